This is an optimization exercise on Yosys and OpenROAD, whose aim is small area, not a production implementation.
Where RTL was checked, it was by simulation tests only, not by an equivalence proof against the original.
Runs are listed by start time; runs that overlapped did not see each other's results, and the first one shown may already differ from the original design.
Some runs may be left out. An edit can pass the tests and still lose a function that they never use.
The RTL of runs 1 and 10 was laid out without a check of its function.
No driver is modelled on the clock port, so clocking that relies on it looks cheaper here than on a real chip.
No activity file was given, so power comes from the tool's default toggle rates.

==> design/flow/design.v <==
module zc_dimmer (
    input  wire        clk,
    input  wire        rst,         
    input  wire        zc_in,       
    input  wire        en_in,       
    input  wire        dim_in,      
    input  wire        cmd_valid,
    input  wire [19:0] cmd_word,
    output reg         gate_out,
    output reg         status_out,
    output wire        cmd_ready,
    output reg  [15:0] rsp
);
    localparam [15:0] HALF_CYCLE_US    = 16'd10000;
    localparam [15:0] ZERO_PULSE_US    = 16'd600;
    localparam [15:0] SAFETY_MARGIN_US = 16'd400;
    localparam [15:0] T_MAX_DELAY      = HALF_CYCLE_US - ZERO_PULSE_US - SAFETY_MARGIN_US;
    localparam [15:0] TRIG_PULSE_US    = 16'd10;
    localparam [14:0] RAMP_MAX         = 15'd200;
    localparam [15:0] ONE              = 16'd32768;
    localparam [1:0] S_IDLE = 2'b00;
    localparam [1:0] S_WAIT = 2'b01;
    localparam [1:0] S_GATE = 2'b10;
    localparam [3:0] OP_MASK      = 4'h1;
    localparam [3:0] OP_UNMASK    = 4'h2;
    localparam [3:0] OP_DRAIN     = 4'h3;
    localparam [3:0] OP_PUBLISH   = 4'h4;
    localparam [3:0] OP_SETTARGET = 4'h5;
    localparam [3:0] OP_ADDTICKS  = 4'h6;
    localparam [3:0] OP_RELVALUE  = 4'h7;
    localparam [3:0] OP_CALCDELAY = 4'h8;
    localparam [3:0] OP_RDPINS    = 4'h9;
    localparam [3:0] OP_STATUSOFF = 4'hA;
    localparam ERR_LATE   = 0;
    localparam ERR_LOST   = 1;
    localparam ERR_SAT    = 2;
    localparam ERR_BADCMD = 3;
    reg        zc_meta, zc_sync, zc_prev;
    reg        en_meta, en_sync, dim_meta, dim_sync;
    reg        zc_pend;
    reg        irq_mask;
    reg [1:0]  seq_state;
    reg [15:0] tmr;
    reg [7:0]  zc_count;
    reg [15:0] shared_delay;
    reg [14:0] ramp_cur;
    reg [14:0] ramp_tgt;
    reg [3:0]  err;
    wire        edge_det = zc_sync & ~zc_prev;
    wire        idle     = (seq_state == S_IDLE);
    wire        dispatch = idle & zc_pend & ~irq_mask;
    assign      cmd_ready = ~rst & idle & ~dispatch;
    wire        accept   = cmd_valid & cmd_ready;
    wire [3:0]  op  = cmd_word[19:16];
    wire [15:0] arg = cmd_word[15:0];
    wire        cnt_full = (zc_count == 8'd255);
    wire [7:0]  cnt_inc  = cnt_full ? zc_count : zc_count + 8'd1;
    wire signed [15:0] tgt_s = arg;
    wire [14:0] tgt_clamped = (tgt_s < 0)                          ? 15'd0 :
                              (tgt_s > $signed({1'b0, RAMP_MAX}))  ? RAMP_MAX :
                              arg[14:0];
    wire [14:0] dist_up   = ramp_tgt - ramp_cur;
    wire [14:0] dist_down = ramp_cur - ramp_tgt;
    wire [15:0] step_up   = (arg < {1'b0, dist_up})   ? arg : {1'b0, dist_up};
    wire [15:0] step_down = (arg < {1'b0, dist_down}) ? arg : {1'b0, dist_down};
    reg  [14:0] ramp_next;
    always @(*) begin
        if (ramp_cur < ramp_tgt)
            ramp_next = ramp_cur + step_up[14:0];
        else if (ramp_cur > ramp_tgt)
            ramp_next = ramp_cur - step_down[14:0];
        else
            ramp_next = ramp_cur;
    end
    wire [29:0] rel_num = {ramp_cur, 15'd0};
    wire [29:0] rel_quo = rel_num / RAMP_MAX;
    wire [15:0] lvl_c     = (arg > ONE) ? ONE : arg;
    wire [31:0] calc_prod = (HALF_CYCLE_US - ZERO_PULSE_US) * lvl_c + (ONE >> 1);
    wire [15:0] calc_res  = calc_prod[30:15] + (ZERO_PULSE_US >> 1);
    always @(*) begin
        rsp = 16'd0;
        if (accept) begin
            case (op)
                OP_DRAIN:     rsp = {8'd0, zc_count};
                OP_RELVALUE:  rsp = rel_quo[15:0];
                OP_CALCDELAY: rsp = calc_res;
                OP_RDPINS:    rsp = {14'd0, dim_sync, en_sync};
                default:      rsp = 16'd0;
            endcase
        end
    end
    always @(posedge clk) begin
        if (rst) begin
            zc_meta      <= 1'b1;
            zc_sync      <= 1'b1;
            zc_prev      <= 1'b1;
            en_meta      <= 1'b0;
            en_sync      <= 1'b0;
            dim_meta     <= 1'b0;
            dim_sync     <= 1'b0;
            zc_pend      <= 1'b0;
            irq_mask     <= 1'b1;
            seq_state    <= S_IDLE;
            tmr          <= 16'd0;
            gate_out     <= 1'b0;
            status_out   <= 1'b0;
            zc_count     <= 8'd0;
            shared_delay <= 16'hFFFF;
            ramp_cur     <= 15'd0;
            ramp_tgt     <= 15'd0;
            err          <= 4'd0;
        end else begin
            zc_meta  <= zc_in;
            zc_sync  <= zc_meta;
            zc_prev  <= zc_sync;
            en_meta  <= en_in;
            en_sync  <= en_meta;
            dim_meta <= dim_in;
            dim_sync <= dim_meta;
            zc_pend <= (zc_pend & ~dispatch) | edge_det;
            if (edge_det & zc_pend & ~dispatch)
                err[ERR_LOST] <= 1'b1;
            if (edge_det & ~idle)
                err[ERR_LATE] <= 1'b1;
            case (seq_state)
                S_IDLE: begin
                    if (dispatch) begin
                        if (shared_delay >= T_MAX_DELAY) begin
                            zc_count <= cnt_inc;
                            if (cnt_full)
                                err[ERR_SAT] <= 1'b1;
                        end else if (shared_delay != 16'd0) begin
                            status_out <= 1'b1;
                            tmr        <= shared_delay - 16'd1;
                            seq_state  <= S_WAIT;
                        end else begin
                            gate_out  <= 1'b1;
                            tmr       <= TRIG_PULSE_US - 16'd1;
                            seq_state <= S_GATE;
                        end
                    end
                end
                S_WAIT: begin
                    if (tmr != 16'd0) begin
                        tmr <= tmr - 16'd1;
                    end else begin
                        status_out <= 1'b0;
                        gate_out   <= 1'b1;
                        tmr        <= TRIG_PULSE_US - 16'd1;
                        seq_state  <= S_GATE;
                    end
                end
                S_GATE: begin
                    if (tmr != 16'd0) begin
                        tmr <= tmr - 16'd1;
                    end else begin
                        gate_out  <= 1'b0;
                        zc_count  <= cnt_inc;
                        if (cnt_full)
                            err[ERR_SAT] <= 1'b1;
                        seq_state <= S_IDLE;
                    end
                end
                default: ;
            endcase
            if (accept) begin
                case (op)
                    OP_MASK:      irq_mask     <= 1'b1;
                    OP_UNMASK:    irq_mask     <= 1'b0;
                    OP_DRAIN:     zc_count     <= 8'd0;
                    OP_PUBLISH:   shared_delay <= arg;
                    OP_SETTARGET: ramp_tgt     <= tgt_clamped;
                    OP_ADDTICKS:  ramp_cur     <= ramp_next;
                    OP_RELVALUE:  ;
                    OP_CALCDELAY: ;
                    OP_RDPINS:    ;
                    OP_STATUSOFF: status_out   <= 1'b0;
                    default:      err[ERR_BADCMD] <= 1'b1;
                endcase
            end
        end
    end
endmodule
==> design/flow/run.sh <==
#!/bin/bash
# synth_recipe.tcl (not shown) runs the flow's synth.tcl, then flattens the netlist and writes it again
# the make line also repeats each setting of config.mk as NAME=value (left out here)
make -C /OpenROAD-flow-scripts/flow DESIGN_CONFIG=/design/flow/config.mk WORK_HOME=/design/flow/orfs CLKGATE_MAP_FILE= SYNTH_SCRIPT=/design/flow/synth_recipe.tcl finish
==> design/flow/config.mk <==
export PLATFORM = sky130hd
export DESIGN_NAME = zc_dimmer
export DESIGN_NICKNAME = zc_dimmer
export VERILOG_FILES = /design/flow/design.v
export SDC_FILE = /design/flow/constraint.sdc
export NUM_CORES = 4
export LEC_CHECK = 0
export CAP_MARGIN = 20
export CORE_MARGIN = 2
export CORE_UTILIZATION = 40
export PLACE_DENSITY = 0.6
export SLEW_MARGIN = 20
==> design/flow/constraint.sdc <==
create_clock -name core_clock -period 40.0 [get_ports {clk}]
set_input_delay 8.0000 -clock core_clock [delete_from_list [all_inputs] [get_ports {clk}]]
set_output_delay 8.0000 -clock core_clock [all_outputs]
set_load 0.01 [all_outputs]
==> results.cfg, run 1 <==
[yosys]
synth.top_cell.area_share_pct = 14.2
synth_warnings = 1
synth.most_common_cell = nor2_1
synth_flop_cell = dfxtp_1
ys_ff_latch = 83
synthTopCellsByCount = nor2_1 (230), ha_1 (190), a21oi_1 (150)
syn_area_um2 = 16800
synth_area_leaders = ha_1 (14%), dfxtp_1 (9.9%), fa_1 (5.8%), nor2_1 (5.1%), a21oi_1 (4.5%)
synth_cell_types = 117
synth_edf_count = 0
yosysTopAreaCell = ha_1
async_flop_share_pct = 0
synth_cells = 2229
synth.avg_cell_area_um2 = 7.52
ys_seq_area_share_pct = 9.91

[drt]
met2_wirelength_um = 22700
drtIter0Drc = 1172
viasPerCell = 5.99
wl_um = 48600
route.met3.wl_um = 1880
wl_met1_um = 23300
top_layer_used = met4
drt_first_pass_iters = 5
ant_nets = 0
dr_total_vias = 16400
drc = 0
post_drt_wl_per_cell_um = 17.7

[cells_and_area]
syn_to_final_growth_pct = 6.63
antenna_cells = 0
finalCoreUtilization_pct = 42.9
multiInputGateArea_um2 = 14100
fin_nets = 2466
n_fill_cell = 4205
drive_gt1_share_pct = 6.30
regArea_um2 = 1660

[clock_network]
cts_buffers = 9
post_cts_resize_count = 0
clk_pin_slew_ns = 0.07
hold_buffers = 0
cts_tree = done
clk-insertion-delay-late_ns = 0.36
htree_num_levels = 3
cts_root_buf = clkbuf_16
cts_setup_buffers = 0
cts_num_sinks = 83
clk_path_buf_depth = 2

[sta]
fin_skew_ns = 0.00676
worst_slew_pin_slew_ns = 1.09
rsz0062_at_grt = false
setup_violations = 0
final_min_period_over_clock_period_pct = 81.2
post-route-min-period_ns = 32.48
setup-tns-final_ns = 0
final-hold-violation-count = 0
maxSlewViolCount = 0
fmax_ghz = 0.0308
relSlewSlack_pct = 27.1

[worst_setup_path]
cpPeakStageDelay_ns = 0.86
critPathSlowestCell = dfxtp_1
cp.arrival_ns = 24.48
worst-setup-path-type = flip-flop to output pin
start_kind = flip-flop
r2r_slack_ns = 31.12
cp_max_fo = 26
critPathCaptureType = output pin
path_common_cell = ha_1
worstPathRequired_ns = 32.00

[power]
power_frac_clock_pct = 7.1
p_comb_share_pct = 85.1
vdd.ir_drop.worst_mv = 0.0862
internal_power_uw = 575
power.density_nw_per_um2 = 74.6
p_leak_uw = 0.00741
power_switching_share_pct = 56.9
switching_power_uw = 759
seqPwrFrac_pct = 7.8

[place]
io_buffers = 44
routabilityCongestion = 0.910
dp_hpwl_um = 38900

[global_routing]
track_usage_pct = 21.7
gr-total-overflow = 0
antenna_found_initial = 0
grt_start_max_net_pins = 71
grt_pass1_vias = 15500
grt_pass1_wl_um = 78800

[worst_hold_path]
hold_path.class = flip-flop to flip-flop

[die]
dieArea_um2 = 43600
start_util_pct = 40.2
die_w_um = 209
ios = 45
die_y_um = 209
core_area_um2 = 41700
placementRows = 75

[flow_run]
cap_violations = 0

[outcome]
status = finished clean
==> through the flow <==
| stage | power (uW) | cells | hold WS [ns] | setup slack (ns) | instance area [um^2] |
|---|---|---|---|---|---|
| finish | 1330 | 2745 | 0.424 | 7.52 | 17900 |
| global route | 1460 | 2745 | 0.468 | 5.48 | 17900 |
| CTS | 1320 | 2745 | 0.431 | 7.77 | 17900 |
| detailed placement | 1210 | 2729 | 0.412 | 8.22 | 17600 |
| global placement | 1220 | 2729 | 0.415 | 9.05 | 17600 |
| floorplan | 987 | 2229 | 0.389 | 12.52 | 16800 |
==> final timing paths <==
check | startpoint | end | depth (start not counted)
worst min-delay path | zc_meta | zc_sync | 1
worst min register to register | zc_meta | zc_sync | 1
worst max-delay path | ramp_cur[12] | rsp[0] | 75
worst max register to register | ramp_cur[3] | ramp_cur[14] | 39
==> critical path, delay by kind of cell, from the launching register on <==
kind | cells | cell delay, ns
multiplexers | 1 | 0.32
flip-flops | 1 | 0.86
buffers and inverters | 10 | 2.95
AND/OR/NAND/NOR | 29 | 7.88
XOR/XNOR | 1 | 0.15
adder cells (fa/ha/maj) | 9 | 2.71
AO/OA/AOI/OAI | 25 | 9.21
==> per-layer routing <==
layer | up-vias | track usage [%]
li1 | 8159 | -
met1 | 7828 | 29.5
met2 | 401 | 37.2
met3 | 53 | 2.27
met4 | 0 | 4.26
met5 | - | 0
==> layout by cell type (no fill, tap or decap), types with 26 or more instances in the layout <==
| master | instances |
|---|---|
| mux2i_1 | 49 |
| and2_1 | 33 |
| nand3_1 | 47 |
| clkdlybuf4s50_1 | 43 |
| xnor2_1 | 79 |
| a21oi_1 | 150 |
| nor2b_1 | 43 |
| ha_1 | 190 |
| mux2_2 | 27 |
| o21ai_0 | 107 |
| o211ai_1 | 29 |
| xor2_1 | 43 |
| fa_1 | 49 |
| nor3_1 | 57 |
| nand2_1 | 141 |
| dfxtp_1 | 83 |
| inv_1 | 143 |
| nand2b_1 | 32 |
| a21o_1 | 39 |
| and3_1 | 31 |
| a211o_1 | 29 |
| nor2_1 | 230 |
| or3_1 | 26 |
==> state kept, by name, summed over array words and instances, names as in the netlist <==
| signal | cells |
|---|---|
| en_sync | 1 |
| dim_sync | 1 |
| zc_count | 8 |
| zc_prev | 1 |
| ramp_cur | 15 |
| zc_pend | 1 |
| irq_mask | 1 |
| zc_meta | 1 |
| shared_delay | 16 |
| en_meta | 1 |
| gate_out | 1 |
| tmr | 16 |
| ramp_tgt | 15 |
| seq_state | 2 |
| status_out | 1 |
| dim_meta | 1 |
| zc_sync | 1 |
==> layout make-up <==
type	instances	share of cell area, %
clock buffers	9	1.26
clock inverters	7	0.553
inverters	156	3.30
multi-input cells	1897	79.0
flip-flops and latches	83	9.29
well taps	539	3.77
repair buffers	54	2.85
==> cells by family (layout without fill, tap and decap cells) <==
group | Yosys count | in the layout | synth area share [%]
and+or+nand+nor | 770 | 770 | 23.5
AOI/OAI and AO/OA | 686 | 686 | 29.2
buffers and inverters | 249 | 226 | 5.95
adders and majority gates | 239 | 239 | 20.0
xor gates and xnor gates | 125 | 125 | 6.66
DFF | 83 | 83 | 9.91
muxes | 77 | 77 | 4.83
==> power by group through the flow <==
| stage | registers [uW] | logic (uW) | clock network [uW] |
|---|---|---|---|
| CTS | 104 | 1120 | 96.3 |
| floorplan | 102 | 885 | 0 |
| detailed placement | 105 | 1110 | 0 |
| finish | 104 | 1140 | 94.3 |
| global route | 106 | 1250 | 99.0 |
| global placement | 105 | 1110 | 0 |
==> run 2: changes to the inputs <==
==> design/flow/design.v (replaced) <==
module zc_dimmer (
    input  wire        clk,
    input  wire        rst,
    input  wire        zc_in,
    input  wire        en_in,
    input  wire        dim_in,
    input  wire        cmd_valid,
    input  wire [19:0] cmd_word,
    output reg         gate_out,
    output reg         status_out,
    output wire        cmd_ready,
    output reg  [15:0] rsp
);
    reg        zc_meta, zc_sync, zc_prev;
    reg        en_meta, en_sync, dim_meta, dim_sync;
    reg        zc_pend;
    reg        irq_mask;
    reg [13:0] tmr;
    reg [7:0]  zc_count;
    reg [13:0] dly;         
    reg        dly_skip;    
    reg [7:0]  ramp_cur;
    reg [7:0]  ramp_tgt;
    wire idle     = ~gate_out & ~status_out;
    wire edge_det = zc_sync & ~zc_prev;
    wire dispatch = idle & zc_pend & ~irq_mask;
    assign cmd_ready = ~rst & idle & ~dispatch;
    wire accept = cmd_valid & cmd_ready;
    wire [3:0]  op  = cmd_word[19:16];
    wire [15:0] arg = cmd_word[15:0];
    wire tmr_end  = (tmr == 14'd1);
    wire dly_zero = (dly == 14'd0);
    wire cnt_full = &zc_count;
    wire        up   = ramp_cur < ramp_tgt;
    wire [8:0]  sum  = up ? {1'b0, ramp_cur} + {1'b0, arg[7:0]}
                          : {1'b0, ramp_cur} - {1'b0, arg[7:0]};
    wire        reach = (|arg[15:8]) | (up ? (sum >= {1'b0, ramp_tgt})
                                           : (sum[8] | (sum[7:0] <= ramp_tgt)));
    wire [7:0]  ramp_next = reach ? ramp_tgt : sum[7:0];
    wire [7:0]  tgt_clamped = arg[15] ? 8'd0 : (|arg[14:8] || arg[7:0] > 8'd200) ? 8'd200 : arg[7:0];
    function [26:0] radd; input [25:0] a; input [25:0] b; input cin;
        integer i; reg c; begin c = cin;
        for (i=0;i<26;i=i+1) begin radd[i] = a[i]^b[i]^c; c = (a[i]&b[i])|(a[i]&c)|(b[i]&c); end
        radd[26] = c; end endfunction
    wire [7:0]  rx  = ramp_cur;
    wire [26:0] rx5 = radd({18'b0,rx}, {16'b0,rx,2'b0}, 1'b0);
    wire [26:0] ry  = radd({15'b0,rx5[10:0],3'b0}, {18'b0,rx}, 1'b0);
    wire [26:0] ryc = radd({12'b0,ry[13:0]}, 26'd246, 1'b0);
    wire [26:0] rr  = radd({10'b0,ry[13:0],2'b0}, ~{20'b0,ryc[13:8]}, 1'b1);
    wire [15:0] rel_val = rr[15:0];
    wire [14:0] lvl = arg[15] ? 15'h7FFF : arg[14:0];
    wire [26:0] n9  = radd({11'b0,lvl}, {8'b0,lvl,3'b0}, 1'b0);
    wire [26:0] n23 = radd({6'b0,lvl,5'b0}, ~{7'b0,n9[18:0]}, 1'b1);
    wire [26:0] cq  = radd({n9[18:0],7'b0}, {5'b0,n23[20:0]}, 1'b0);
    wire [26:0] cp  = radd(cq[25:0], 26'd1230848, 1'b0);
    wire [13:0] calc_res = cp[25:12];
    always @(*) begin
        rsp = 16'd0;
        if (accept) begin
            case (op)
                4'h3: rsp = {8'd0, zc_count};
                4'h7: rsp = rel_val;
                4'h8: rsp = {2'b0, calc_res};
                4'h9: rsp = {14'd0, dim_sync, en_sync};
                default: rsp = 16'd0;
            endcase
        end
    end
    always @(posedge clk) begin
        if (idle) tmr <= dly;
        else if (status_out & tmr_end) tmr <= 14'd10;
        else tmr <= tmr - 14'd1;
        if (idle & dly_zero) tmr <= 14'd10;
        if (accept && op == 4'h4) dly <= arg[13:0];
        if (rst) begin
            zc_meta    <= 1'b1;
            zc_sync    <= 1'b1;
            zc_prev    <= 1'b1;
            en_meta    <= 1'b0;
            en_sync    <= 1'b0;
            dim_meta   <= 1'b0;
            dim_sync   <= 1'b0;
            zc_pend    <= 1'b0;
            irq_mask   <= 1'b1;
            gate_out   <= 1'b0;
            status_out <= 1'b0;
            zc_count   <= 8'd0;
            dly_skip   <= 1'b1;
            ramp_cur   <= 8'd0;
            ramp_tgt   <= 8'd0;
        end else begin
            zc_meta  <= zc_in;
            zc_sync  <= zc_meta;
            zc_prev  <= zc_sync;
            en_meta  <= en_in;
            en_sync  <= en_meta;
            dim_meta <= dim_in;
            dim_sync <= dim_meta;
            zc_pend <= (zc_pend & ~dispatch) | edge_det;
            if (dispatch) begin
                if (dly_skip) begin
                    if (~cnt_full) zc_count <= zc_count + 8'd1;
                end else if (~dly_zero) begin
                    status_out <= 1'b1;
                end else begin
                    gate_out <= 1'b1;
                end
            end
            if (status_out & tmr_end) begin
                status_out <= 1'b0;
                gate_out   <= 1'b1;
            end
            if (gate_out & tmr_end) begin
                gate_out <= 1'b0;
                if (~cnt_full) zc_count <= zc_count + 8'd1;
            end
            if (accept) begin
                case (op)
                    4'h1: irq_mask <= 1'b1;
                    4'h2: irq_mask <= 1'b0;
                    4'h3: zc_count <= 8'd0;
                    4'h4: dly_skip <= (arg >= 16'd9000);
                    4'h5: ramp_tgt <= tgt_clamped;
                    4'h6: ramp_cur <= ramp_next;
                    default: ;
                endcase
            end
        end
    end
endmodule
==> results.cfg, run 2 <==
[die]
core_area_um2 = 14600
dieArea_um2 = 16100
placementRows = 44
start_util_pct = 41.2
die_w_um = 127
die_y_um = 127
ios = 45

[power]
p_leak_uw = 0.00288
vdd.ir_drop.worst_mv = 0.0227
power.density_nw_per_um2 = 35.5

[yosys]
synth.avg_cell_area_um2 = 8.69
yosysTopAreaCell = dfxtp_1
ys_ff_latch = 64
ys_seq_area_share_pct = 23.5
synth_edf_count = 14
synth_cells = 695
synth_cell_types = 68
synth_area_leaders = dfxtp_1 (17%), fa_1 (15%), ha_1 (15%), edfxtp_1 (7.0%), inv_1 (5.7%)
synth.top_cell.area_share_pct = 16.6
syn_area_um2 = 6040
async_flop_share_pct = 0
synth.most_common_cell = inv_1
synth_flop_cell = dfxtp_1
synthTopCellsByCount = inv_1 (91), nor2_1 (77), ha_1 (70)
synth_warnings = 1

[sta]
relSlewSlack_pct = 46.2
setup-tns-final_ns = 0
final_min_period_over_clock_period_pct = 67.9
post-route-min-period_ns = 27.16
fmax_ghz = 0.0368
worst_slew_pin_slew_ns = 0.804
fin_skew_ns = 0.00959
final-hold-violation-count = 0
rsz0062_at_grt = false
whs_ns = 0.409
maxSlewViolCount = 0
setup_violations = 0

[drt]
viasPerCell = 5.42
drc = 0
ant_nets = 0
wl_um = 15400
drt_first_pass_iters = 7
post_drt_wl_per_cell_um = 16.8
drtIter0Drc = 292
dr_total_vias = 4968

[global_routing]
gr-total-overflow = 0
antenna_found_initial = 0
grt_start_max_net_pins = 31
grt-busiest-layer = met2
grt_pass1_wl_um = 25400
grt_pass1_vias = 4944
grtUsageMet2_pct = 33.2
gr-usage-met1_pct = 27.0
track_usage_pct = 20.0
grtUsageMet3_pct = 3.67

[worst_setup_path]
worst-setup-path-type = input pin to output pin
cp.arrival_ns = 19.16
critPathSlowestCell = clkdlybuf4s50_1
critPathCaptureType = output pin
start_kind = input pin
cpPeakStageDelay_ns = 0.82
worstPathRequired_ns = 32.00
cp_max_fo = 26
path_common_cell = fa_1

[place]
dp_hpwl_um = 12100
io_buffers = 44
routabilityCongestion = 0.909

[clock_network]
hold_buffers = 0
htree_num_levels = 3
cts_root_buf = clkbuf_16
cts_tree = done
clk_pin_slew_ns = 0.06
clk-insertion-delay-late_ns = 0.34
cts_buffers = 9
cts_num_sinks = 64
cts_setup_buffers = 0
clk_path_buf_depth = 2
post_cts_resize_count = 0

[cells_and_area]
multiInputGateArea_um2 = 4180
largest_registers = dly x14, tmr x14
final_common_cell = inv_1
syn_to_final_growth_pct = 15.0
antenna_cells = 0
n_fill_cell = 1402
fin_nets = 867
regArea_um2 = 1420
mostFrequentLayoutCells = inv_1 (91), nor2_1 (76), ha_1 (70), dfxtp_1 (50)
drive_gt1_share_pct = 6.15

[outcome]
status = finished clean

[worst_hold_path]
hold_path.class = flip-flop to flip-flop

[flow_run]
cap_violations = 0
run 2: cells by family after synthesis:
group | Yosys count | share of synthesized area [%]
adders and majority gates | 118 | 29.8
and+or+nand+nor | 237 | 20.0
DFF | 64 | 23.5
xor gates and xnor gates | 41 | 5.95
AOI/OAI and AO/OA | 117 | 12.8
buffers and inverters | 115 | 7.40
muxes | 3 | 0.518
run 2: layer usage:
metal | vias up | share of wire [%]
met5 | - | 0
li1 | 2432 | -
met3 | 12 | 3.7
met4 | 0 | 1.2
met1 | 2428 | 47
met2 | 96 | 48
run 2: worst paths after layout:
| path | slack [ns] | cells past startpoint | start | endpoint |
|---|---|---|---|---|
| max | 12.85 | 42 | cmd_word[15] | rsp[13] |
| min | 0.41 | 1 | zc_meta | zc_sync |
| max reg2reg | 34.66 | 22 | ramp_cur[1] | ramp_cur[4] |
| min reg2reg | 0.41 | 1 | zc_meta | zc_sync |
run 2: where the power goes:
part / total (uW) / leakage, uW / internal (uW) / switching, uW
combinational: 94.0 / 0.00219 / 42.4 / 51.6
clock: 85.7 / 0.000159 / 52.8 / 32.9
sequential: 67.1 / 0.000536 / 66.6 / 0.509
run 2: critical path, delay by kind of cell:
kind	cells	cell delay (ns)
and+or+nand+nor	2	0.68
adders and majority gates	23	7.69
xor gates and xnor gates	1	0.12
buffers and inverters	10	1.96
AOI/OAI and AO/OA	6	0.67
run 2: stage by stage:
stage / worst slack (ns) / instance area (um^2) / power (uW) / util [%] / instances
floorplan: 14.37 / 6040 / 133 / - / 695
global placement: 13.12 / 6610 / 162 / 45.1 / 900
detailed placement: 12.94 / 6610 / 162 / 45.1 / 900
CTS: 12.91 / 6940 / 249 / 47.4 / 916
global route: 12.32 / 6950 / 267 / 47.4 / 916
finish: 12.85 / 6950 / 247 / 47.4 / 916
run 2: final cells by class:
type	count	area share (%)
Sequential cell	64	20.5
Clock buffer	10	3.60
Timing Repair Buffer	45	6.45
Clock inverter	6	1.06
Inverter	91	4.92
Multi-Input combinational cell	516	60.2
Tap cell	184	3.31
==> run 3: changes to the inputs <==
==> design/flow/design.v (replaced) <==
module zc_dimmer (
    input  wire        clk,
    input  wire        rst,
    input  wire        zc_in,
    input  wire        en_in,
    input  wire        dim_in,
    input  wire        cmd_valid,
    input  wire [19:0] cmd_word,
    output reg         gate_out,
    output reg         status_out,
    output wire        cmd_ready,
    output reg  [15:0] rsp
);
    reg        zc_meta, zc_sync, zc_prev;
    reg        en_meta, en_sync, dim_meta, dim_sync;
    reg        zc_pend;
    reg        irq_mask;
    reg [13:0] tmr;         
    reg [7:0]  zc_count;
    reg [13:0] dly;         
    reg        dly_skip;    
    reg [7:0]  ramp_cur;    
    reg [7:0]  ramp_tgt;    
    wire idle     = ~(gate_out | status_out);
    wire edge_det = zc_sync & ~zc_prev;
    wire dispatch = idle & zc_pend & ~irq_mask;
    assign cmd_ready = ~rst & idle & ~dispatch;
    wire accept = cmd_valid & cmd_ready;
    wire [3:0]  op  = cmd_word[19:16];
    wire [15:0] arg = cmd_word[15:0];
    function [26:0] radd; input [25:0] a; input [25:0] b; input cin;
        integer i; reg c; begin c = cin;
        for (i=0;i<26;i=i+1) begin radd[i] = a[i]^b[i]^c; c = (a[i]&b[i])|(a[i]&c)|(b[i]&c); end
        radd[26] = c; end endfunction
    wire tmr_one  = (tmr == 14'h3FFE);
    wire dly_zero = ~|dly;
    wire wait_end = status_out & tmr_one;
    wire gate_end = gate_out & tmr_one;
    reg  [13:0] tmr_next;
    integer ti; reg tc;
    always @(*) begin
        tc = 1'b1;
        for (ti = 0; ti < 14; ti = ti + 1) begin
            tmr_next[ti] = idle ? ~dly[ti] : (tmr[ti] ^ tc);
            tc = tc & tmr[ti];
        end
        tmr_next[1] = tmr_next[1] & ~(idle ? dly_zero : wait_end);
        tmr_next[3] = tmr_next[3] & ~(idle ? dly_zero : wait_end);
    end
    wire cnt_inc = (dispatch & dly_skip) | gate_end;
    wire [7:0] cnt_next = zc_count + {7'd0, ~&zc_count};
    function cy8; input [7:0] a; input [7:0] b; input cin;
        integer i; reg c; begin c = cin;
        for (i=0;i<8;i=i+1) c = (a[i]&b[i])|(a[i]&c)|(b[i]&c);
        cy8 = c; end endfunction
    wire        dn    = cy8(ramp_cur, ~ramp_tgt, 1'b1);
    wire [26:0] rs    = radd({18'b0, ramp_cur}, {18'b0, arg[7:0] ^ {8{dn}}}, dn);
    wire        ge    = cy8(rs[7:0] ^ {8{dn}}, ~(ramp_tgt ^ {8{dn}}), 1'b1);
    wire        reach = (|arg[15:8]) | (rs[8] ^ dn) | ge;
    wire [7:0]  ramp_next = reach ? ramp_tgt : rs[7:0];
    wire [7:0]  tgt_clamped = arg[15] ? 8'd0 : ((|arg[14:8]) | (arg[7:0] > 8'd200)) ? 8'd200 : arg[7:0];
    wire [7:0]  rx  = ramp_cur;
    wire [26:0] rx5 = radd({18'b0,rx}, {16'b0,rx,2'b0}, 1'b0);
    wire [26:0] ry  = radd({15'b0,rx5[10:0],3'b0}, {18'b0,rx}, 1'b0);
    wire [5:0]  rh  = ry[13:8] + (ry[7:0] >= 8'd10);
    wire [26:0] rr  = radd({10'b0,ry[13:0],2'b0}, ~{20'b0,rh}, 1'b1);
    wire [15:0] rel_val = rr[15:0];
    wire [14:0] lvl = arg[14:0] | {15{arg[15]}};
    wire [26:0] n9  = radd({11'b0,lvl}, {8'b0,lvl,3'b0}, 1'b0);
    wire [26:0] n23 = radd({6'b0,lvl,5'b0}, ~{7'b0,n9[18:0]}, 1'b1);
    wire [26:0] cq  = radd({n9[18:0],7'b0}, {5'b0,n23[20:0]}, 1'b0);
    wire [26:0] cp  = radd(cq[25:0], 26'd1230848, 1'b0);
    wire [13:0] calc_res = cp[25:12];
    always @(*) begin
        rsp = 16'd0;
        if (accept) begin
            case (op)
                4'h3: rsp = {8'd0, zc_count};
                4'h7: rsp = rel_val;
                4'h8: rsp = {2'b0, calc_res};
                4'h9: rsp = {14'd0, dim_sync, en_sync};
                default: rsp = 16'd0;
            endcase
        end
    end
    always @(posedge clk) begin
        tmr <= tmr_next;
        if (accept && op == 4'h4) dly <= arg[13:0];
        if (rst) begin
            zc_meta    <= 1'b1;
            zc_sync    <= 1'b1;
            zc_prev    <= 1'b1;
            en_meta    <= 1'b0;
            en_sync    <= 1'b0;
            dim_meta   <= 1'b0;
            dim_sync   <= 1'b0;
            zc_pend    <= 1'b0;
            irq_mask   <= 1'b1;
            gate_out   <= 1'b0;
            status_out <= 1'b0;
            zc_count   <= 8'd0;
            dly_skip   <= 1'b1;
            ramp_cur   <= 8'd0;
            ramp_tgt   <= 8'd0;
        end else begin
            zc_meta  <= zc_in;
            zc_sync  <= zc_meta;
            zc_prev  <= zc_sync;
            en_meta  <= en_in;
            en_sync  <= en_meta;
            dim_meta <= dim_in;
            dim_sync <= dim_meta;
            zc_pend <= (zc_pend & ~dispatch) | edge_det;
            status_out <= (dispatch & ~dly_skip & ~dly_zero) | (status_out & ~tmr_one);
            gate_out   <= (dispatch & ~dly_skip & dly_zero) | wait_end | (gate_out & ~tmr_one);
            if (accept && op == 4'h3) zc_count <= 8'd0;
            else if (cnt_inc) zc_count <= cnt_next;
            if (accept) begin
                case (op)
                    4'h1: irq_mask <= 1'b1;
                    4'h2: irq_mask <= 1'b0;
                    4'h4: dly_skip <= (arg >= 16'd9000);
                    4'h5: ramp_tgt <= tgt_clamped;
                    4'h6: ramp_cur <= ramp_next;
                    default: ;
                endcase
            end
        end
    end
endmodule
--- a/design/flow/config.mk
+++ b/design/flow/config.mk
@@ -7,6 +7,7 @@
 export LEC_CHECK = 0
 export CAP_MARGIN = 20
 export CORE_MARGIN = 2
-export CORE_UTILIZATION = 40
-export PLACE_DENSITY = 0.6
+export CORE_UTILIZATION = 70
+export CTS_BUF_LIST = sky130_fd_sc_hd__clkbuf_4
+export PLACE_DENSITY = 0.85
 export SLEW_MARGIN = 20
==> results.cfg, run 3 <==
[outcome]
status = finished clean

[cells_and_area]
multiInputGateArea_um2 = 3710
final_common_cell = inv_1
finalInstanceArea_um2 = 6170
antenna_cells = 0
largest_registers = dly x14, tmr x14
fin_nets = 772
drive_gt1_share_pct = 5.73
n_fill_cell = 516
finalCoreUtilization_pct = 80.3
syn_to_final_growth_pct = 12.1
regArea_um2 = 1420
mostFrequentLayoutCells = inv_1 (80), nor2_1 (71), ha_1 (55), fa_1 (50), dfxtp_1 (50)

[worst_setup_path]
cpPeakStageDelay_ns = 0.79
critPathBufInv = 7
reg2reg_depth = 20
cp_num_cells = 38
worstPathRequired_ns = 32.00
r2r_end = ramp_cur[6]
cp_max_fo = 25
crit_path_end = rsp[13]
r2r_slack_ns = 33.65
critical_path.startpoint = cmd_word[15]
worst-setup-path-type = input pin to output pin
cp.arrival_ns = 19.25
critical_path.top_delay_family = adder cells
critPathSlowestCell = clkdlybuf4s50_1
start_kind = input pin
critPathCaptureType = output pin
path_common_cell = fa_1
rr_startpoint = ramp_cur[2]

[drt]
drc = 0
ant_nets = 0
drtIter0Drc = 305
post_drt_wl_per_cell_um = 17.1
wl_um = 12800
drt_first_pass_iters = 5
viasPerCell = 5.99
dr_total_vias = 4482

[die]
die_y_um = 92.7
start_util_pct = 71.6
die_w_um = 92.7
dieArea_um2 = 8590
placementRows = 32
core_area_um2 = 7690
ios = 45

[clock_network]
post_cts_resize_count = 0
cts_buffers = 9
cts_tree = done
cts_num_sinks = 64
clk-insertion-delay-late_ns = 0.41
cts_root_buf = clkbuf_4
cts_setup_buffers = 0
clk_path_buf_depth = 2
hold_buffers = 0
clk_pin_slew_ns = 0.11
htree_num_levels = 3

[sta]
whs_ns = 0.444
final_min_period_over_clock_period_pct = 68.1
worst_slew_pin_slew_ns = 1.02
relSlewSlack_pct = 31.8
maxSlewViolCount = 0
setup_ws_ns = 12.75
setup_violations = 0
final-hold-violation-count = 0
rsz0062_at_grt = false
fmax_ghz = 0.0367
setup-tns-final_ns = 0
fin_skew_ns = 0.0144
post-route-min-period_ns = 27.25

[place]
routabilityCongestion = 0.927
pre_cts_ws_ns = 12.83
io_buffers = 44
dpl-instance-area_um2 = 6020
dp_hpwl_um = 10200

[power]
p_leak_uw = 0.00248
seqPwrFrac_pct = 32.3
power_switching_share_pct = 36.6
switching_power_uw = 75.8
p_comb_share_pct = 43.7
internal_power_uw = 131
power.density_nw_per_um2 = 33.6
vdd.ir_drop.worst_mv = 0.0249
power_frac_clock_pct = 24.0

[yosys]
async_flop_share_pct = 0
synth_cell_types = 57
synth.most_common_cell = inv_1
synth_flop_cell = dfxtp_1
ys_ff_latch = 64
synthTopCellsByCount = inv_1 (80), nor2_1 (71), ha_1 (55)
synth_area_leaders = dfxtp_1 (18%), fa_1 (18%), ha_1 (12%), edfxtp_1 (7.6%), inv_1 (5.5%)
synth.top_cell.area_share_pct = 18.2
syn_area_um2 = 5510
synth_cells = 603
synth_warnings = 1
ys_seq_area_share_pct = 25.8
synth.avg_cell_area_um2 = 9.13
yosysTopAreaCell = dfxtp_1
synth_edf_count = 14

[global_routing]
grt_pass1_vias = 4601
gr-total-overflow = 0
grt_start_max_net_pins = 31
grt_pass1_wl_um = 21400
antenna_found_initial = 0
track_usage_pct = 31.9

[flow_run]
cap_violations = 0

[worst_hold_path]
hold_path.class = flip-flop to flip-flop
run 3: worst min path at each step:
stage,start,endpoint,cells after the start
floorplan,zc_meta,zc_sync,1
global placement,zc_meta,zc_sync,1
CTS,zc_meta,zc_sync,1
global route,en_meta,en_sync,1
detailed placement,zc_meta,zc_sync,1
finish,zc_meta,zc_sync,1
run 3: cells by family after synthesis:
family,after synthesis,share of synthesized area [%]
AOI/OAI and AO/OA,106,12.4
xor gates and xnor gates,29,4.75
adders and majority gates,110,31.6
buffers and inverters,100,7.00
DFF,64,25.8
muxes,12,2.43
and+or+nand+nor,182,16.0
run 3: final cells by class:
class	count	share of cell area [%]
Tap cell	102	2.07
Inverter	80	4.86
Clock buffer	9	1.09
Sequential cell	64	23.0
Timing Repair Buffer	47	7.50
Multi-Input combinational cell	439	60.1
Clock inverter	7	1.40
run 3: power by group through the flow:
stage | clock, uW | combinational [uW] | sequential (uW)
after detailed placement | 0 | 87.9 | 68.5
final | 49.7 | 90.5 | 67.0
after floorplan | 0 | 57.1 | 68.3
after global routing | 52.4 | 103 | 67.1
after global placement | 0 | 84.7 | 68.5
after CTS | 50.1 | 90.1 | 67.0
run 3: worst register-to-register path, stage by stage, from the launching register on:
cell and delay [ns]:
dfxtp_1 0.40, inv_1 0.23, o221ai_1 0.18, a221oi_1 0.29, o221ai_1 0.17, o211ai_1 0.19, o21ai_0 0.16, fa_1 0.42
fa_1 0.40, fa_1 0.39, fa_1 0.40, fa_1 0.40, fa_1 0.40, fa_1 0.50, a22o_1 0.30, or4_1 0.41
o21ai_0 0.10, o31ai_1 0.12, mux2i_4 0.41, mux2i_1 0.25, a211oi_1 0.09
run 3: routing by layer:
layer	vias to the layer above	share of wire [%]	global-route usage (%)
li1	2113	-	-
met1	2152	40	39.7
met2	187	50	55.7
met3	30	7.9	7.00
met4	0	2.1	10.0
met5	-	0	0
run 3: per-stage QoR:
| step | power [uW] | instances |
|---|---|---|
| after floorplan | 125 | 603 |
| after global placement | 153 | 732 |
| after detailed placement | 156 | 732 |
| after CTS | 207 | 748 |
| after global routing | 223 | 748 |
| final | 207 | 748 |
==> run 4: changes to the inputs <==
==> design/flow/flow/run.sh (new file) <==
#!/bin/bash
# Standard layout, with the smallest buffer on the ports, the ABC buffers
# removed and non-critical gates downsized. Full tool output goes to standard.log.
bash standard.sh \
  BUFFER_PORTS_ARGS="-buffer_cell sky130_fd_sc_hd__buf_1" \
  REMOVE_ABC_BUFFERS=1 \
  RECOVER_POWER=100 \
  finish > standard.log 2>&1
==> design/flow/standard.sh (new file) <==
#!/bin/bash
# synth_recipe.tcl (not shown) runs the flow's synth.tcl, then flattens the netlist and writes it again
# the make line also repeats each setting of config.mk as NAME=value (left out here)
make -C /OpenROAD-flow-scripts/flow DESIGN_CONFIG=/design/flow/config.mk WORK_HOME=/design/flow/orfs CLKGATE_MAP_FILE= SYNTH_SCRIPT=/design/flow/synth_recipe.tcl "${@:-finish}"
removed: design/flow/run.sh
==> results.cfg, run 4 <==
[cells_and_area]
antenna_cells = 0
n_fill_cell = 561
finalInstanceArea_um2 = 5850
final_common_cell = inv_1
mostFrequentLayoutCells = inv_1 (80), nor2_1 (71), ha_1 (55), fa_1 (50), dfxtp_1 (50)
fin_nets = 772
syn_to_final_growth_pct = 6.29
largest_registers = dly x14, tmr x14
drive_gt1_share_pct = 5.26

[worst_setup_path]
critPathSlowestCell = fa_1
crit_path_end = rsp[13]
cp.arrival_ns = 18.16
worstPathRequired_ns = 32.00
worst-setup-path-type = input pin to output pin
r2r_slack_ns = 32.96
cp_max_fo = 25
critical_path.startpoint = cmd_word[15]
start_kind = input pin
path_common_cell = fa_1
reg2reg_depth = 20
cpPeakStageDelay_ns = 0.52
r2r_end = ramp_cur[4]
rr_startpoint = ramp_cur[2]
critPathCaptureType = output pin

[drt]
dr_total_vias = 4451
post_drt_wl_per_cell_um = 16.8
wl_um = 12500
ant_nets = 0
viasPerCell = 5.95
drc = 0
drtIter0Drc = 359
drt_first_pass_iters = 7

[sta]
final-hold-violation-count = 0
fmax_ghz = 0.0382
rsz0062_at_grt = false
setup_violations = 0
maxSlewViolCount = 0
worst_slew_pin_slew_ns = 1.40
relSlewSlack_pct = 6.44
final_min_period_over_clock_period_pct = 65.4
setup-tns-final_ns = 0
fin_skew_ns = 0.0136
post-route-min-period_ns = 26.16

[yosys]
syn_area_um2 = 5510
synth_cell_types = 57
ys_seq_area_share_pct = 25.8
synth.avg_cell_area_um2 = 9.13
synth_fa_ha_area_share_pct = 31.6
synthTopCellsByCount = inv_1 (80), nor2_1 (71), ha_1 (55)
async_flop_share_pct = 0
synth_warnings = 1
synth_flop_cell = dfxtp_1
synth_area_leaders = dfxtp_1 (18%), fa_1 (18%), ha_1 (12%), edfxtp_1 (7.6%), inv_1 (5.5%)
synth_edf_count = 14
synth-xor-area-share_pct = 4.75
synth.area.mux_share_pct = 2.43
yosysTopAreaCell = dfxtp_1
synth_compound_area_share_pct = 12.4
synth-simple-area-share_pct = 16.0
synth_cells = 603
ys_ff_latch = 64
synth.top_cell.area_share_pct = 18.2
synth.most_common_cell = inv_1
synth_comb_area_leader = adder cells

[place]
routabilityCongestion = 0.906
dpl-instance-area_um2 = 5740
io_buffers = 44
dp_hpwl_um = 10100

[power]
power.density_nw_per_um2 = 32.8
vdd.ir_drop.worst_mv = 0.0253
p_leak_uw = 0.00234

[global_routing]
track_usage_pct = 31.2
gr-total-overflow = 0
grt_pass1_vias = 4426
grt_pass1_wl_um = 20900
grt_start_max_net_pins = 31
antenna_found_initial = 0

[die]
start_util_pct = 71.6
dieArea_um2 = 8590
die_w_um = 92.7
die_y_um = 92.7
core_area_um2 = 7690
ios = 45
placementRows = 32

[outcome]
status = finished clean

[clock_network]
cts_root_buf = clkbuf_4
clk_pin_slew_ns = 0.11
htree_num_levels = 3
cts_tree = done
cts_setup_buffers = 0
cts_num_sinks = 64
clk-insertion-delay-late_ns = 0.40
hold_buffers = 0
cts_buffers = 9
post_cts_resize_count = 0
clk_path_buf_depth = 2

[flow_run]
cap_violations = 0

[worst_hold_path]
hold_path.class = flip-flop to flip-flop
-- run 4: report_power, final --
part	switching [uW]	total (uW)	internal, uW
Sequential	0.480	67.0	66.5
Clock	24.6	44.2	19.6
Combinational	45.5	81.0	35.5
Total	70.6	192	122
-- run 4: worst min-delay path by stage --
stage / startpoint / to / slack [ns] / depth (start not counted)
6_report: zc_meta / zc_sync / 0.42 / 1
5_1_grt: zc_meta / zc_sync / 0.45 / 1
4_1_cts: zc_meta / zc_sync / 0.43 / 1
3_3_place_gp: zc_meta / zc_sync / 0.40 / 1
3_5_place_dp: zc_meta / zc_sync / 0.40 / 1
2_1_floorplan: zc_meta / zc_sync / 0.39 / 1
-- run 4: cells by family after synthesis --
kind of cell,after synthesis
XOR/XNOR,29
multiplexers,12
AO/OA/AOI/OAI,106
AND/OR/NAND/NOR,182
flip-flops,64
buffers and inverters,100
adder cells (fa/ha/maj),110
-- run 4: per-stage QoR --
stage	total power, uW	cells	hold slack (ns)	util, %	setup WS [ns]
detailed placement	149	732	0.396	74.7	13.86
finish	192	748	0.423	76.2	13.84
global route	209	748	0.448	76.2	13.44
floorplan	124	583	0.389	-	14.88
global placement	145	732	0.399	74.7	14.14
CTS	193	748	0.427	76.5	13.84
-- run 4: area by class of cell --
class	count	area (um^2)	share of cell area [%]
sequential	64	1420	24.3
multi-input combinational	439	3690	63.0
timing repair buffer	47	180	3.08
clock buffer	10	75.1	1.28
tap	102	128	2.18
inverter	80	300	5.13
clock inverter	6	61.3	1.05
-- run 4: routing by layer --
layer | track usage, % | wire length, um
met5 | 0 | 0
met4 | 9.93 | 369
met3 | 4.64 | 761
met2 | 52.7 | 6110
met1 | 41.8 | 5290
-- run 4: critical path: cells and delay by family --
kind,cells,cell delay [ns]
xor+xnor,1,0.12
buf+inv,7,0.86
compound gates,5,0.55
fa+ha+maj,23,8.01
simple gates,2,0.60
==> run 5: changes to the inputs <==
==> design/flow/flow/run.sh (replaced) <==
#!/bin/bash
# Standard layout, with the smallest buffer on the ports, the ABC buffers
# removed, non-critical gates downsized and no CTS dummy loads.
# Full tool output goes to standard.log.
bash standard.sh \
  BUFFER_PORTS_ARGS="-buffer_cell sky130_fd_sc_hd__buf_1" \
  REMOVE_ABC_BUFFERS=1 \
  RECOVER_POWER=100 \
  CTS_ARGS="-sink_clustering_enable -repair_clock_nets -buf_list sky130_fd_sc_hd__clkbuf_4 -dont_use_dummy_load" \
  finish > standard.log 2>&1
--- a/design/flow/config.mk
+++ b/design/flow/config.mk
@@ -7,7 +7,7 @@
 export LEC_CHECK = 0
 export CAP_MARGIN = 20
 export CORE_MARGIN = 2
-export CORE_UTILIZATION = 70
+export CORE_UTILIZATION = 85
 export CTS_BUF_LIST = sky130_fd_sc_hd__clkbuf_4
-export PLACE_DENSITY = 0.85
+export PLACE_DENSITY = 0.92
 export SLEW_MARGIN = 20
==> results.cfg, run 5 <==
[outcome]
status = finished clean

[worst_setup_path]
critPathSlowestCell = fa_1
start_kind = input pin
worst-setup-path-type = input pin to output pin
cp.arrival_ns = 18.27
critical_path.top_delay_family = adder cells
cp_max_fo = 25
cpPeakStageDelay_ns = 0.51
critPathBufInv = 7
critPathCaptureType = output pin
path_common_cell = fa_1
worstPathRequired_ns = 32.00

[global_routing]
grt_pass1_vias = 4904
grt_pass1_wl_um = 23500
track_usage_pct = 42.6
grt_start_max_net_pins = 31
gr-total-overflow = 0
antenna_found_initial = 0

[yosys]
synth_flop_cell = dfxtp_1
synth.avg_cell_area_um2 = 9.13
syn_area_um2 = 5510
synth_cells = 603
synth.top_cell.area_share_pct = 18.2
ys_seq_area_share_pct = 25.8
synth_cell_types = 57
async_flop_share_pct = 0
yosysTopAreaCell = dfxtp_1
synth_edf_count = 14
synth_warnings = 1
synthTopCellsByCount = inv_1 (80), nor2_1 (71), ha_1 (55)
synth.most_common_cell = inv_1
ys_ff_latch = 64
synth_area_leaders = dfxtp_1 (18%), fa_1 (18%), ha_1 (12%), edfxtp_1 (7.6%), inv_1 (5.5%)

[drt]
drtIter0Drc = 561
viasPerCell = 6.61
wl_um = 14300
drc = 0
ant_nets = 0
dr_total_vias = 4734
drt_first_pass_iters = 6
post_drt_wl_per_cell_um = 20.0

[sta]
final-hold-violation-count = 0
post-route-min-period_ns = 26.27
fmax_ghz = 0.0381
setup-tns-final_ns = 0
final_min_period_over_clock_period_pct = 65.7
relSlewSlack_pct = 6.75
maxSlewViolCount = 0
worst_slew_pin_slew_ns = 1.40
rsz0062_at_grt = false
setup_violations = 0
fin_skew_ns = 0.0333

[die]
die_y_um = 84.5
die_w_um = 84.5
start_util_pct = 87.2
ios = 45
dieArea_um2 = 7140
placementRows = 29
core_area_um2 = 6310

[clock_network]
clk_pin_slew_ns = 0.12
cts_num_sinks = 64
cts_buffers = 9
hold_buffers = 0
cts_tree = done
clk_path_buf_depth = 2
post_cts_resize_count = 0
clk-insertion-delay-late_ns = 0.42
cts_root_buf = clkbuf_4
cts_setup_buffers = 0
htree_num_levels = 3

[power]
power.total_uw = 186
p_leak_uw = 0.00231
power.density_nw_per_um2 = 32.4
vdd.ir_drop.worst_mv = 0.0505

[place]
routabilityCongestion = 0.979
io_buffers = 44
dp_hpwl_um = 11100

[cells_and_area]
largest_registers = dly x14, tmr x14
drive_gt1_share_pct = 4.23
syn_to_final_growth_pct = 4.48
n_fill_cell = 278
fin_nets = 772
antenna_cells = 0
mostFrequentLayoutCells = inv_1 (80), nor2_1 (71), ha_1 (55), fa_1 (50), dfxtp_1 (50)
final_common_cell = inv_1

[worst_hold_path]
hold_path.class = flip-flop to flip-flop

[flow_run]
cap_violations = 0
## run 5: cell count changes in the layout (fill, tap and decap cells not counted), sizes merged
cell      before  now
bufinv         1    0
clkbuf        21   22
clkinvlp       1    0
buf           36   34
clkinv         4    0
## run 5: kinds of logic after synthesis
kind of cell,Yosys count,synth area share [%]
simple gates,182,16.0
fa+ha+maj,110,31.6
mux,12,2.43
flops,64,25.8
xor+xnor,29,4.75
buf+inv,100,7.00
compound gates,106,12.4
## run 5: per-layer routing
| layer | routed length (um) | up-vias | global-route usage, % |
|---|---|---|---|
| met5 | 0 | - | 0 |
| met4 | 624 | 0 | 19.6 |
| met3 | 1440 | 83 | 11.5 |
| met2 | 7100 | 316 | 71.0 |
| met1 | 5160 | 2228 | 51.7 |
| li1 | - | 2107 | - |
## run 5: final timing paths
path	startpoint	end	slack [ns]	cells after the start
worst min register to register	dly[6]	tmr[6]	0.44	1
worst max register to register	ramp_cur[2]	ramp_cur[2]	32.78	19
worst min-delay path	dly[6]	tmr[6]	0.44	1
worst max-delay path	cmd_word[15]	rsp[13]	13.73	38
## run 5: where the power goes
| part | switching (uW) | total [uW] | internal [uW] | leakage, uW |
|---|---|---|---|---|
| logic | 49.9 | 87.0 | 37.0 | 0.00173 |
| clock network | 21.7 | 32.2 | 10.5 | 0.0000414 |
| registers | 0.520 | 67.1 | 66.5 | 0.000536 |
## run 5: layout make-up
cell class	instances	area (um^2)	area share (%)
clock buffers	9	67.6	1.17
repair buffers	47	180	3.13
inverters	80	300	5.22
well taps	77	96.3	1.67
multi-input cells	439	3690	64.1
flip-flops and latches	64	1420	24.7
## run 5: through the flow
stage	util (%)	hold slack [ns]	setup slack, ns	cell area [um^2]	instances
2_1_floorplan	-	0.389	14.88	5420	583
3_3_place_gp	90.5	0.397	14.14	5710	707
3_5_place_dp	90.5	0.425	13.82	5710	707
4_1_cts	91.6	0.427	13.80	5780	716
5_1_grt	91.1	0.463	13.31	5750	716
6_report	91.1	0.443	13.73	5750	716
## run 5: worst register-to-register path, cell delays in order, from the launching register on
cell	delay [ns]
dfxtp_1	0.46
inv_1	0.20
a22oi_1	0.25
a221oi_1	0.11
o221ai_1	0.19
o211ai_1	0.21
xnor2_1	0.21
fa_1	0.46
fa_1	0.40
fa_1	0.41
fa_1	0.43
fa_1	0.40
fa_1	0.39
fa_1	0.50
a22o_1	0.29
a2111oi_0	0.51
o31ai_1	0.16
mux2i_1	0.99
mux2i_1	0.26
a211oi_1	0.30
==> run 6: changes to the inputs <==
==> design/flow/flow/run.sh (replaced) <==
#!/bin/bash
# Layout flow: the standard synthesis, an area re-mapping of its
# combinational logic (flow/resyn.sh, checked for equivalence), then the
# standard layout with the smallest buffer on the ports, the ABC buffers
# removed, non-critical gates downsized and a clock tree of clkbuf_4 without
# dummy loads. Each tool's full output goes to a log file in this folder.
set -u
ARGS=(
  BUFFER_PORTS_ARGS="-buffer_cell sky130_fd_sc_hd__buf_1"
  REMOVE_ABC_BUFFERS=1
  RECOVER_POWER=100
  CTS_ARGS="-sink_clustering_enable -repair_clock_nets -buf_list {sky130_fd_sc_hd__clkbuf_4 sky130_fd_sc_hd__clkbuf_8} -dont_use_dummy_load"
)
bash standard.sh "${ARGS[@]}" synth > synth.log 2>&1 || exit 1
R=orfs/results/$FLOW_PLATFORM/zc_dimmer/base
cp $R/1_2_yosys.v standard_1_2_yosys.v
if bash flow/resyn.sh standard_1_2_yosys.v resyn_1_2_yosys.v resyn_work > resyn.log 2>&1; then
  cp resyn_1_2_yosys.v $R/1_2_yosys.v
  rm -f $R/1_synth.odb $R/1_synth.sdc
  touch $R/1_2_yosys.v
fi
bash standard.sh "${ARGS[@]}" finish > layout.log 2>&1
==> design/flow/flow/canon.py (new file) <==
import re, sys
# rename each flip-flop's Q net to a name derived from the flip-flop instance
t = open(sys.argv[1]).read()
ren = {}
for m in re.finditer(r"(sky130_fd_sc_hd__e?dfxtp_\d+)\s+(\S+)\s*\((.*?)\);", t, re.S):
    inst = m.group(2)
    q = re.search(r"\.Q\(\s*(.*?)\s*\)\s*(,|$)", m.group(3).strip(), re.S).group(1)
    key = re.sub(r"[^A-Za-z0-9_]", "_", inst.lstrip("\\"))
    ren[q] = "ffq_" + key
def sub(m):
    n = m.group(1)
    return "(" + (ren[n] if n in ren else n) + ("" if n in ren else (" " if n.startswith("\\") else "")) + ")"
t2 = re.sub(r"\(\s*(\\\S+|[A-Za-z_][\w\[\]]*)\s*\)", sub, t)
decl = "".join(f"  wire {v};\n" for v in ren.values())
t2 = t2.replace(");\n", ");\n" + decl, 1)
# output ports that are flop outputs keep their name: add assigns
outs = set()
for m in re.finditer(r"output\s+(\[\d+:\d+\]\s+)?(\S+)\s*;", t):
    outs.add(m.group(2))
extra = ""
for q, v in ren.items():
    base = re.sub(r"\[\d+\]$", "", q)
    if base in outs or q in outs:
        extra += f"  assign {q} = {v};\n"
t2 = t2.replace("endmodule", extra + "endmodule")
open(sys.argv[2], "w").write(t2)
==> design/flow/flow/invopt.py (new file) <==
#!/usr/bin/env python3
"""Remove inverters around full adders in a flat gate-level netlist.

A full adder is self-dual: FA(~a, ~b, ~c) = (~s, ~co). Each sky130 fa cell
may therefore be 'flipped' (fed the complements of its inputs, producing the
complements of its outputs). All inverters are collapsed into polarity
requirements; a greedy search picks the flips that need the fewest distinct
inverted signals; the netlist is rebuilt with one inverter per such signal.
Usage: invopt.py in.v out.v
"""
import re, sys, random

OUTPINS = {"X", "Y", "SUM", "COUT", "Q", "Q_N", "HI", "LO"}

def parse(text):
    m = re.search(r"module\s+(\w+)\s*\((.*?)\);", text, re.S)
    top = m.group(1)
    body_start = m.end()
    endm = text.rindex("endmodule")
    body = text[body_start:endm]
    decls, cells = [], []
    pos = 0
    stmt_re = re.compile(r"\s*(.*?);", re.S)
    # split statements carefully: cell instances contain nested parens but end with ');'
    for st in re.finditer(r"(?:(?:input|output|inout|wire)\b[^;]*;)|(?:(\S+)\s+(\S+)\s*\((.*?)\);)", body, re.S):
        s = st.group(0)
        if st.group(1) is None:
            decls.append(s.strip())
        else:
            typ, name, pins = st.group(1), st.group(2), st.group(3)
            if typ == "assign":
                raise SystemExit("assign not supported")
            pl = re.findall(r"\.(\w+)\(\s*(.*?)\s*\)\s*(?:,|$)", pins.strip(), re.S)
            cells.append([typ, name, [[p, n] for p, n in pl]])
    return top, text[:body_start], decls, cells

def main():
    src, dst = sys.argv[1], sys.argv[2]
    text = open(src).read()
    top, header, decls, cells = parse(text)
    ports_out = set()
    ports_in = set()
    for d in decls:
        mm = re.match(r"(input|output)\s+(\[(\d+):(\d+)\]\s+)?(\S+)\s*;", d)
        if mm:
            nm = mm.group(5)
            if mm.group(2):
                hi, lo = int(mm.group(3)), int(mm.group(4))
                bits = [f"{nm}[{i}]" for i in range(min(hi, lo), max(hi, lo) + 1)]
            else:
                bits = [nm]
            (ports_out if mm.group(1) == "output" else ports_in).update(bits)
    def is_inv(c): return re.match(r"sky130_fd_sc_hd__(inv|clkinv)_\d+$", c[0]) is not None
    def is_fa(c): return re.match(r"sky130_fd_sc_hd__fa_\d+$", c[0]) is not None
    drv = {}
    for ci, c in enumerate(cells):
        for p, n in c[2]:
            if p in OUTPINS:
                drv[n] = (ci, p)
    # inverters kept: those driving output ports
    keep_inv = set()
    for ci, c in enumerate(cells):
        if is_inv(c):
            y = dict(c[2])["Y"]
            if y in ports_out:
                keep_inv.add(ci)
    memo = {}
    def root(n):
        if n in memo: return memo[n]
        d = drv.get(n)
        if d is not None and is_inv(cells[d[0]]) and d[0] not in keep_inv:
            a = dict(cells[d[0]][2])["A"]
            r, p = root(a)
            res = (r, p ^ 1)
        else:
            res = (n, 0)
        memo[n] = res
        return res
    fa_idx = [ci for ci, c in enumerate(cells) if is_fa(c)]
    # FAs driving output ports directly are not flipped
    fixed = set()
    for ci in fa_idx:
        for p, n in cells[ci][2]:
            if p in OUTPINS and n in ports_out:
                fixed.add(ci)
    # loads: (cell index, pin index) -> (root, parity)
    loads = []
    for ci, c in enumerate(cells):
        if is_inv(c) and ci not in keep_inv:
            continue
        for pi, (p, n) in enumerate(c[2]):
            if p in OUTPINS: continue
            if n.startswith("1'b") or n == "":
                continue
            r, par = root(n)
            loads.append((ci, pi, r, par))
    # port loads: output ports that are not driven directly by a kept cell
    port_loads = []
    for n in ports_out:
        d = drv.get(n)
        if d is not None and is_inv(cells[d[0]]) and d[0] not in keep_inv:
            raise SystemExit("unexpected")
    flip = {ci: 0 for ci in fa_idx}
    def root_flip(r):
        d = drv.get(r)
        if d is not None and d[0] in flip:
            return flip[d[0]]
        return 0
    def cost():
        need = set()
        for ci, pi, r, par in loads:
            q = par ^ flip.get(ci, 0) ^ root_flip(r)
            if q: need.add(r)
        return len(need)
    base = cost()
    best = base
    cand = [ci for ci in fa_idx if ci not in fixed]
    random.seed(1)
    improved = True
    while improved:
        improved = False
        for ci in cand:
            flip[ci] ^= 1
            c2 = cost()
            if c2 < best:
                best = c2; improved = True
            else:
                flip[ci] ^= 1
    # pair moves
    improved = True
    while improved:
        improved = False
        for i in range(len(cand)):
            for j in range(i + 1, len(cand)):
                a, b = cand[i], cand[j]
                flip[a] ^= 1; flip[b] ^= 1
                c2 = cost()
                if c2 < best:
                    best = c2; improved = True
                else:
                    flip[a] ^= 1; flip[b] ^= 1
    # simulated annealing from the greedy result
    import math
    cur = best
    bestflip = dict(flip)
    T = 2.0
    for it in range(30000):
        ci = random.choice(cand) if cand else None
        if ci is None: break
        flip[ci] ^= 1
        c2 = cost()
        if c2 <= cur or random.random() < math.exp((cur - c2) / T):
            cur = c2
            if c2 < best:
                best = c2; bestflip = dict(flip)
        else:
            flip[ci] ^= 1
        T = max(0.05, T * 0.9998)
    flip.update(bestflip)
    n_inv_before = sum(1 for c in cells if is_inv(c))
    sys.stderr.write(f"inverters: {n_inv_before} before, {best + len(keep_inv)} after; flipped {sum(flip.values())} of {len(fa_idx)} fa\n")
    # rebuild
    newnets = {}
    newcells = []
    cnt = [0]
    def inv_of(r):
        if r not in newnets:
            cnt[0] += 1
            nn = f"_invopt_{cnt[0]}_"
            newnets[r] = nn
            newcells.append(["sky130_fd_sc_hd__inv_1", f"_invopt_c{cnt[0]}_", [["A", r], ["Y", nn]]])
        return newnets[r]
    for ci, pi, r, par in loads:
        q = par ^ flip.get(ci, 0) ^ root_flip(r)
        cells[ci][2][pi][1] = inv_of(r) if q else r
    out_cells = [c for ci, c in enumerate(cells) if not (is_inv(c) and ci not in keep_inv)] + newcells
    # wires: keep all declarations, add new nets
    used = set()
    for c in out_cells:
        for p, n in c[2]:
            used.add(re.sub(r"\[\d+\]$", "", n))
    lines = [header]
    for d in decls:
        mm = re.match(r"wire\s+(\[\d+:\d+\]\s+)?(\S+)\s*;", d)
        lines.append("  " + d)
    for r, nn in newnets.items():
        lines.append(f"  wire {nn};")
    for typ, name, pins in out_cells:
        lines.append(f"  {typ} {name} (")
        lines.append(",\n".join(f"    .{p}({n}{' ' if n.startswith(chr(92)) else ''})" for p, n in pins))
        lines.append("  );")
    lines.append("endmodule")
    open(dst, "w").write("\n".join(lines) + "\n")

main()
==> design/flow/flow/resyn.sh (new file) <==
#!/bin/bash
set -u
IN=$1; OUT=$2; W=$3
H=$(cd "$(dirname "$0")" && pwd)
LIB=$FLOW_HOME/platforms/sky130hd/lib/sky130_fd_sc_hd__tt_025C_1v80.lib
YOSYS=${YOSYS_EXE:-$(command -v yosys || echo $FLOW_HOME/../tools/install/yosys/bin/yosys)}
mkdir -p $W
DU=""
for c in $(grep -o 'sky130_fd_sc_hd__\(lpflow\|probe\)[a-z0-9_]*' $LIB | sort -u); do DU="$DU -dont_use $c"; done
cat > $W/area.script <<EOS
strash
&get -n
&deepsyn -T ${DEEPSYN_T:-30}
&put
dch -f
amap
topo
EOS
cat > $W/resyn.ys <<EOS
read_liberty -ignore_miss_func $LIB
read_verilog $IN
hierarchy -top zc_dimmer
setattr -mod -set blackbox 1 sky130_fd_sc_hd__fa_* sky130_fd_sc_hd__ha_* sky130_fd_sc_hd__*df* sky130_fd_sc_hd__conb_*
tee -o $W/stat_before.txt stat -liberty $LIB
flatten
opt_clean
abc -liberty $LIB $DU -script $W/area.script
opt_clean -purge
tee -o $W/stat_after.txt stat -liberty $LIB
write_verilog -noattr -nohex -nodec $W/resyn.v
EOS
$YOSYS -q $W/resyn.ys > $W/resyn_yosys.log 2>&1 || { echo "resyn: yosys failed"; exit 1; }
python3 $H/invopt.py $W/resyn.v $W/invopt.v > $W/invopt.log 2>&1 || { echo "resyn: invopt failed"; exit 1; }
# equivalence: flip-flop outputs renamed after their instances in both netlists
python3 $H/canon.py $IN $W/eq_gold.v
python3 $H/canon.py $W/invopt.v $W/eq_gate.v
grep -o '\b_[0-9a-z_]*_\b' $W/eq_gold.v $W/eq_gate.v | sed 's/^[^:]*://' | sort -u > $W/eq_blacklist.txt
cat > $W/eq.ys <<EOS
read_liberty -ignore_miss_func $LIB
read_verilog $W/eq_gold.v
rename zc_dimmer gold
read_verilog $W/eq_gate.v
rename zc_dimmer gate
flatten gold gate
rename -hide w:*.*
equiv_make -blacklist $W/eq_blacklist.txt gold gate eq
hierarchy -top eq
equiv_simple
equiv_induct
equiv_status -assert
EOS
if $YOSYS -q $W/eq.ys > $W/eq_yosys.log 2>&1; then
  cp $W/invopt.v $OUT
  echo "resyn: equivalent; area $(grep 'Chip area' $W/stat_before.txt | tail -1 | awk '{print $NF}') -> $(grep 'Chip area' $W/stat_after.txt | tail -1 | awk '{print $NF}') before invopt; $(cat $W/invopt.log)"
else
  echo "resyn: equivalence check failed; keeping the standard netlist"
  exit 1
fi
--- a/design/flow/config.mk
+++ b/design/flow/config.mk
@@ -7,7 +7,6 @@
 export LEC_CHECK = 0
 export CAP_MARGIN = 20
 export CORE_MARGIN = 2
-export CORE_UTILIZATION = 85
-export CTS_BUF_LIST = sky130_fd_sc_hd__clkbuf_4
-export PLACE_DENSITY = 0.92
+export CORE_UTILIZATION = 80
+export PLACE_DENSITY = 0.88
 export SLEW_MARGIN = 20
==> results.cfg, run 6 <==
[worst_setup_path]
cp.arrival_ns = 18.74
start_kind = input pin
worst-setup-path-type = input pin to output pin
cpPeakStageDelay_ns = 0.67
worstPathRequired_ns = 32.00
cp_max_fo = 17
path_common_cell = fa_1
critPathSlowestCell = clkbuf_1
critPathCaptureType = output pin

[sta]
post-route-min-period_ns = 26.74
relSlewSlack_pct = 21.5
maxSlewViolCount = 0
fmax_ghz = 0.0374
worst_slew_pin_slew_ns = 1.17
setup_violations = 0
setup-tns-final_ns = 0
fin_skew_ns = 0.0220
final_min_period_over_clock_period_pct = 66.8
rsz0062_at_grt = false
final-hold-violation-count = 0
whs_ns = 0.447

[place]
dp_cells = 665
dpl-instance-area_um2 = 5270
dp_hpwl_um = 10800
routabilityCongestion = 0.972
io_buffers = 44

[drt]
drt_first_pass_iters = 13
wl_um = 15400
drc = 0
dr_total_vias = 4780
post_drt_wl_per_cell_um = 22.8
ant_nets = 0
drtIter0Drc = 673
viasPerCell = 7.09

[cells_and_area]
finalNonFillerCells = 674
mostFrequentLayoutCells = inv_1 (99), nor2_1 (65), ha_1 (55), fa_1 (50), dfxtp_1 (50)
antenna_cells = 0
largest_registers = dly x14, tmr x14
finalInstanceArea_um2 = 5380
final_common_cell = inv_1
drive_gt1_share_pct = 1.50
syn_to_final_growth_pct = 7.91
fin_nets = 732

[power]
seqPwrFrac_pct = 35.4
p_leak_uw = 0.00222
internal_power_uw = 119
vdd.ir_drop.worst_mv = 0.0305
power_frac_clock_pct = 22.5
p_comb_share_pct = 42.0
power_switching_share_pct = 36.9
power.total_uw = 189
power.density_nw_per_um2 = 35.1
switching_power_uw = 69.7

[yosys]
synth.avg_cell_area_um2 = 9.18
synth_cells = 543
syn_area_um2 = 4980
synth_warnings = 1

[clock_network]
post_cts_resize_count = 0
cts_buffers = 9
clk_pin_slew_ns = 0.07
cts_num_sinks = 64
cts_root_buf = clkbuf_8
cts_tree = done
htree_num_levels = 3
clk-insertion-delay-late_ns = 0.35
hold_buffers = 0
cts_setup_buffers = 0
clk_path_buf_depth = 2

[global_routing]
grt_pass1_wl_um = 25400
gr-total-overflow = 0
grt_pass1_vias = 4977
track_usage_pct = 47.6
antenna_found_initial = 0
grt_start_max_net_pins = 26

[die]
ios = 45
die_y_um = 82.9
placementRows = 28
core_area_um2 = 5960
dieArea_um2 = 6880
start_util_pct = 83.7
die_w_um = 82.9

[flow_run]
cap_violations = 0

[outcome]
status = finished clean

[worst_hold_path]
hold_path.class = flip-flop to flip-flop
## run 6: worst paths after layout
path / slack [ns] / endpoint / start / cells past startpoint
max: 13.26 / rsp[12] / cmd_word[15] / 36
min: 0.45 / zc_sync / zc_meta / 1
max reg2reg: 32.24 / ramp_cur[6] / ramp_cur[1] / 25
min reg2reg: 0.45 / zc_sync / zc_meta / 1
## run 6: final cells by class
class / count / area, um^2
multi-input combinational: 380 / 3190
sequential: 64 / 1420
clock buffer: 9 / 124
timing repair buffer: 47 / 176
inverter: 99 / 372
fill: 271 / 577
tap: 75 / 93.8
## run 6: routing by layer
layer / track usage [%] / up-vias / wire length [um]
met4: 30.8 / 0 / 1370
met2: 78.4 / 435 / 7110
met1: 55.2 / 2197 / 5240
li1: - / 1992 / -
met3: 11.7 / 156 / 1640
met5: 0 / - / 0
## run 6: per-stage QoR
| step | worst slack, ns | util (%) |
|---|---|---|
| 2_1_floorplan | 14.90 | - |
| 3_3_place_gp | 14.33 | 88.4 |
| 5_1_grt | 12.98 | 90.3 |
| 6_report | 13.26 | 90.3 |
| 3_5_place_dp | 13.86 | 88.4 |
| 4_1_cts | 13.56 | 90.5 |
## run 6: worst max-delay path, delay by kind of cell
kind            cells  cell delay (ns)
buf+inv             4             1.14
compound gates      7             1.16
simple gates        5             0.62
fa+ha+maj          20             7.82
## run 6: power by group through the flow
stage          sequential [uW]  combinational, uW  clock, uW
3_5_place_dp              68.2               74.0          0
5_1_grt                   66.9               90.4       44.0
2_1_floorplan             68.1               48.9          0
4_1_cts                   66.8               77.2       41.7
6_report                  66.8               79.3       42.5
3_3_place_gp              68.2               65.4          0
==> run 7: changes to the inputs <==
--- a/design/flow/flow/run.sh
+++ b/design/flow/flow/run.sh
@@ -9,7 +9,7 @@
   BUFFER_PORTS_ARGS="-buffer_cell sky130_fd_sc_hd__buf_1"
   REMOVE_ABC_BUFFERS=1
   RECOVER_POWER=100
-  CTS_ARGS="-sink_clustering_enable -repair_clock_nets -buf_list {sky130_fd_sc_hd__clkbuf_4 sky130_fd_sc_hd__clkbuf_8} -dont_use_dummy_load"
+  CTS_ARGS="-sink_clustering_enable -repair_clock_nets -buf_list sky130_fd_sc_hd__clkbuf_4 -dont_use_dummy_load"
 )
 bash standard.sh "${ARGS[@]}" synth > synth.log 2>&1 || exit 1
 R=orfs/results/$FLOW_PLATFORM/zc_dimmer/base
--- a/design/flow/config.mk
+++ b/design/flow/config.mk
@@ -7,6 +7,6 @@
 export LEC_CHECK = 0
 export CAP_MARGIN = 20
 export CORE_MARGIN = 2
-export CORE_UTILIZATION = 80
-export PLACE_DENSITY = 0.88
+export CORE_UTILIZATION = 75
+export PLACE_DENSITY = 0.85
 export SLEW_MARGIN = 20
==> results.cfg, run 7 <==
[clock_network]
cts_root_buf = clkbuf_4
htree_num_levels = 3
cts_num_sinks = 64
post_cts_resize_count = 0
hold_buffers = 0
clk-insertion-delay-late_ns = 0.42
clk_pin_slew_ns = 0.12
clk_path_buf_depth = 2
cts_tree = done
cts_setup_buffers = 0
cts_buffers = 9

[worst_hold_path]
hold_path.class = flip-flop to flip-flop
worstHoldStart = dly[0]
whs_path_depth = 1
whs_endpoint = tmr[0]

[cells_and_area]
syn_to_final_growth_pct = 6.93
mostFrequentLayoutCells = inv_1 (99), nor2_1 (65), ha_1 (55), fa_1 (50), dfxtp_1 (50)
antenna_cells = 0
fin_nets = 732
finalCoreUtilization_pct = 83.5
final_common_cell = inv_1
drive_gt1_share_pct = 1.67
largest_registers = dly x14, tmr x14

[global_routing]
gr-total-overflow = 0
grt_start_max_net_pins = 26
antenna_found_initial = 0
track_usage_pct = 36.8
grt_pass1_vias = 4349
grt_pass1_wl_um = 20500

[sta]
worst_slew_pin_slew_ns = 1.19
fin_skew_ns = 0.0375
setup-tns-final_ns = 0
final_min_period_over_clock_period_pct = 65.5
fmax_ghz = 0.0382
maxSlewViolCount = 0
setup_violations = 0
setup_ws_ns = 13.79
relSlewSlack_pct = 19.9
final-hold-violation-count = 0
rsz0062_at_grt = false
post-route-min-period_ns = 26.21

[worst_setup_path]
cpPeakStageDelay_ns = 0.55
start_kind = input pin
cp.arrival_ns = 18.21
cp_max_fo = 17
r2r_slack_ns = 32.30
rr_startpoint = ramp_cur[1]
path_common_cell = fa_1
critPathSlowestCell = fa_1
worstPathRequired_ns = 32.00
worst-setup-path-type = input pin to output pin
reg2reg_depth = 25
critPathCaptureType = output pin
r2r_end = ramp_cur[0]

[die]
ios = 45
start_util_pct = 78.1
dieArea_um2 = 7310
core_area_um2 = 6390
die_y_um = 85.5
placementRows = 29
die_w_um = 85.5

[drt]
dr_total_vias = 4329
drt_first_pass_iters = 6
ant_nets = 0
viasPerCell = 6.40
drtIter0Drc = 453
wl_um = 12600
drc = 0
post_drt_wl_per_cell_um = 18.6

[yosys]
synth_warnings = 1
synth.avg_cell_area_um2 = 9.18
synth_cells = 543
syn_area_um2 = 4980

[power]
vdd.ir_drop.worst_mv = 0.0410
power.total_uw = 171
power.density_nw_per_um2 = 32.2
p_leak_uw = 0.00219

[flow_run]
cap_violations = 0

[place]
pre_cts_ws_ns = 13.90
io_buffers = 44
routabilityCongestion = 0.971
dp_hpwl_um = 10200

[outcome]
status = finished clean
-- run 7: worst max-delay path by stage --
| stage | startpoint | end | slack, ns | depth (start not counted) |
|---|---|---|---|---|
| 3_5_place_dp | cmd_word[15] | rsp[13] | 13.90 | 34 |
| 2_1_floorplan | cmd_word[3] | rsp[13] | 14.90 | 31 |
| 5_1_grt | cmd_word[15] | rsp[13] | 13.33 | 36 |
| 3_3_place_gp | cmd_word[15] | rsp[13] | 14.33 | 34 |
| 6_report | cmd_word[15] | rsp[13] | 13.79 | 34 |
| 4_1_cts | cmd_word[15] | rsp[13] | 13.88 | 34 |
-- run 7: area by class of cell --
type / instances / area (um^2)
repair buffers: 47 / 176
clock buffers: 9 / 67.6
multi-input cells: 380 / 3200
well taps: 77 / 96.3
flip-flops and latches: 64 / 1420
fillers: 398 / 1060
inverters: 99 / 372
-- run 7: power breakdown --
group	switching [uW]	leakage (uW)	internal [uW]
combinational	42.7	0.00162	30.7
clock	20.8	0.0000414	10.4
sequential	0.291	0.000536	66.5
-- run 7: per-layer routing --
metal	track usage, %	wire [um]	vias up
met5	0	0	-
met4	17.5	534	0
met3	5.29	1180	59
met2	62.8	6130	244
met1	46.3	4730	2037
li1	-	-	1989
-- run 7: through the flow --
step | area (um^2) | std cells | hold WS, ns
2_1_floorplan | 4980 | 543 | 0.391
3_3_place_gp | 5270 | 667 | 0.397
3_5_place_dp | 5270 | 667 | 0.425
4_1_cts | 5340 | 676 | 0.439
5_1_grt | 5330 | 676 | 0.440
6_report | 5330 | 676 | 0.440
-- run 7: worst max-delay path: cells and delay by family --
kind,cells,cell delay [ns]
buffers and inverters,4,0.93
AO/OA/AOI/OAI,4,0.46
XOR/XNOR,1,0.15
adder cells (fa/ha/maj),22,8.32
AND/OR/NAND/NOR,3,0.35
==> run 8: changes to the inputs <==
--- a/design/flow/flow/resyn.sh
+++ b/design/flow/flow/resyn.sh
@@ -1,4 +1,10 @@
 #!/bin/bash
+# Re-map the combinational logic of the standard synthesis netlist for area.
+# Flip-flops and tie cells are kept as they are (same
+# instances, same names); everything else is re-synthesised by ABC with an
+# area script (invopt.py then finds no full adders to flip).
+# The result is used only if a formal equivalence check against the standard
+# netlist passes. usage: resyn.sh in.v out.v workdir
 set -u
 IN=$1; OUT=$2; W=$3
 H=$(cd "$(dirname "$0")" && pwd)
@@ -10,7 +16,7 @@
 cat > $W/area.script <<EOS
 strash
 &get -n
-&deepsyn -T ${DEEPSYN_T:-30}
+&deepsyn -T 30
 &put
 dch -f
 amap
@@ -20,7 +26,7 @@
 read_liberty -ignore_miss_func $LIB
 read_verilog $IN
 hierarchy -top zc_dimmer
-setattr -mod -set blackbox 1 sky130_fd_sc_hd__fa_* sky130_fd_sc_hd__ha_* sky130_fd_sc_hd__*df* sky130_fd_sc_hd__conb_*
+setattr -mod -set blackbox 1 sky130_fd_sc_hd__*df* sky130_fd_sc_hd__conb_*
 tee -o $W/stat_before.txt stat -liberty $LIB
 flatten
 opt_clean
==> results.cfg, run 8 <==
[drt]
ant_nets = 0
wl_um = 14500
drtIter0Drc = 677
drc = 0
post_drt_wl_per_cell_um = 17.2
dr_total_vias = 5834
viasPerCell = 6.94
drt_first_pass_iters = 7

[global_routing]
grt_pass1_vias = 5228
gr-usage-met1_pct = 52.8
grtUsageMet2_pct = 66.9
grt_start_max_net_pins = 17
grtUsageMet3_pct = 9.54
grt-busiest-layer = met2
antenna_found_initial = 0
gr-total-overflow = 0
grt_pass1_wl_um = 23700
track_usage_pct = 41.3

[yosys]
synth_warnings = 1
synth_cells = 712
synth.avg_cell_area_um2 = 6.61
syn_area_um2 = 4710

[clock_network]
hold_buffers = 0
clk_path_buf_depth = 2
post_cts_resize_count = 0
cts_buffers = 9
htree_num_levels = 3
clk-insertion-delay-late_ns = 0.42
cts_tree = done
cts_setup_buffers = 0
cts_root_buf = clkbuf_4
clk_pin_slew_ns = 0.09
cts_num_sinks = 64

[worst_setup_path]
critPathCaptureType = output pin
reg2reg_depth = 35
r2r_end = ramp_cur[7]
rr_startpoint = ramp_cur[2]
critPathBufInv = 4
worst-setup-path-type = input pin to output pin
critical_path.startpoint = cmd_word[4]
path_common_cell = nand2_1
critical_path.top_delay_family = compound AO/OA/AOI/OAI gates
r2r_slack_ns = 32.86
start_kind = input pin
cp_max_fo = 16
critPathSlowestCell = o21ai_0
worstPathRequired_ns = 32.00
cpPeakStageDelay_ns = 0.57
cp.arrival_ns = 16.24

[sta]
final_min_period_over_clock_period_pct = 60.6
final-hold-violation-count = 0
setup-tns-final_ns = 0
worst_slew_pin_slew_ns = 1.26
post-route-min-period_ns = 24.24
fmax_ghz = 0.0413
rsz0062_at_grt = false
fin_skew_ns = 0.0303
relSlewSlack_pct = 16.0
setup_violations = 0
maxSlewViolCount = 0

[die]
placementRows = 28
die_y_um = 83.2
start_util_pct = 78.6
ios = 45
core_area_um2 = 5990
dieArea_um2 = 6920
die_w_um = 83.2

[worst_hold_path]
whs_endpoint = zc_sync
hold_path.class = flip-flop to flip-flop
whs_path_depth = 1
worstHoldStart = zc_meta

[flow_run]
cap_violations = 0

[cells_and_area]
n_fill_cell = 400
largest_registers = dly x14, tmr x14
fin_nets = 794
antenna_cells = 0
mostFrequentLayoutCells = nor2_1 (117), nand2_1 (97), o21ai_0 (90), inv_1 (81), a21oi_1 (51)
drive_gt1_share_pct = 1.31
final_common_cell = nor2_1
syn_to_final_growth_pct = 7.10

[place]
io_buffers = 44
routabilityCongestion = 1.03
dp_hpwl_um = 11000

[outcome]
status = finished clean

[power]
power.density_nw_per_um2 = 29.5
vdd.ir_drop.worst_mv = 0.0211
power.total_uw = 148
p_leak_uw = 0.00189
[run 8: metal layers]
metal,part of all wire [%],wire length (um),up-vias
met4,4.5,648,0
met3,13,1880,86
met5,0,0,-
met1,37,5420,2592
li1,-,-,2706
met2,45,6500,450
[run 8: cell type report]
type / count / area (um^2) / share of cell area, %
multi-input cells: 567 / 2980 / 59.1
flip-flops and latches: 64 / 1420 / 28.2
inverters: 81 / 304 / 6.03
repair buffers: 45 / 173 / 3.43
well taps: 75 / 93.8 / 1.86
clock buffers: 9 / 67.6 / 1.34
[run 8: through the flow]
stage                     cells  utilization [%]  instance area [um^2]  hold WS (ns)  setup WS, ns
after floorplan             712                -                  4710         0.391         18.02
after global placement      832             83.0                  4970         0.409         16.68
after detailed placement    832             83.0                  4970         0.426         16.20
after CTS                   841             84.2                  5040         0.436         16.13
after global routing        841             84.1                  5040         0.460         14.74
final                       841             84.1                  5040         0.436         15.76
[run 8: report_power, final]
| part | switching [uW] | internal [uW] |
|---|---|---|
| Clock | 22.4 | 10.5 |
| Combinational | 33.3 | 15.3 |
| Sequential | 0.501 | 66.6 |
[run 8: worst max-delay path by stage]
stage,endpoint,slack [ns],depth (start not counted)
after floorplan,rsp[12],18.02,49
after global placement,rsp[12],16.68,50
after detailed placement,rsp[12],16.20,52
after CTS,rsp[12],16.13,52
after global routing,rsp[12],14.74,53
final,rsp[12],15.76,53
==> run 9: changes to the inputs <==
--- a/design/flow/flow/run.sh
+++ b/design/flow/flow/run.sh
@@ -9,7 +9,7 @@
   BUFFER_PORTS_ARGS="-buffer_cell sky130_fd_sc_hd__buf_1"
   REMOVE_ABC_BUFFERS=1
   RECOVER_POWER=100
-  CTS_ARGS="-sink_clustering_enable -repair_clock_nets -buf_list sky130_fd_sc_hd__clkbuf_4 -dont_use_dummy_load"
+  CTS_ARGS="-sink_clustering_enable -repair_clock_nets -buf_list sky130_fd_sc_hd__clkbuf_4 -dont_use_dummy_load -sink_clustering_size 10"
 )
 bash standard.sh "${ARGS[@]}" synth > synth.log 2>&1 || exit 1
 R=orfs/results/$FLOW_PLATFORM/zc_dimmer/base
--- a/design/flow/flow/resyn.sh
+++ b/design/flow/flow/resyn.sh
@@ -13,29 +13,47 @@
 mkdir -p $W
 DU=""
 for c in $(grep -o 'sky130_fd_sc_hd__\(lpflow\|probe\)[a-z0-9_]*' $LIB | sort -u); do DU="$DU -dont_use $c"; done
-cat > $W/area.script <<EOS
+# ABC area re-mapping from a few random seeds; the smallest result is kept
+run_seed() {
+  local S=$1 D=$W/seed$1
+  mkdir -p $D
+  cat > $D/area.script <<EOS
 strash
 &get -n
-&deepsyn -T 30
+&deepsyn -T ${DEEPSYN_T:-30} $( [ $S -gt 0 ] && echo "-S $S" )
 &put
 dch -f
 amap
 topo
 EOS
-cat > $W/resyn.ys <<EOS
+  cat > $D/resyn.ys <<EOS
 read_liberty -ignore_miss_func $LIB
 read_verilog $IN
 hierarchy -top zc_dimmer
 setattr -mod -set blackbox 1 sky130_fd_sc_hd__*df* sky130_fd_sc_hd__conb_*
-tee -o $W/stat_before.txt stat -liberty $LIB
+tee -o $D/stat_before.txt stat -liberty $LIB
 flatten
 opt_clean
-abc -liberty $LIB $DU -script $W/area.script
+abc -liberty $LIB $DU -script $D/area.script
 opt_clean -purge
-tee -o $W/stat_after.txt stat -liberty $LIB
-write_verilog -noattr -nohex -nodec $W/resyn.v
+tee -o $D/stat_after.txt stat -liberty $LIB
+write_verilog -noattr -nohex -nodec $D/resyn.v
 EOS
-$YOSYS -q $W/resyn.ys > $W/resyn_yosys.log 2>&1 || { echo "resyn: yosys failed"; exit 1; }
+  $YOSYS -q $D/resyn.ys > $D/resyn_yosys.log 2>&1
+}
+for S in 0 1 2 3 4 5; do run_seed $S & done
+wait
+BEST=""; BESTA=""
+for S in 0 1 2 3 4 5; do
+  A=$(grep 'Chip area' $W/seed$S/stat_after.txt 2>/dev/null | tail -1 | awk '{print $NF}')
+  [ -n "$A" ] || continue
+  echo "seed $S: area $A"
+  if [ -z "$BEST" ] || python3 -c "import sys; sys.exit(0 if $A < $BESTA else 1)"; then BEST=$S; BESTA=$A; fi
+done
+[ -n "$BEST" ] || { echo "resyn: yosys failed"; exit 1; }
+cp $W/seed$BEST/resyn.v $W/resyn.v
+cp $W/seed$BEST/stat_before.txt $W/stat_before.txt
+cp $W/seed$BEST/stat_after.txt $W/stat_after.txt
 python3 $H/invopt.py $W/resyn.v $W/invopt.v > $W/invopt.log 2>&1 || { echo "resyn: invopt failed"; exit 1; }
 # equivalence: flip-flop outputs renamed after their instances in both netlists
 python3 $H/canon.py $IN $W/eq_gold.v
==> results.cfg, run 9 <==
[clock_network]
cts_root_buf = clkbuf_4
cts_tree = done
clk_path_buf_depth = 2
post_cts_resize_count = 0
clk-insertion-delay-late_ns = 0.43
cts_buffers = 9
hold_buffers = 0
clk_pin_slew_ns = 0.10
cts_num_sinks = 64
htree_num_levels = 3
cts_setup_buffers = 0

[yosys]
synth.avg_cell_area_um2 = 6.59
syn_area_um2 = 4750
synth_cells = 721
synth_warnings = 1

[power]
p_leak_uw = 0.00187
power.density_nw_per_um2 = 28.5
vdd.ir_drop.worst_mv = 0.0251

[cells_and_area]
mostFrequentLayoutCells = nor2_1 (138), o21ai_0 (85), inv_1 (85), nand2_1 (75), a21oi_1 (67)
syn_to_final_growth_pct = 6.95
antenna_cells = 0
drive_gt1_share_pct = 1.16
final_common_cell = nor2_1
largest_registers = dly x14, tmr x14
fin_nets = 803

[outcome]
status = finished clean

[worst_setup_path]
crit_path_end = rsp[13]
reg2reg_depth = 36
start_kind = input pin
cp.arrival_ns = 16.12
path_common_cell = nor2_1
critical_path.startpoint = cmd_word[4]
cp_max_fo = 9
critPathSlowestCell = or3_1
r2r_end = ramp_cur[0]
cpPeakStageDelay_ns = 0.44
worstPathRequired_ns = 32.00
r2r_slack_ns = 33.75
critPathCaptureType = output pin
rr_startpoint = ramp_cur[1]
worst-setup-path-type = input pin to output pin

[place]
io_buffers = 44
dp_hpwl_um = 10900
routabilityCongestion = 1.04

[drt]
post_drt_wl_per_cell_um = 17.0
dr_total_vias = 5856
drc = 0
ant_nets = 0
viasPerCell = 6.89
drtIter0Drc = 902
wl_um = 14500
drt_first_pass_iters = 12

[worst_hold_path]
whs_path_depth = 1
hold_path.class = flip-flop to flip-flop

[die]
core_area_um2 = 6030
dieArea_um2 = 6990
die_w_um = 83.6
start_util_pct = 78.8
placementRows = 28
ios = 45
die_y_um = 83.6

[sta]
setup-tns-final_ns = 0
worst_slew_pin_slew_ns = 1.01
rsz0062_at_grt = false
fmax_ghz = 0.0415
fin_skew_ns = 0.0377
whs_ns = 0.445
maxSlewViolCount = 0
final_min_period_over_clock_period_pct = 60.3
relSlewSlack_pct = 31.6
final-hold-violation-count = 0
post-route-min-period_ns = 24.12
setup_violations = 0

[global_routing]
grt_pass1_wl_um = 23800
gr-total-overflow = 0
grt_start_max_net_pins = 20
antenna_found_initial = 0
grt_pass1_vias = 5226
track_usage_pct = 41.2

[flow_run]
cap_violations = 0
## run 9: worst max-delay path: cells and delay by family
kind	cells	cell delay, ns
AOI/OAI and AO/OA	22	3.90
and+or+nand+nor	25	3.41
buffers and inverters	4	0.79
## run 9: metal layers
layer	vias up	routed length [um]	share of wire (%)	global-route usage (%)
li1	2755	-	-	-
met1	2558	5530	38	51.8
met2	444	6490	45	66.5
met3	99	1740	12	11.5
met4	0	729	5.0	17.4
met5	-	0	0	0
## run 9: how the worst min path moves through the flow
stage                        from      end  slack, ns
after CTS                  dly[5]   tmr[5]       0.45
after floorplan           zc_meta  zc_sync       0.39
after detailed placement  zc_meta  zc_sync       0.42
final                     zc_meta  zc_sync       0.45
after global placement    zc_meta  zc_sync       0.41
after global routing      en_meta  en_sync       0.46
## run 9: report_power, final
group	switching, uW	internal, uW	total, uW
sequential	0.304	66.5	66.8
clock	21.6	10.4	32.0
combinational	32.1	14.0	46.1
## run 9: layout make-up
type / instances / area (um^2)
clock buffer: 9 / 67.6
fill: 405 / 945
inverter: 85 / 319
multi-input combinational: 572 / 3010
sequential: 64 / 1420
tap: 75 / 93.8
timing repair buffer: 45 / 169
## run 9: per-stage QoR
stage | cells | power, uW | setup slack (ns) | cell area, um^2 | util, %
6_report | 850 | 145 | 15.88 | 5080 | 84.3
5_1_grt | 850 | 151 | 15.00 | 5080 | 84.3
4_1_cts | 850 | 142 | 16.30 | 5080 | 84.4
3_5_place_dp | 841 | 112 | 16.34 | 5020 | 83.3
3_3_place_gp | 841 | 110 | 16.77 | 5020 | 83.3
2_1_floorplan | 721 | 100 | 18.07 | 4750 | -
==> run 10: changes to the inputs <==
--- a/design/flow/design.v
+++ b/design/flow/design.v
@@ -11,8 +11,8 @@
     output wire        cmd_ready,
     output reg  [15:0] rsp
 );
-    reg        zc_meta, zc_sync, zc_prev;
-    reg        en_meta, en_sync, dim_meta, dim_sync;
+    reg        zc_meta_n, zc_sync, zc_prev_n;    
+    reg        en_meta_n, en_sync, dim_meta_n, dim_sync;
     reg        zc_pend;
     reg        irq_mask;
     reg [13:0] tmr;         
@@ -22,7 +22,7 @@
     reg [7:0]  ramp_cur;    
     reg [7:0]  ramp_tgt;    
     wire idle     = ~(gate_out | status_out);
-    wire edge_det = zc_sync & ~zc_prev;
+    wire edge_det = zc_sync & zc_prev_n;
     wire dispatch = idle & zc_pend & ~irq_mask;
     assign cmd_ready = ~rst & idle & ~dispatch;
     wire accept = cmd_valid & cmd_ready;
@@ -87,12 +87,12 @@
         tmr <= tmr_next;
         if (accept && op == 4'h4) dly <= arg[13:0];
         if (rst) begin
-            zc_meta    <= 1'b1;
+            zc_meta_n  <= 1'b0;
             zc_sync    <= 1'b1;
-            zc_prev    <= 1'b1;
-            en_meta    <= 1'b0;
+            zc_prev_n  <= 1'b0;
+            en_meta_n  <= 1'b1;
             en_sync    <= 1'b0;
-            dim_meta   <= 1'b0;
+            dim_meta_n <= 1'b1;
             dim_sync   <= 1'b0;
             zc_pend    <= 1'b0;
             irq_mask   <= 1'b1;
@@ -103,13 +103,13 @@
             ramp_cur   <= 8'd0;
             ramp_tgt   <= 8'd0;
         end else begin
-            zc_meta  <= zc_in;
-            zc_sync  <= zc_meta;
-            zc_prev  <= zc_sync;
-            en_meta  <= en_in;
-            en_sync  <= en_meta;
-            dim_meta <= dim_in;
-            dim_sync <= dim_meta;
+            zc_meta_n  <= ~zc_in;
+            zc_sync    <= ~zc_meta_n;
+            zc_prev_n  <= ~zc_sync;
+            en_meta_n  <= ~en_in;
+            en_sync    <= ~en_meta_n;
+            dim_meta_n <= ~dim_in;
+            dim_sync   <= ~dim_meta_n;
             zc_pend <= (zc_pend & ~dispatch) | edge_det;
             status_out <= (dispatch & ~dly_skip & ~dly_zero) | (status_out & ~tmr_one);
             gate_out   <= (dispatch & ~dly_skip & dly_zero) | wait_end | (gate_out & ~tmr_one);
--- a/design/flow/flow/run.sh
+++ b/design/flow/flow/run.sh
@@ -9,7 +9,7 @@
   BUFFER_PORTS_ARGS="-buffer_cell sky130_fd_sc_hd__buf_1"
   REMOVE_ABC_BUFFERS=1
   RECOVER_POWER=100
-  CTS_ARGS="-sink_clustering_enable -repair_clock_nets -buf_list sky130_fd_sc_hd__clkbuf_4 -dont_use_dummy_load -sink_clustering_size 10"
+  CTS_ARGS="-sink_clustering_enable -repair_clock_nets -buf_list sky130_fd_sc_hd__clkbuf_4 -dont_use_dummy_load"
 )
 bash standard.sh "${ARGS[@]}" synth > synth.log 2>&1 || exit 1
 R=orfs/results/$FLOW_PLATFORM/zc_dimmer/base
--- a/design/flow/flow/resyn.sh
+++ b/design/flow/flow/resyn.sh
@@ -20,7 +20,7 @@
   cat > $D/area.script <<EOS
 strash
 &get -n
-&deepsyn -T ${DEEPSYN_T:-30} $( [ $S -gt 0 ] && echo "-S $S" )
+&deepsyn -T ${DEEPSYN_T:-45} $( [ $S -gt 0 ] && echo "-S $S" )
 &put
 dch -f
 amap
@@ -41,10 +41,10 @@
 EOS
   $YOSYS -q $D/resyn.ys > $D/resyn_yosys.log 2>&1
 }
-for S in 0 1 2 3 4 5; do run_seed $S & done
+for S in 0 1 2 5; do run_seed $S & done
 wait
 BEST=""; BESTA=""
-for S in 0 1 2 3 4 5; do
+for S in 0 1 2 5; do
   A=$(grep 'Chip area' $W/seed$S/stat_after.txt 2>/dev/null | tail -1 | awk '{print $NF}')
   [ -n "$A" ] || continue
   echo "seed $S: area $A"
==> results.cfg, run 10 <==
[outcome]
status = failed layout checks
failed_checks = max-capacitance violations, max-slew violations

[sta]
relSlewSlack_pct = -43.7
fin_skew_ns = 0.0523
post-route-min-period_ns = 24.66
final_min_period_over_clock_period_pct = 61.7
fmax_ghz = 0.0405
setup_violations = 0
setup-tns-final_ns = 0
rsz0062_at_grt = false
final-hold-violation-count = 0
maxSlewViolCount = 17
worst_slew_pin_slew_ns = 2.14

[clock_network]
cts_root_buf = clkbuf_4
cts_num_sinks = 64
cts_buffers = 9
hold_buffers = 0
clk-insertion-delay-late_ns = 0.43
htree_num_levels = 3
clk_path_buf_depth = 2
cts_tree = done
post_cts_resize_count = 0
clk_pin_slew_ns = 0.12
cts_setup_buffers = 0

[cells_and_area]
multiInputGateArea_um2 = 2940
finalNonFillerCells = 845
finalInstanceArea_um2 = 5030
finalCoreUtilization_pct = 83.9
fin_nets = 798
mostFrequentLayoutCells = nor2_1 (132), o21ai_0 (101), inv_1 (91), nand2_1 (77), a21oi_1 (55)
antenna_cells = 0
n_fill_cell = 398
syn_to_final_growth_pct = 6.95
drive_gt1_share_pct = 1.17
final_common_cell = nor2_1
largest_registers = dly x14, tmr x14
regArea_um2 = 1420

[die]
dieArea_um2 = 6920
core_area_um2 = 5990
die_w_um = 83.2
die_y_um = 83.2
start_util_pct = 78.5
placementRows = 28
ios = 45

[drt]
drt_first_pass_iters = 9
viasPerCell = 6.88
ant_nets = 0
wl_um = 14500
dr_total_vias = 5813
post_drt_wl_per_cell_um = 17.2
drc = 0
drtIter0Drc = 846

[worst_setup_path]
cpPeakStageDelay_ns = 0.32
rr_startpoint = ramp_cur[0]
worst-setup-path-type = input pin to output pin
r2r_slack_ns = 32.79
critPathSlowestCell = clkbuf_1
path_common_cell = o21ai_0
critPathCaptureType = output pin
reg2reg_depth = 39
cp.arrival_ns = 16.66
cp_max_fo = 9
worstPathRequired_ns = 32.00
r2r_end = ramp_cur[7]
start_kind = input pin

[yosys]
syn_area_um2 = 4700
synth_warnings = 1
synth.avg_cell_area_um2 = 6.56
synth_cells = 717

[worst_hold_path]
worstHoldStart = en_meta_n
hold_path.class = flip-flop to flip-flop
whs_endpoint = en_sync
whs_path_depth = 1

[global_routing]
grt_pass1_vias = 5170
grt_start_max_net_pins = 17
gr-total-overflow = 0
antenna_found_initial = 0
track_usage_pct = 40.9
grt_pass1_wl_um = 23100

[power]
power.total_uw = 155
p_leak_uw = 0.00191
vdd.ir_drop.worst_mv = 0.0368
power.density_nw_per_um2 = 30.9

[place]
dpl-instance-area_um2 = 4970
dp_cells = 836
routabilityCongestion = 1.02
io_buffers = 44
dp_hpwl_um = 11100

[flow_run]
cap_violations = 1
## run 10: cell types whose count changed in the layout (fill, tap and decap cells not counted), moves of 3 or more
cell,before,now
a21oi_1,67,55
a22oi_1,16,21
inv_1,85,91
nand3_1,12,6
nand4_1,4,7
nor2_1,138,132
o21ai_0,85,101
o22ai_1,36,33
o32a_1,4,0
or3_1,2,5
## run 10: layout make-up
cell class                      instances  area share (%)
Multi-Input combinational cell        562            58.4
Clock buffer                            9            1.34
Inverter                               91            6.79
Sequential cell                        64            28.3
Tap cell                               75            1.87
Timing Repair Buffer                   44            3.28
## run 10: how the worst max path moves through the flow
stage / from / to / slack [ns] / cells after the start
floorplan: cmd_word[1] / rsp[12] / 17.46 / 54
global placement: cmd_word[4] / rsp[13] / 16.34 / 59
detailed placement: cmd_word[4] / rsp[13] / 15.77 / 59
CTS: cmd_word[4] / rsp[13] / 15.72 / 59
global route: cmd_word[4] / rsp[13] / 14.29 / 59
finish: cmd_word[4] / rsp[13] / 15.34 / 59
## run 10: through the flow
stage | worst slack, ns | hold slack, ns
6_report | 15.34 | 0.376
5_1_grt | 14.29 | 0.363
4_1_cts | 15.72 | 0.369
3_5_place_dp | 15.77 | 0.360
3_3_place_gp | 16.34 | 0.356
2_1_floorplan | 17.46 | 0.352
## run 10: power by group
part / switching, uW / internal, uW
clock: 21.1 / 10.4
sequential: 0.503 / 66.6
combinational: 38.3 / 18.2
total: 59.9 / 95.2
## run 10: metal layers
layer,share of wire [%],GRT usage (%),up-vias
met3,14,8.95,105
met2,44,64.7,518
met5,0,0,-
met1,37,52.4,2487
li1,-,-,2703
met4,5.5,21.3,0
## run 10: critical path: cells and delay by family
kind | cells | cell delay, ns
AOI/OAI and AO/OA | 30 | 4.84
and+or+nand+nor | 21 | 2.53
buffers and inverters | 8 | 1.28
==> run 11: changes to the inputs <==
--- a/design/flow/design.v
+++ b/design/flow/design.v
@@ -11,8 +11,8 @@
     output wire        cmd_ready,
     output reg  [15:0] rsp
 );
-    reg        zc_meta_n, zc_sync, zc_prev_n;    
-    reg        en_meta_n, en_sync, dim_meta_n, dim_sync;
+    reg        zc_meta, zc_sync, zc_prev;
+    reg        en_meta, en_sync, dim_meta, dim_sync;
     reg        zc_pend;
     reg        irq_mask;
     reg [13:0] tmr;         
@@ -22,7 +22,7 @@
     reg [7:0]  ramp_cur;    
     reg [7:0]  ramp_tgt;    
     wire idle     = ~(gate_out | status_out);
-    wire edge_det = zc_sync & zc_prev_n;
+    wire edge_det = zc_sync & ~zc_prev;
     wire dispatch = idle & zc_pend & ~irq_mask;
     assign cmd_ready = ~rst & idle & ~dispatch;
     wire accept = cmd_valid & cmd_ready;
@@ -87,12 +87,12 @@
         tmr <= tmr_next;
         if (accept && op == 4'h4) dly <= arg[13:0];
         if (rst) begin
-            zc_meta_n  <= 1'b0;
+            zc_meta    <= 1'b1;
             zc_sync    <= 1'b1;
-            zc_prev_n  <= 1'b0;
-            en_meta_n  <= 1'b1;
+            zc_prev    <= 1'b1;
+            en_meta    <= 1'b0;
             en_sync    <= 1'b0;
-            dim_meta_n <= 1'b1;
+            dim_meta   <= 1'b0;
             dim_sync   <= 1'b0;
             zc_pend    <= 1'b0;
             irq_mask   <= 1'b1;
@@ -103,13 +103,13 @@
             ramp_cur   <= 8'd0;
             ramp_tgt   <= 8'd0;
         end else begin
-            zc_meta_n  <= ~zc_in;
-            zc_sync    <= ~zc_meta_n;
-            zc_prev_n  <= ~zc_sync;
-            en_meta_n  <= ~en_in;
-            en_sync    <= ~en_meta_n;
-            dim_meta_n <= ~dim_in;
-            dim_sync   <= ~dim_meta_n;
+            zc_meta  <= zc_in;
+            zc_sync  <= zc_meta;
+            zc_prev  <= zc_sync;
+            en_meta  <= en_in;
+            en_sync  <= en_meta;
+            dim_meta <= dim_in;
+            dim_sync <= dim_meta;
             zc_pend <= (zc_pend & ~dispatch) | edge_det;
             status_out <= (dispatch & ~dly_skip & ~dly_zero) | (status_out & ~tmr_one);
             gate_out   <= (dispatch & ~dly_skip & dly_zero) | wait_end | (gate_out & ~tmr_one);
--- a/design/flow/config.mk
+++ b/design/flow/config.mk
@@ -7,6 +7,6 @@
 export LEC_CHECK = 0
 export CAP_MARGIN = 20
 export CORE_MARGIN = 2
-export CORE_UTILIZATION = 75
-export PLACE_DENSITY = 0.85
+export CORE_UTILIZATION = 70
+export PLACE_DENSITY = 0.8
 export SLEW_MARGIN = 20
==> results.cfg, run 11 <==
[clock_network]
clk_path_buf_depth = 2
clk_pin_slew_ns = 0.12
cts_buffers = 9
cts_tree = done
post_cts_resize_count = 0
htree_num_levels = 3
hold_buffers = 0
cts_setup_buffers = 0
cts_root_buf = clkbuf_4
clk-insertion-delay-late_ns = 0.42
cts_num_sinks = 64

[sta]
setup_ws_ns = 16.26
rsz0062_at_grt = false
setup_violations = 0
final-hold-violation-count = 0
relSlewSlack_pct = -28.4
setup-tns-final_ns = 0
worst_slew_pin_slew_ns = 1.91
fmax_ghz = 0.0421
post-route-min-period_ns = 23.74
maxSlewViolCount = 17
final_min_period_over_clock_period_pct = 59.3
fin_skew_ns = 0.0378

[worst_setup_path]
worst-setup-path-type = input pin to output pin
rr_startpoint = ramp_cur[2]
worstPathRequired_ns = 32.00
critPathSlowestCell = o21ai_0
start_kind = input pin
cp_max_fo = 9
cp.arrival_ns = 15.74
path_common_cell = nand2_1
r2r_end = ramp_cur[5]
reg2reg_depth = 34
r2r_slack_ns = 33.25
critPathCaptureType = output pin
cpPeakStageDelay_ns = 0.48

[outcome]
status = failed layout checks
failed_checks = max-capacitance violations, max-slew violations

[yosys]
syn_area_um2 = 4730
synth_cells = 727
synth.avg_cell_area_um2 = 6.50
synth_warnings = 1

[global_routing]
grt_start_max_net_pins = 18
antenna_found_initial = 0
track_usage_pct = 37.5
grt_pass1_vias = 5137
gr-total-overflow = 0
grt_pass1_wl_um = 22500

[power]
power.total_uw = 145
vdd.ir_drop.worst_mv = 0.0207
p_leak_uw = 0.00191
power.density_nw_per_um2 = 28.6

[drt]
wl_met1_um = 5400
wl_um = 13700
post_drt_wl_per_cell_um = 16.0
drt_first_pass_iters = 6
top_layer_used = met4
viasPerCell = 6.59
drc = 0
drtIter0Drc = 827
ant_nets = 0
route.met3.wl_um = 1240
dr_total_vias = 5658
met2_wirelength_um = 6460

[worst_hold_path]
whs_path_depth = 1
whs_endpoint = zc_sync
worstHoldStart = zc_meta
hold_path.class = flip-flop to flip-flop

[die]
die_y_um = 86.2
die_w_um = 86.2
placementRows = 29
dieArea_um2 = 7430
start_util_pct = 73.2
ios = 45
core_area_um2 = 6460

[flow_run]
cap_violations = 1

[cells_and_area]
syn_to_final_growth_pct = 7.12
mostFrequentLayoutCells = nor2_1 (151), o21ai_0 (94), nand2_1 (93), inv_1 (82), dfxtp_1 (50)
final_common_cell = nor2_1
largest_registers = dly x14, tmr x14
drive_gt1_share_pct = 1.28
finalCoreUtilization_pct = 78.4
antenna_cells = 0
n_fill_cell = 507
fin_nets = 809

[place]
dp_hpwl_um = 10700
io_buffers = 44
pre_cts_ws_ns = 16.53
routabilityCongestion = 1.00
## run 11: cell types whose count changed in the layout (fill, tap and decap cells not counted), sizes merged, moves of 7 or more
cell / previous run / this run
nand2: 77 / 93
nand3: 6 / 14
inv: 91 / 82
o21ai: 101 / 94
o21a: 10 / 17
a21oi: 55 / 48
nor2: 132 / 151
## run 11: through the flow
stage | hold slack (ns) | area, um^2 | std cells
after floorplan | 0.391 | 4730 | 727
after global placement | 0.410 | 5000 | 849
after detailed placement | 0.412 | 5000 | 849
after CTS | 0.443 | 5070 | 858
after global routing | 0.438 | 5060 | 858
final | 0.437 | 5060 | 858
## run 11: routing by layer
metal,up-vias,track usage [%]
li1,2724,-
met1,2546,44.5
met2,317,63.8
met3,71,7.90
met4,0,19.5
met5,-,0
## run 11: layout make-up
type,instances,area [um^2],area share [%]
tap,77,96.3,1.90
timing repair buffer,45,173,3.41
clock buffer,9,67.6,1.33
multi-input combinational,581,3000,59.2
sequential,64,1420,28.1
inverter,82,308,6.08
## run 11: report_power, final
part	total (uW)	internal, uW	switching, uW
Clock	30.8	10.4	20.3
Combinational	46.7	15.1	31.6
Sequential	67.1	66.6	0.528
Total	145	92.1	52.5
## run 11: worst max-delay path: cells and delay by family
kind | cells | cell delay (ns)
buffers and inverters | 6 | 0.96
AOI/OAI and AO/OA | 25 | 4.59
and+or+nand+nor | 21 | 2.21
## run 11: worst max path at each step
stage / start / end / cells past startpoint
CTS: cmd_word[1] / rsp[13] / 53
global route: cmd_word[1] / rsp[13] / 52
detailed placement: cmd_word[1] / rsp[13] / 53
floorplan: cmd_word[1] / rsp[12] / 50
global placement: cmd_word[1] / rsp[13] / 52
finish: cmd_word[1] / rsp[13] / 52
==> run 12: changes to the inputs <==
--- a/design/flow/flow/run.sh
+++ b/design/flow/flow/run.sh
@@ -2,13 +2,13 @@
 # Layout flow: the standard synthesis, an area re-mapping of its
 # combinational logic (flow/resyn.sh, checked for equivalence), then the
 # standard layout with the smallest buffer on the ports, the ABC buffers
-# removed, non-critical gates downsized and a clock tree of clkbuf_4 without
-# dummy loads. Each tool's full output goes to a log file in this folder.
+# removed and a clock tree of clkbuf_4 without dummy loads, whose buffers
+# that drive many flip-flops are then upsized (flow/post_cts.tcl). Each tool's full output goes to a log file in this folder.
 set -u
 ARGS=(
   BUFFER_PORTS_ARGS="-buffer_cell sky130_fd_sc_hd__buf_1"
   REMOVE_ABC_BUFFERS=1
-  RECOVER_POWER=100
+  POST_CTS_TCL="$PWD/flow/post_cts.tcl"
   CTS_ARGS="-sink_clustering_enable -repair_clock_nets -buf_list sky130_fd_sc_hd__clkbuf_4 -dont_use_dummy_load"
 )
 bash standard.sh "${ARGS[@]}" synth > synth.log 2>&1 || exit 1
==> design/flow/flow/post_cts.tcl (new file) <==
set n_up 0
foreach net [get_nets -quiet clknet_*] {
  set loads [get_pins -quiet -of_objects $net -filter "direction == input"]
  if { [llength $loads] > 7 } {
    foreach p [get_pins -quiet -of_objects $net -filter "direction == output"] {
      set inst [get_cells -of_objects $p]
      if { [get_property [get_lib_cells -of_objects $inst] name] == "sky130_fd_sc_hd__clkbuf_4" } {
        replace_cell $inst sky130_fd_sc_hd__clkbuf_8
        incr n_up
      }
    }
  }
}
puts "post_cts: upsized $n_up clock buffers to clkbuf_8"
detailed_placement
check_placement -verbose
==> design/flow/config.mk (replaced) <==
export PLATFORM = sky130hd
export DESIGN_NAME = zc_dimmer
export DESIGN_NICKNAME = zc_dimmer
export VERILOG_FILES = /design/flow/design.v
export SDC_FILE = /design/flow/constraint.sdc
export NUM_CORES = 4
export LEC_CHECK = 0
export CAP_MARGIN = 40
export CORE_MARGIN = 2
export CORE_UTILIZATION = 75
export PLACE_DENSITY = 0.85
export SLEW_MARGIN = 40
==> results.cfg, run 12 <==
[cells_and_area]
largest_registers = dly x14, tmr x14
syn_to_final_growth_pct = 7.86
antenna_cells = 0
finalCoreUtilization_pct = 84.3
drive_gt1_share_pct = 1.42
mostFrequentLayoutCells = nor2_1 (148), o21ai_0 (100), nand2_1 (78), inv_1 (77), a21oi_1 (64)
finalNonFillerCells = 847
fin_nets = 800
final_common_cell = nor2_1

[die]
dieArea_um2 = 6890
ios = 45
core_area_um2 = 5990
start_util_pct = 78.1
die_w_um = 83.0
die_y_um = 83.0
placementRows = 28

[sta]
final-hold-violation-count = 0
maxSlewViolCount = 0
fmax_ghz = 0.0406
post-route-min-period_ns = 24.61
final_min_period_over_clock_period_pct = 61.5
setup-tns-final_ns = 0
worst_slew_pin_slew_ns = 0.786
setup_violations = 0
fin_skew_ns = 0.0344
rsz0062_at_grt = false
relSlewSlack_pct = 47.1
setup_ws_ns = 15.39

[place]
pre_cts_ws_ns = 15.81
dp_cells = 838
routabilityCongestion = 1.01
io_buffers = 44
dp_hpwl_um = 10800

[worst_setup_path]
cpPeakStageDelay_ns = 0.40
cp_max_fo = 12
critPathSlowestCell = buf_1
critical_path.top_delay_family = compound AO/OA/AOI/OAI gates
critPathBufInv = 4
worst-setup-path-type = input pin to output pin
worstPathRequired_ns = 32.00
r2r_slack_ns = 32.89
cp.arrival_ns = 16.61
path_common_cell = nor2_1
start_kind = input pin
critPathCaptureType = output pin

[drt]
viasPerCell = 6.80
drt_first_pass_iters = 8
drtIter0Drc = 872
wl_um = 14300
ant_nets = 0
post_drt_wl_per_cell_um = 16.9
drc = 0
dr_total_vias = 5761

[power]
vdd.ir_drop.worst_mv = 0.0261
power.density_nw_per_um2 = 31.9
power.total_uw = 161
p_leak_uw = 0.00190

[yosys]
synth_warnings = 1
synth_cells = 718
synth.avg_cell_area_um2 = 6.52
syn_area_um2 = 4680

[clock_network]
cts_tree = done
cts_num_sinks = 64
clk_pin_slew_ns = 0.06
clk-insertion-delay-late_ns = 0.37

[worst_hold_path]
hold_path.class = flip-flop to flip-flop

[global_routing]
track_usage_pct = 41.3
grt_start_max_net_pins = 17
grt_pass1_wl_um = 23600
grt_pass1_vias = 5122
antenna_found_initial = 0
gr-total-overflow = 0

[outcome]
status = finished clean

[flow_run]
cap_violations = 0
==> run 12: metrics by stage <==
step                      hold WS (ns)  instance area (um^2)
after floorplan                  0.391                  4680
after global placement           0.421                  4950
after detailed placement         0.426                  4950
after global routing             0.464                  5050
final                            0.437                  5050
==> run 12: final cells by class <==
| class | count | area (um^2) |
|---|---|---|
| fillers | 419 | 943 |
| clock buffers | 9 | 98.8 |
| flip-flops and latches | 64 | 1420 |
| inverters | 78 | 293 |
| repair buffers | 45 | 173 |
| multi-input cells | 576 | 2970 |
| well taps | 75 | 93.8 |
==> run 12: path summary, 6_finish.rpt <==
kind                from           to  cells after the start
max reg2reg  ramp_cur[2]  ramp_cur[0]                     32
min              zc_meta      zc_sync                      1
max          cmd_word[4]      rsp[12]                     57
min reg2reg      zc_meta      zc_sync                      1
==> run 12: report_power, final <==
part	switching (uW)	internal (uW)	leakage [uW]	total [uW]
Clock	22.9	15.9	0.0000544	38.8
Sequential	0.757	66.7	0.000537	67.4
Combinational	37.7	17.0	0.00131	54.7
Total	61.4	99.5	0.00190	161
==> run 12: routing by layer <==
metal,vias up,part of all wire [%],track usage [%]
met5,-,0,0
li1,2708,-,-
met2,441,45,66.1
met3,81,12,9.74
met4,0,4.3,17.4
met1,2531,38,53.6

re-timing with driven ports:
The results above use ideal ports. As a check the final layouts listed here were re-extracted and re-timed, cells and wires unchanged. Step 1, drivers: a clkbuf_16 drives clk and a buf_2 each remaining input, both assumed. Step 2 moves the port delays by t, midway between the first and last clock arrival at a register: inputs arrive t later, outputs are due t later. That takes back most of the time a late clock gives input paths. a / b / c = ideal / step 1 / step 2; a / b = the first two.
run	t (ns)	setup slack, ns	worst hold slack (ns)	worst register clock-pin slew, ns	worst slew at a driven data input, ns
run 1	0.409	7.520 / 7.468 / 7.877	0.424 / 0.424 / 0.424	0.07 / 0.07	0.08
run 2	0.382	12.845 / 12.812 / 12.812	0.409 / 0.409 / 0.409	0.06 / 0.06	0.04
run 3	0.437	12.749 / 12.725 / 12.725	0.444 / 0.444 / 0.444	0.12 / 0.12	0.04
run 4	0.419	13.843 / 13.823 / 13.823	0.423 / 0.423 / 0.423	0.11 / 0.11	0.05
run 5	0.438	13.730 / 13.706 / 13.706	0.443 / 0.443 / 0.443	0.12 / 0.12	0.03
run 6	0.375	13.261 / 13.236 / 13.236	0.447 / 0.447 / 0.447	0.08 / 0.08	0.06
run 7	0.436	13.789 / 13.763 / 13.763	0.440 / 0.440 / 0.440	0.12 / 0.12	0.03
run 8	0.434	15.762 / 15.736 / 15.736	0.436 / 0.436 / 0.436	0.12 / 0.12	0.04
run 9	0.443	15.876 / 15.849 / 15.849	0.445 / 0.445 / 0.445	0.12 / 0.12	0.04
run 10	0.435	15.337 / 15.314 / 15.314	0.376 / 0.376 / 0.376	0.12 / 0.12	0.04
run 11	0.430	16.262 / 16.236 / 16.236	0.437 / 0.437 / 0.437	0.12 / 0.12	0.05
run 12	0.385	15.391 / 15.367 / 15.367	0.437 / 0.437 / 0.437	0.09 / 0.09	0.05
The setup slack of run 2, which loses most, moves by -0.033 ns with the drivers and by -0.033 ns with both steps.
